This is an optimization exercise on Yosys and OpenROAD, whose aim is small area, not a production implementation. RTL that was checked went through simulation tests only; none was proved equivalent to the original. Order is by start time. A run may have started before the one above it ended, and the first run may already hold edits. Some runs may be left out. An edit can pass the tests and still lose a function that they never use. For runs 3 to 5, only the layout was checked, not whether the RTL still works.

==> design/flow/constraint.sdc <==
create_clock -name core_clock -period 10.0 [get_ports {clk}]
set_input_delay 2.0000 -clock core_clock [delete_from_list [all_inputs] [get_ports {clk}]]
set_output_delay 2.0000 -clock core_clock [all_outputs]
set_load 0.01 [all_outputs]
==> design/flow/run.sh <==
#!/bin/bash
# synth_recipe.tcl (not shown) runs the flow's synth.tcl, then flattens the netlist and writes it again
# the make line also repeats each setting of config.mk as NAME=value (left out here)
make -C /OpenROAD-flow-scripts/flow DESIGN_CONFIG=/design/flow/config.mk WORK_HOME=/design/flow/orfs CLKGATE_MAP_FILE= SYNTH_SCRIPT=/design/flow/synth_recipe.tcl finish
==> design/flow/config.mk <==
export PLATFORM = sky130hd
export DESIGN_NAME = csb_top
export DESIGN_NICKNAME = csb_top
export VERILOG_FILES = /design/flow/design.v
export SDC_FILE = /design/flow/constraint.sdc
export NUM_CORES = 4
export LEC_CHECK = 0
export CAP_MARGIN = 20
export CORE_MARGIN = 2
export CORE_UTILIZATION = 40
export SLEW_MARGIN = 20
==> design/flow/design.v <==
module csb_top (
    input  wire        clk,
    input  wire        rst,           
    input  wire        ctl_valid,
    input  wire [31:0] ctl_word,
    output reg         resp_valid,
    output reg  [1:0]  resp_code,
    output reg  [31:0] resp_value,
    output reg         lc_line_valid,
    output reg  [1:0]  lc_line,
    output reg         lc_role_valid,
    output reg         lc_role,
    output reg  [1:0]  lc_pull,
    output reg         obs_valid,
    output reg  [1:0]  obs_mask,
    input  wire        cap_valid,
    input  wire [31:0] cap_word,
    output reg         cap_rearm,     
    output wire        meas_req,
    output wire [2:0]  meas_ch,
    input  wire        meas_ack,
    input  wire        meas_err,
    input  wire [15:0] meas_data,
    output wire        tx_valid,
    output wire [7:0]  tx_data,
    input  wire        tx_ready,
    output wire        sleep_req,
    output wire [23:0] sleep_us,
    input  wire        timer_done
);
    localparam integer NSLOTS      = 4;
    localparam integer K           = 10;
    localparam integer TAKE_CYCLES = 8;
    localparam integer WIN_LO      = 500;
    localparam integer WIN_HI      = 2000;
    localparam integer HDR_LEN     = 20;
    localparam integer PAYLOAD_MAX = 32;
    localparam integer SPAN        = HDR_LEN + PAYLOAD_MAX;    
    localparam integer PKT_LEN     = SPAN + 4;                 
    localparam integer STALL_MAX   = 100;
    localparam [23:0]  STALL_SLEEP_US = 24'd500;
    localparam [23:0]  IDLE_US_RESET  = 24'd1000;
    localparam [4:0]   PROTO_VERSION  = 5'd1;
    localparam [3:0] PH_STOPPED     = 4'd0,
                     PH_CYCLE_START = 4'd1,
                     PH_TELEM       = 4'd2,
                     PH_ASSEMBLE    = 4'd3,
                     PH_SEAL        = 4'd4,
                     PH_TX_DECIDE   = 4'd5,
                     PH_TX_WRITE    = 4'd6,
                     PH_TX_SLEEP    = 4'd7,
                     PH_CLEAR       = 4'd8,
                     PH_IDLE_SLEEP  = 4'd9;
    localparam [1:0] RC_OK = 2'd0, RC_ILLEGAL = 2'd1, RC_RESERVED = 2'd2, RC_BADIDX = 2'd3;
    reg [1:0]                 w, r;
    reg [NSLOTS*PAYLOAD_MAX*8-1:0] slot_data;
    reg [NSLOTS*6-1:0]        slot_len;
    reg [NSLOTS-1:0]          slot_line;
    reg [NSLOTS*8-1:0]        slot_type;
    reg [NSLOTS-1:0]          slot_part;
    reg                       lost_pending;
    reg [31:0]                drops;
    reg [PAYLOAD_MAX*8-1:0]   capbuf;
    reg [5:0]                 caplen;
    reg [31:0]                crc;
    reg [3:0]                 phase;
    reg [31:0]                seq;
    reg [3:0]                 cyc;
    reg                       pending0;
    reg [5:0]                 tx_off;
    reg [31:0]                stall;
    reg                       aborted;
    reg                       wake;
    reg                       autostopped;
    reg [2:0]                 tch;         
    reg [5:0]                 seal_idx;    
    reg [31:0]                pkt_seq;
    reg [79:0]                pkt_tel;
    reg [15:0]                pkt_type;
    reg [15:0]                pkt_plen;
    reg [PAYLOAD_MAX*8-1:0]   pkt_pl;
    reg [31:0]                pkt_trl;
    reg [79:0]                tel;         
    reg [4:0]                 meas_errs;
    reg                       active;
    reg                       run;
    reg [1:0]                 line_sel;
    reg                       role;
    reg [1:0]                 pull;
    reg                       suppress;
    reg                       autostop;
    reg [23:0]                idle_us;
    reg [7:0]                 err_code;
    function [31:0] crc_byte;
        input [31:0] c;
        input [7:0]  b;
        integer i;
        reg [31:0] t;
        begin
            t = c ^ {24'd0, b};
            for (i = 0; i < 8; i = i + 1)
                t = t[0] ? ((t >> 1) ^ 32'hEDB88320) : (t >> 1);
            crc_byte = t;
        end
    endfunction
    function [15:0] typeword;
        input       pol;
        input       lost;
        input       part;
        input [7:0] t;
        begin
            typeword = {t, PROTO_VERSION, part, lost, pol};
        end
    endfunction
    wire [PKT_LEN*8-1:0] pkt_bytes = {pkt_trl, pkt_pl, 16'd0, pkt_plen, pkt_type, pkt_tel, pkt_seq};
    wire [7:0] seal_byte = pkt_bytes[seal_idx*8 +: 8];
    function in_window;
        input [15:0] v;
        begin
            in_window = ($signed(v) > WIN_LO) && ($signed(v) < WIN_HI);
        end
    endfunction
    wire [7:0] op = ctl_word[7:0];
    reg  [1:0] ctl_code;
    reg        ctl_exec;       
    reg [31:0] rd_value;
    always @(*) begin
        ctl_code = RC_OK;
        case (op)
            8'h01: if (ctl_word[31:9]  != 0) ctl_code = RC_RESERVED;
            8'h02: if (ctl_word[31:8]  != 0) ctl_code = RC_RESERVED;
            8'h03: if (ctl_word[31:10] != 0) ctl_code = RC_RESERVED;
            8'h04: if (ctl_word[31:11] != 0 || (!ctl_word[8] && ctl_word[10:9] != 0)) ctl_code = RC_RESERVED;
            8'h05: if (ctl_word[31:9]  != 0) ctl_code = RC_RESERVED;
            8'h06: if (ctl_word[31:9]  != 0) ctl_code = RC_RESERVED;
            8'h07: ctl_code = RC_OK;
            8'h08: if (ctl_word[31:16] != 0) ctl_code = RC_RESERVED;
            default: ctl_code = RC_ILLEGAL;
        endcase
        ctl_exec = ctl_valid && (ctl_code == RC_OK);
        rd_value = 32'd0;
        case (ctl_word[15:8])
            8'h00: rd_value = {14'd0, aborted, pending0, phase, meas_errs, active, wake,
                               autostopped, lost_pending, (w == r), (phase != PH_STOPPED), run};
            8'h01: rd_value = {25'd0, autostop, suppress, pull, role, line_sel};
            8'h02: rd_value = {8'd0, idle_us};
            8'h03: rd_value = seq;
            8'h04: rd_value = {30'd0, w};
            8'h05: rd_value = {30'd0, r};
            8'h06: rd_value = {30'd0, w - r};
            8'h07: rd_value = drops;
            8'h08: rd_value = stall;
            8'h09: rd_value = {28'd0, cyc};
            8'h0A: rd_value = {16'd0, tel[15:0]};
            8'h0B: rd_value = {16'd0, tel[31:16]};
            8'h0C: rd_value = {16'd0, tel[47:32]};
            8'h0D: rd_value = {16'd0, tel[63:48]};
            8'h0E: rd_value = {16'd0, tel[79:64]};
            8'h0F: rd_value = crc;
            8'h10: rd_value = {26'd0, caplen};
            8'h11: rd_value = {26'd0, tx_off};
            8'h12: rd_value = {24'd0, err_code};
            default: rd_value = 32'd0;
        endcase
        if (op == 8'h08 && ctl_code == RC_OK && ctl_word[15:8] > 8'h12)
            ctl_code = RC_BADIDX;
    end
    wire cap_ok    = cap_valid && (cap_word[31:16] == 16'd0);
    wire cap_byte  = cap_ok && (cap_word[7:0] == 8'h10);
    wire cap_event = cap_ok && (cap_word[7:0] == 8'h11 || cap_word[7:0] == 8'h12);
    wire cap_cmpl  = cap_word[7:0] == 8'h11;
    assign meas_req  = (phase == PH_TELEM);
    assign meas_ch   = tch;
    assign tx_valid  = (phase == PH_TX_WRITE);
    assign tx_data   = pkt_bytes[tx_off*8 +: 8];
    assign sleep_req = (phase == PH_TX_SLEEP) || (phase == PH_IDLE_SLEEP);
    assign sleep_us  = (phase == PH_TX_SLEEP) ? STALL_SLEEP_US : idle_us;
    reg [1:0]  t_w, t_r;
    reg [NSLOTS*6-1:0] t_len;
    reg [NSLOTS-1:0]   t_line;
    reg [NSLOTS*8-1:0] t_type;
    reg [NSLOTS-1:0]   t_part;
    reg        t_lost;
    reg [31:0] t_drops;
    reg        t_run;
    reg [31:0] t_seq;
    reg [3:0]  t_cyc;
    reg        t_autostopped;
    reg        t_wake;
    reg [1:0]  t_line_sel;
    reg        t_suppress;
    reg        t_autostop;
    reg [1:0]  wn;
    reg        put_now;
    reg [1:0]  put_idx;
    reg [31:0] crc_next;
    reg [31:0] stall_next;
    always @(posedge clk) begin
        if (rst) begin
            w <= 2'd0;
            r <= 2'd0;
            slot_len     <= {NSLOTS*6{1'b0}};
            slot_line    <= {NSLOTS{1'b0}};
            slot_type    <= {NSLOTS*8{1'b0}};
            slot_part    <= {NSLOTS{1'b0}};
            lost_pending <= 1'b0;
            drops        <= 32'd0;
            capbuf       <= {PAYLOAD_MAX*8{1'b0}};
            caplen       <= 6'd0;
            crc          <= 32'hFFFFFFFF;
            phase        <= PH_STOPPED;
            seq          <= 32'd0;
            cyc          <= 4'd0;
            pending0     <= 1'b0;
            tx_off       <= 6'd0;
            stall        <= 32'd0;
            aborted      <= 1'b0;
            wake         <= 1'b0;
            autostopped  <= 1'b0;
            tch          <= 3'd0;
            seal_idx     <= 6'd0;
            pkt_seq      <= 32'd0;
            pkt_tel      <= 80'd0;
            pkt_type     <= 16'd0;
            pkt_plen     <= 16'd0;
            pkt_pl       <= {PAYLOAD_MAX*8{1'b0}};
            pkt_trl      <= 32'd0;
            tel          <= 80'd0;
            meas_errs    <= 5'd0;
            active       <= 1'b0;
            run          <= 1'b0;
            line_sel     <= 2'd0;
            role         <= 1'b0;
            pull         <= 2'd0;
            suppress     <= 1'b0;
            autostop     <= 1'b1;
            idle_us      <= IDLE_US_RESET;
            err_code     <= 8'd0;
            resp_valid    <= 1'b0;
            resp_code     <= 2'd0;
            resp_value    <= 32'd0;
            lc_line_valid <= 1'b0;
            lc_line       <= 2'd0;
            lc_role_valid <= 1'b0;
            lc_role       <= 1'b0;
            lc_pull       <= 2'd0;
            obs_valid     <= 1'b0;
            obs_mask      <= 2'd0;
            cap_rearm     <= 1'b0;
        end else begin
            t_w = w;
            t_r = r;
            t_len  = slot_len;
            t_line = slot_line;
            t_type = slot_type;
            t_part = slot_part;
            t_lost        = lost_pending;
            t_drops       = drops;
            t_run         = run;
            t_seq         = seq;
            t_cyc         = cyc;
            t_autostopped = autostopped;
            t_wake        = wake;
            t_line_sel    = line_sel;
            t_suppress    = suppress;
            t_autostop    = autostop;
            resp_valid    <= ctl_valid;
            resp_code     <= ctl_code;
            resp_value    <= (ctl_valid && op == 8'h08 && ctl_code == RC_OK) ? rd_value : 32'd0;
            lc_line_valid <= 1'b0;
            lc_role_valid <= 1'b0;
            obs_valid     <= 1'b0;
            if (ctl_valid)
                err_code <= {6'd0, ctl_code};
            if (ctl_exec) begin
                case (op)
                    8'h01: begin
                        t_run = ctl_word[8];
                        if (ctl_word[8]) begin
                            t_seq         = 32'd0;
                            t_cyc         = 4'd0;
                            t_autostopped = 1'b0;
                            obs_valid    <= 1'b1;
                            obs_mask     <= line_sel;
                        end
                    end
                    8'h02: begin
                        t_w = 2'd0;
                        t_r = 2'd0;
                        t_len  = {NSLOTS*6{1'b0}};
                        t_line = {NSLOTS{1'b0}};
                        t_type = {NSLOTS*8{1'b0}};
                        t_part = {NSLOTS{1'b0}};
                        t_lost  = 1'b0;
                        t_drops = 32'd0;
                        t_seq   = 32'd0;
                        t_cyc   = 4'd0;
                    end
                    8'h03: begin
                        t_line_sel     = ctl_word[9:8];
                        lc_line_valid <= 1'b1;
                        lc_line       <= ctl_word[9:8];
                    end
                    8'h04: begin
                        role          <= ctl_word[8];
                        pull          <= ctl_word[10:9];
                        lc_role_valid <= 1'b1;
                        lc_role       <= ctl_word[8];
                        lc_pull       <= ctl_word[10:9];
                    end
                    8'h05: t_suppress = ctl_word[8];
                    8'h06: t_autostop = ctl_word[8];
                    8'h07: idle_us   <= ctl_word[31:8];
                    default: ;
                endcase
            end
            put_now  = 1'b0;
            put_idx  = t_w;
            cap_rearm <= cap_event;
            if (cap_byte) begin
                if (caplen < PAYLOAD_MAX) begin
                    capbuf[caplen*8 +: 8] <= cap_word[15:8];
                    caplen <= caplen + 6'd1;
                end
            end else if (cap_event) begin
                put_now         = 1'b1;
                put_idx         = t_w;
                t_len[t_w*6 +: 6]  = caplen;
                t_line[t_w]        = active;
                t_type[t_w*8 +: 8] = cap_word[15:8];
                t_part[t_w]        = ~cap_cmpl;
                wn              = t_w + 2'd1;
                if (wn == t_r) begin
                    t_r     = t_r + 2'd1;
                    t_lost  = 1'b1;
                    t_drops = (t_drops == 32'hFFFFFFFF) ? t_drops : t_drops + 32'd1;
                end
                t_w = wn;
                if (cap_cmpl) t_wake = 1'b1;
                capbuf <= {PAYLOAD_MAX*8{1'b0}};
                caplen <= 6'd0;
            end
            if (put_now)
                slot_data[put_idx*PAYLOAD_MAX*8 +: PAYLOAD_MAX*8] <= capbuf;
            case (phase)
                PH_STOPPED: begin
                    if (t_run) phase <= PH_CYCLE_START;
                end
                PH_CYCLE_START: begin
                    if (!t_run) begin
                        phase <= PH_STOPPED;
                    end else begin
                        t_seq    = t_seq + 32'd1;
                        pkt_seq  <= t_seq;
                        pending0 <= (t_w != t_r);
                        aborted  <= 1'b0;
                        t_wake   = 1'b0;
                        phase    <= (t_cyc == 4'd0) ? PH_TELEM : PH_ASSEMBLE;
                    end
                end
                PH_TELEM: begin
                    if (meas_ack) begin
                        if (!meas_err) begin
                            tel[tch*16 +: 16] <= meas_data;
                            meas_errs[tch] <= 1'b0;
                        end else begin
                            meas_errs[tch] <= 1'b1;
                        end
                        if (tch == 3'd4) begin
                            tch <= 3'd0;
                            if (in_window(tel[15:0]))
                                active <= (t_line_sel == 2'd1);
                            else if (in_window(tel[31:16]))
                                active <= (t_line_sel != 2'd2);
                            phase <= PH_ASSEMBLE;
                        end else begin
                            tch <= tch + 3'd1;
                        end
                    end
                end
                PH_ASSEMBLE: begin
                    if (t_cyc < TAKE_CYCLES) begin
                        pkt_tel <= tel;
                        if (t_r != t_w) begin
                            pkt_pl   <= (put_now && put_idx == t_r) ? capbuf
                                                                        : slot_data[t_r*PAYLOAD_MAX*8 +: PAYLOAD_MAX*8];
                            pkt_plen <= {10'd0, t_len[t_r*6 +: 6]};
                            pkt_type <= typeword(t_line[t_r], t_lost, t_part[t_r], t_type[t_r*8 +: 8]);
                            t_len[t_r*6 +: 6] = 6'd0;
                            t_r = t_r + 2'd1;
                        end else begin
                            pkt_type <= typeword(active, t_lost, 1'b0, 8'd0);
                        end
                        t_lost = 1'b0;
                    end
                    seal_idx <= 6'd0;
                    phase    <= PH_SEAL;
                end
                PH_SEAL: begin
                    crc_next = crc_byte((seal_idx == 6'd0) ? 32'hFFFFFFFF : crc, seal_byte);
                    crc <= crc_next;
                    if (seal_idx == SPAN - 1) begin
                        pkt_trl <= ~crc_next;
                        phase   <= PH_TX_DECIDE;
                    end else begin
                        seal_idx <= seal_idx + 6'd1;
                    end
                end
                PH_TX_DECIDE: begin
                    if (pkt_plen != 16'd0 || !t_suppress) begin
                        tx_off <= 6'd0;
                        stall  <= 32'd0;
                        phase  <= PH_TX_WRITE;
                    end else begin
                        phase  <= PH_CLEAR;
                    end
                end
                PH_TX_WRITE: begin
                    if (tx_ready) begin
                        tx_off <= tx_off + 6'd1;
                        if (tx_off == PKT_LEN - 1) phase <= PH_CLEAR;
                    end else begin
                        stall_next = (stall == 32'hFFFFFFFF) ? stall : stall + 32'd1;
                        stall <= stall_next;
                        if (stall_next > STALL_MAX && t_autostop) begin
                            aborted       <= 1'b1;
                            t_run         = 1'b0;
                            t_autostopped = 1'b1;
                            phase         <= PH_CLEAR;
                        end else begin
                            phase <= PH_TX_SLEEP;
                        end
                    end
                end
                PH_TX_SLEEP: begin
                    if (timer_done || t_wake) begin
                        t_wake = 1'b0;
                        phase <= PH_TX_WRITE;
                    end
                end
                PH_CLEAR: begin
                    pkt_pl   <= {PAYLOAD_MAX*8{1'b0}};
                    pkt_plen <= 16'd0;
                    t_cyc = (t_cyc == K - 1) ? 4'd0 : t_cyc + 4'd1;
                    if (aborted)        phase <= PH_STOPPED;
                    else if (!pending0) phase <= PH_IDLE_SLEEP;
                    else                phase <= PH_CYCLE_START;
                end
                PH_IDLE_SLEEP: begin
                    if (timer_done || t_wake) begin
                        t_wake = 1'b0;
                        phase <= PH_CYCLE_START;
                    end
                end
                default: phase <= PH_STOPPED;
            endcase
            w <= t_w;
            r <= t_r;
            slot_len     <= t_len;
            slot_line    <= t_line;
            slot_type    <= t_type;
            slot_part    <= t_part;
            lost_pending <= t_lost;
            drops        <= t_drops;
            run          <= t_run;
            seq          <= t_seq;
            cyc          <= t_cyc;
            autostopped  <= t_autostopped;
            wake         <= t_wake;
            line_sel     <= t_line_sel;
            suppress     <= t_suppress;
            autostop     <= t_autostop;
        end
    end
endmodule
==> results of run 1 <==
## cells by family (layout without fill, tap and decap cells)
logic type | after synthesis | count (layout) | synth area share (%)
AND/OR/NAND/NOR | 4542 | 4542 | 17.8
AO/OA/AOI/OAI | 3354 | 3354 | 17.6
flip-flops | 2091 | 2091 | 49.0
buffers and inverters | 2050 | 1853 | 7.31
multiplexers | 406 | 406 | 6.23
XOR/XNOR | 187 | 187 | 1.72
adder cells (fa/ha/maj) | 32 | 32 | 0.371
other | 0 | 3 | 0
## area by class of cell
class | count | area [um2] | area share, %
Inverter | 1074 | 4040 | 3.40
Sequential cell | 2091 | 52100 | 43.9
Clock inverter | 83 | 943 | 0.795
Timing Repair Buffer | 352 | 3450 | 2.91
Multi-Input combinational cell | 8521 | 46900 | 39.5
Clock buffer | 344 | 6770 | 5.71
Tap cell | 3533 | 4420 | 3.73
Antenna cell | 3 | 7.51 | 0.00633
## worst min-delay path by stage
stage / end / start / cells after the start
2_1_floorplan: autostopped$_SDFF_PP0_ / autostopped$_SDFF_PP0_ / 2
3_3_place_gp: slot_type[10]$_SDFF_PP0_ / slot_type[10]$_SDFF_PP0_ / 2
3_5_place_dp: slot_type[2]$_SDFF_PP0_ / slot_type[2]$_SDFF_PP0_ / 2
4_1_cts: slot_type[2]$_SDFF_PP0_ / slot_type[2]$_SDFF_PP0_ / 2
5_1_grt: obs_mask[0]$_SDFFE_PP0P_ / obs_mask[0]$_SDFFE_PP0P_ / 2
6_report: slot_type[2]$_SDFF_PP0_ / slot_type[2]$_SDFF_PP0_ / 2
## sequential cells by signal, summed over array words and instances, names as in the netlist, 80 cells and up, named ones only
signal	count
capbuf	256
pkt_pl	256
pkt_tel	80
slot_data	1024
tel	80
## Yosys cell counts (14+ instances only)
cell,n
a211oi_1,65
a21o_1,14
a21oi_1,832
a221oi_1,27
a222oi_1,27
a22o_1,16
a22oi_1,138
a311oi_1,20
a31oi_1,63
and2_1,48
and3_1,33
buf_1,84
buf_2,43
clkbuf_1,841
dfxtp_1,1067
edfxtp_1,1024
ha_1,30
inv_1,1072
mux2_2,56
mux2i_1,150
mux4_2,200
nand2_1,2903
nand2b_1,27
nand3_1,648
nand4_1,54
nor2_1,565
nor2b_1,42
nor3_1,94
nor4_1,29
o211ai_1,253
o21ai_0,1793
o22ai_1,23
or2_2,15
or3_1,31
xnor2_1,93
xor2_1,79
## per-stage QoR
step	worst slack [ns]	setup TNS, ns	cell area (um2)	utilization (%)	hold WS, ns
floorplan	-8.81	-9024.00	107000	-	0.433
global placement	1.91	0	111000	41.9	0.445
detailed placement	1.78	0	111000	41.9	0.450
CTS	2.42	0	119000	44.8	0.458
global route	2.12	0	119000	44.8	0.479
finish	2.31	0	119000	44.8	0.458
## metal layers
| layer | track usage (%) | share of wire (%) | wire, um |
|---|---|---|---|
| met1 | 38.8 | 40 | 161000 |
| met2 | 43.3 | 44 | 174000 |
| met3 | 5.65 | 10 | 41000 |
| met4 | 14.4 | 5.8 | 23200 |
| met5 | 0 | 0.0050 | 20 |
## worst max-delay path, delay by kind of cell (launching register included)
family	cells	cell delay [ns]
buffers and inverters	3	2.15
AO/OA/AOI/OAI	1	0.71
flip-flops	1	0.94
multiplexers	3	0.85
==> impl_metrics.toml, run 1 <==
[yosys]
yosysWarnings = 1
synthFlopType = "dfxtp_1"
syn_area_per_cell_um2 = 8.41
synthCells = 12700
ys_top_cells_by_area = "edfxtp_1 29%, dfxtp_1 20%, nand2_1 10%"
ys_types = 89
synthArstFlopShare_pct = 0
synth_area_leader_cell = "edfxtp_1"
synth-edff-count = 1024
syn_nets = 12800
synth_top_area_share_pct = 28.9
seq_area_frac_synth_pct = 49.0
syn_area_mm2 = 0.106
ys_seq_elements = 2091

[worst_setup_path]
cp_slowest_stage_delay_ns = 0.94
reg2reg_depth = 11
start_kind = "flop"
cp_max_fo = 41
crit_type = "flop to primary output"
cp.required_ns = 8.00
critPathCaptureType = "primary output"
cp_cell_sequence = "buf_4 > buf_4 > mux4_2 > mux4_2 > mux2i_1 > o21ai_0 > clkdlybuf4s50_1"
cp-startpoint = "tx_off[1]$_SDFFE_PP0P_"
r2r-start = "seal_idx[0]$_SDFFE_PP0P_"
critPathCapture = "tx_data[6]"
reg2reg_slack_ns = 4.31
slowest_stage = "dfxtp_4"
cp_data_arrival_time_ns = 5.69
r2r_end = "crc[17]$_SDFFE_PP1P_"

[detailed_routing]
drc = 0
via_per_inst = 5.87
first_iter_violations = 12700
wl_per_cell_um = 25.0
antenna_left = 0
firstDrtPassIters = 10
vias = 93900
routed_wl_mm = 400

[global_routing]
antenna_found_initial = 10
grt_start_max_net_pins = 183
grt_pass1_vias = 86300
grt_pass1_wl_mm = 589
track_usage_pct = 28.6
grt.overflow.total = 0

[layout]
layout_commonest_cell = "nand2_1"
area_growth_syn_to_layout_pct = 11.4
num-nets-final = 12400
layout_common_cells = "2,903 x nand2_1, 1,793 x o21ai_0, 1,070 x inv_1, 1,059 x dfxtp_1, 1,024 x edfxtp_1"
fillCellCount = 26000
final_cells = 16000
layout-drive-gt1-share_pct = 7.16

[timing]
finalHoldViolations = 0
slew_headroom_pct = 12.5
fin_crit_sh_pct = 76.9
clock_skew_ns = 0.0763
worst_slew_pin_slew_ns = 1.30
drv_slew = 0
finalSetupViolations = 0
grt_setup_unrepaired = "no"
fmax_ghz = 0.130
period_needed_ns = 7.69

[floorplan]
rows = 189
io-pin-count = 172
fp.coreArea_mm2 = 0.265
die_w_um = 520
start_util_pct = 40.2
die_area_mm2 = 0.270
die-height_um = 520

[job]
max_cap_violations = 0

[placed_design]
dpl.cell_count = 15600
io_buffers = 171
place_congestion = 1.00
hpwlAfterDp_mm = 242

[cts]
htree_levels = 4
cts_setup_buffers = 0
hold_buffers = 0
cts.path.max_buffers = 3
cts_resized = 0
cts_root_buffer = "clkbuf_16"
cts_sinks = 2091
clock_latency_ns = 0.92
cts_tree = "done"
clk_pin_slew_worst_paths_ns = 0.07
cts_made_buffers = 223

[worst_hold_path]
min_path_type = "flop to flop"

[outcome]
status = "complete, no violations"
Power of run 1 is not shown: the default activity estimate is doubtful for this run.
==> run 2, diff against run 1 <==
==> design/flow/design.v (replaced) <==
module csb_top (
    input  wire        clk,
    input  wire        rst,           
    input  wire        ctl_valid,
    input  wire [31:0] ctl_word,
    output reg         resp_valid,
    output wire [1:0]  resp_code,
    output reg  [31:0] resp_value,
    output reg         lc_line_valid,
    output wire [1:0]  lc_line,
    output reg         lc_role_valid,
    output wire        lc_role,
    output wire [1:0]  lc_pull,
    output reg         obs_valid,
    output wire [1:0]  obs_mask,
    input  wire        cap_valid,
    input  wire [31:0] cap_word,
    output reg         cap_rearm,     
    output wire        meas_req,
    output wire [2:0]  meas_ch,
    input  wire        meas_ack,
    input  wire        meas_err,
    input  wire [15:0] meas_data,
    output wire        tx_valid,
    output wire [7:0]  tx_data,
    input  wire        tx_ready,
    output wire        sleep_req,
    output wire [23:0] sleep_us,
    input  wire        timer_done
);
    localparam integer NSLOTS      = 4;
    localparam integer K           = 10;
    localparam integer TAKE_CYCLES = 8;
    localparam integer WIN_LO      = 500;
    localparam integer WIN_HI      = 2000;
    localparam integer HDR_LEN     = 20;
    localparam integer PAYLOAD_MAX = 32;
    localparam integer SPAN        = HDR_LEN + PAYLOAD_MAX;    
    localparam integer PKT_LEN     = SPAN + 4;                 
    localparam integer STALL_MAX   = 100;
    localparam [23:0]  STALL_SLEEP_US = 24'd500;
    localparam [23:0]  IDLE_US_RESET  = 24'd1000;
    localparam [4:0]   PROTO_VERSION  = 5'd1;
    localparam [3:0] PH_STOPPED     = 4'd0,
                     PH_CYCLE_START = 4'd1,
                     PH_TELEM       = 4'd2,
                     PH_ASSEMBLE    = 4'd3,
                     PH_SEAL        = 4'd4,
                     PH_TX_DECIDE   = 4'd5,
                     PH_TX_WRITE    = 4'd6,
                     PH_TX_SLEEP    = 4'd7,
                     PH_CLEAR       = 4'd8,
                     PH_IDLE_SLEEP  = 4'd9;
    localparam [1:0] RC_OK = 2'd0, RC_ILLEGAL = 2'd1, RC_RESERVED = 2'd2, RC_BADIDX = 2'd3;
    reg [1:0]                 pw, pr, pbase;
    reg [NSLOTS*PAYLOAD_MAX*8-1:0] slot_data;
    reg [NSLOTS*6-1:0]        slot_len;
    reg [NSLOTS-1:0]          slot_line;
    reg [NSLOTS*8-1:0]        slot_type;
    reg [NSLOTS-1:0]          slot_part;
    reg                       lost_pending;
    reg [31:0]                drops;
    reg [5:0]                 caplen;
    reg [31:0]                crc;
    reg [3:0]                 phase;
    reg [31:0]                pkt_seq;
    reg                       seq_zero;    
    reg [3:0]                 cyc;
    reg                       pending0;
    reg [5:0]                 tx_off;
    reg [31:0]                stall;
    reg                       aborted;
    reg                       wake;
    reg                       autostopped;
    reg [2:0]                 tch;
    reg [5:0]                 seal_idx;
    reg [7:0]                 pkt_tcode;
    reg                       pkt_part, pkt_lost, pkt_pol;
    reg [5:0]                 pkt_plen;
    reg [PAYLOAD_MAX*8-1:0]   pkt_pl;      
    reg [79:0]                tel;
    reg [4:0]                 meas_errs;
    reg                       active;
    reg                       run;
    reg [1:0]                 line_sel;
    reg                       role;
    reg [1:0]                 pull;
    reg                       suppress;
    reg                       autostop;
    reg [23:0]                idle_us;
    reg [1:0]                 err_code;
    assign resp_code = err_code;
    assign lc_line   = line_sel;
    assign lc_role   = role;
    assign lc_pull   = pull;
    assign obs_mask  = line_sel;
    function [31:0] crc_byte;
        input [31:0] c;
        input [7:0]  b;
        integer i;
        reg [31:0] t;
        begin
            t = c ^ {24'd0, b};
            for (i = 0; i < 8; i = i + 1)
                t = t[0] ? ((t >> 1) ^ 32'hEDB88320) : (t >> 1);
            crc_byte = t;
        end
    endfunction
    function in_window;
        input [15:0] v;
        begin
            in_window = ($signed(v) > WIN_LO) && ($signed(v) < WIN_HI);
        end
    endfunction
    wire [31:0] seq = seq_zero ? 32'd0 : pkt_seq;
    wire [5:0] bidx = (phase == PH_SEAL) ? seal_idx : tx_off;
    wire [5:0] pidx = bidx - 6'd20;
    wire [7:0] pl_byte = pkt_pl[pidx[4:0]*8 +: 8];
    wire [PKT_LEN*8-1:0] hdr_bytes = {~crc, 256'd0, 16'd0, 10'd0, pkt_plen,
                                      pkt_tcode, PROTO_VERSION, pkt_part, pkt_lost, pkt_pol,
                                      tel, pkt_seq};
    reg [7:0] pkt_byte;
    always @(*) begin
        if (bidx >= 6'd20 && bidx < 6'd52)
            pkt_byte = ({1'b0, pidx[4:0]} < pkt_plen) ? pl_byte : 8'd0;
        else
            pkt_byte = hdr_bytes[bidx*8 +: 8];
    end
    wire [7:0] op = ctl_word[7:0];
    reg  [1:0] ctl_code;
    reg        ctl_exec;
    reg [31:0] rd_value;
    wire [1:0] lw = pw - pbase;
    wire [1:0] lr = pr - pbase;
    always @(*) begin
        ctl_code = RC_OK;
        case (op)
            8'h01: if (ctl_word[31:9]  != 0) ctl_code = RC_RESERVED;
            8'h02: if (ctl_word[31:8]  != 0) ctl_code = RC_RESERVED;
            8'h03: if (ctl_word[31:10] != 0) ctl_code = RC_RESERVED;
            8'h04: if (ctl_word[31:11] != 0 || (!ctl_word[8] && ctl_word[10:9] != 0)) ctl_code = RC_RESERVED;
            8'h05: if (ctl_word[31:9]  != 0) ctl_code = RC_RESERVED;
            8'h06: if (ctl_word[31:9]  != 0) ctl_code = RC_RESERVED;
            8'h07: ctl_code = RC_OK;
            8'h08: if (ctl_word[31:16] != 0) ctl_code = RC_RESERVED;
            default: ctl_code = RC_ILLEGAL;
        endcase
        ctl_exec = ctl_valid && (ctl_code == RC_OK);
        rd_value = 32'd0;
        case (ctl_word[15:8])
            8'h00: rd_value = {14'd0, aborted, pending0, phase, meas_errs, active, wake,
                               autostopped, lost_pending, (pw == pr), (phase != PH_STOPPED), run};
            8'h01: rd_value = {25'd0, autostop, suppress, pull, role, line_sel};
            8'h02: rd_value = {8'd0, idle_us};
            8'h03: rd_value = seq;
            8'h04: rd_value = {30'd0, lw};
            8'h05: rd_value = {30'd0, lr};
            8'h06: rd_value = {30'd0, pw - pr};
            8'h07: rd_value = drops;
            8'h08: rd_value = stall;
            8'h09: rd_value = {28'd0, cyc};
            8'h0A: rd_value = {16'd0, tel[15:0]};
            8'h0B: rd_value = {16'd0, tel[31:16]};
            8'h0C: rd_value = {16'd0, tel[47:32]};
            8'h0D: rd_value = {16'd0, tel[63:48]};
            8'h0E: rd_value = {16'd0, tel[79:64]};
            8'h0F: rd_value = crc;
            8'h10: rd_value = {26'd0, caplen};
            8'h11: rd_value = {26'd0, tx_off};
            8'h12: rd_value = {30'd0, err_code};
            default: rd_value = 32'd0;
        endcase
        if (op == 8'h08 && ctl_code == RC_OK && ctl_word[15:8] > 8'h12)
            ctl_code = RC_BADIDX;
    end
    wire cap_ok    = cap_valid && (cap_word[31:16] == 16'd0);
    wire cap_byte  = cap_ok && (cap_word[7:0] == 8'h10);
    wire cap_event = cap_ok && (cap_word[7:0] == 8'h11 || cap_word[7:0] == 8'h12);
    wire cap_cmpl  = cap_word[7:0] == 8'h11;
    wire cap_wr = !rst && cap_byte && !caplen[5];
    genvar g;
    generate
        for (g = 0; g < NSLOTS*PAYLOAD_MAX; g = g + 1) begin : g_slot_byte
            always @(posedge clk)
                if (cap_wr && {pw, caplen[4:0]} == g)
                    slot_data[g*8 +: 8] <= cap_word[15:8];
        end
    endgenerate
    assign meas_req  = (phase == PH_TELEM);
    assign meas_ch   = tch;
    assign tx_valid  = (phase == PH_TX_WRITE);
    assign tx_data   = pkt_byte;
    assign sleep_req = (phase == PH_TX_SLEEP) || (phase == PH_IDLE_SLEEP);
    assign sleep_us  = (phase == PH_TX_SLEEP) ? STALL_SLEEP_US : idle_us;
    reg [1:0]  t_pw, t_pr, t_base;
    reg [NSLOTS*6-1:0] t_len;
    reg [NSLOTS-1:0]   t_line;
    reg [NSLOTS*8-1:0] t_type;
    reg [NSLOTS-1:0]   t_part;
    reg        t_lost;
    reg [31:0] t_drops;
    reg        t_run;
    reg        t_seq_zero;
    reg [3:0]  t_cyc;
    reg        t_autostopped;
    reg        t_wake;
    reg [1:0]  t_line_sel;
    reg        t_suppress;
    reg        t_autostop;
    reg [1:0]  wn;
    reg [31:0] crc_next;
    reg [31:0] stall_next;
    reg        p_lost, p_wake, p_seq_zero;    
    reg        pl_load;
    reg [1:0]  pl_src;
    always @(posedge clk)
        if (pl_load)
            pkt_pl <= slot_data[pl_src*PAYLOAD_MAX*8 +: PAYLOAD_MAX*8];
    always @(posedge clk) begin
        slot_len  <= t_len;
        slot_line <= t_line;
        slot_type <= t_type;
        slot_part <= t_part;
    end
    always @(*) begin
        t_pw = pw;
        t_pr = pr;
        t_base = pbase;
        t_len  = slot_len;
        t_line = slot_line;
        t_type = slot_type;
        t_part = slot_part;
        t_lost        = lost_pending;
        t_drops       = drops;
        t_run         = run;
        t_seq_zero    = seq_zero;
        t_cyc         = cyc;
        t_autostopped = autostopped;
        t_wake        = wake;
        t_line_sel    = line_sel;
        t_suppress    = suppress;
        t_autostop    = autostop;
        wn = 2'd0;
        stall_next = stall + {31'd0, ~&stall};
        pl_load = 1'b0;
        pl_src  = pr;
        if (ctl_exec) begin
            case (op)
                8'h01: begin
                    t_run = ctl_word[8];
                    if (ctl_word[8]) begin
                        t_seq_zero    = 1'b1;
                        t_cyc         = 4'd0;
                        t_autostopped = 1'b0;
                    end
                end
                8'h02: begin
                    t_pr    = pw;
                    t_base  = pw;
                    t_lost  = 1'b0;
                    t_drops = 32'd0;
                    t_seq_zero = 1'b1;
                    t_cyc   = 4'd0;
                end
                8'h03: t_line_sel = ctl_word[9:8];
                8'h05: t_suppress = ctl_word[8];
                8'h06: t_autostop = ctl_word[8];
                default: ;
            endcase
        end
        if (cap_event) begin
            t_len[t_pw*6 +: 6]  = caplen;
            t_line[t_pw]        = active;
            t_type[t_pw*8 +: 8] = cap_word[15:8];
            t_part[t_pw]        = ~cap_cmpl;
            wn = t_pw + 2'd1;
            if (wn == t_pr) begin
                t_pr    = t_pr + 2'd1;
                t_lost  = 1'b1;
                t_drops = t_drops + {31'd0, ~&t_drops};
            end
            t_pw = wn;
            if (cap_cmpl) t_wake = 1'b1;
        end
        p_lost     = t_lost;
        p_wake     = t_wake;
        p_seq_zero = t_seq_zero;
        case (phase)
            PH_CYCLE_START: begin
                if (t_run) begin
                    t_seq_zero = 1'b0;
                    t_wake     = 1'b0;
                end
            end
            PH_ASSEMBLE: begin
                if (t_cyc < TAKE_CYCLES) begin
                    if (t_pr != t_pw) begin
                        pl_load = 1'b1;
                        pl_src  = t_pr;
                        t_pr = t_pr + 2'd1;
                    end
                    t_lost = 1'b0;
                end
            end
            PH_TX_WRITE: begin
                if (!tx_ready) begin
                    if (stall_next > STALL_MAX && t_autostop) begin
                        t_run         = 1'b0;
                        t_autostopped = 1'b1;
                    end
                end
            end
            PH_TX_SLEEP, PH_IDLE_SLEEP: begin
                if (timer_done || t_wake) t_wake = 1'b0;
            end
            PH_CLEAR: begin
                t_cyc = (t_cyc == K - 1) ? 4'd0 : t_cyc + 4'd1;
            end
            default: ;
        endcase
        if (rst) pl_load = 1'b0;
    end
    always @(posedge clk) begin
        if (rst) begin
            pw <= 2'd0;
            pr <= 2'd0;
            pbase <= 2'd0;
            lost_pending <= 1'b0;
            drops        <= 32'd0;
            caplen       <= 6'd0;
            crc          <= 32'hFFFFFFFF;
            phase        <= PH_STOPPED;
            pkt_seq      <= 32'd0;
            seq_zero     <= 1'b0;
            cyc          <= 4'd0;
            pending0     <= 1'b0;
            tx_off       <= 6'd0;
            stall        <= 32'd0;
            aborted      <= 1'b0;
            wake         <= 1'b0;
            autostopped  <= 1'b0;
            tch          <= 3'd0;
            seal_idx     <= 6'd0;
            pkt_tcode    <= 8'd0;
            pkt_part     <= 1'b0;
            pkt_lost     <= 1'b0;
            pkt_pol      <= 1'b0;
            pkt_plen     <= 6'd0;
            tel          <= 80'd0;
            meas_errs    <= 5'd0;
            active       <= 1'b0;
            run          <= 1'b0;
            line_sel     <= 2'd0;
            role         <= 1'b0;
            pull         <= 2'd0;
            suppress     <= 1'b0;
            autostop     <= 1'b1;
            idle_us      <= IDLE_US_RESET;
            err_code     <= 2'd0;
            resp_valid    <= 1'b0;
            resp_value    <= 32'd0;
            lc_line_valid <= 1'b0;
            lc_role_valid <= 1'b0;
            obs_valid     <= 1'b0;
            cap_rearm     <= 1'b0;
        end else begin
            resp_valid    <= ctl_valid;
            resp_value    <= (ctl_valid && op == 8'h08 && ctl_code == RC_OK) ? rd_value : 32'd0;
            lc_line_valid <= ctl_exec && op == 8'h03;
            lc_role_valid <= ctl_exec && op == 8'h04;
            obs_valid     <= ctl_exec && op == 8'h01 && ctl_word[8];
            if (ctl_valid)
                err_code <= ctl_code;
            if (ctl_exec && op == 8'h04) begin
                role <= ctl_word[8];
                pull <= ctl_word[10:9];
            end
            if (ctl_exec && op == 8'h07)
                idle_us <= ctl_word[31:8];
            cap_rearm <= cap_event;
            if (cap_byte) begin
                if (!caplen[5])
                    caplen <= caplen + 6'd1;
            end else if (cap_event) begin
                caplen <= 6'd0;
            end
            case (phase)
                PH_STOPPED: begin
                    if (t_run) phase <= PH_CYCLE_START;
                end
                PH_CYCLE_START: begin
                    if (!t_run) begin
                        phase <= PH_STOPPED;
                    end else begin
                        pkt_seq  <= (p_seq_zero ? 32'd0 : pkt_seq) + 32'd1;
                        pending0 <= (t_pw != t_pr);
                        aborted  <= 1'b0;
                        phase    <= (t_cyc == 4'd0) ? PH_TELEM : PH_ASSEMBLE;
                    end
                end
                PH_TELEM: begin
                    if (meas_ack) begin
                        if (!meas_err) begin
                            tel[tch*16 +: 16] <= meas_data;
                            meas_errs[tch] <= 1'b0;
                        end else begin
                            meas_errs[tch] <= 1'b1;
                        end
                        if (tch == 3'd4) begin
                            tch <= 3'd0;
                            if (in_window(tel[15:0]))
                                active <= (t_line_sel == 2'd1);
                            else if (in_window(tel[31:16]))
                                active <= (t_line_sel != 2'd2);
                            phase <= PH_ASSEMBLE;
                        end else begin
                            tch <= tch + 3'd1;
                        end
                    end
                end
                PH_ASSEMBLE: begin
                    if (t_cyc < TAKE_CYCLES) begin
                        if (pl_load) begin
                            pkt_plen  <= t_len[pl_src*6 +: 6];
                            pkt_tcode <= t_type[pl_src*8 +: 8];
                            pkt_part  <= t_part[pl_src];
                            pkt_lost  <= p_lost;
                            pkt_pol   <= t_line[pl_src];
                        end else begin
                            pkt_tcode <= 8'd0;
                            pkt_part  <= 1'b0;
                            pkt_lost  <= p_lost;
                            pkt_pol   <= active;
                        end
                    end
                    seal_idx <= 6'd0;
                    phase    <= PH_SEAL;
                end
                PH_SEAL: begin
                    crc_next = crc_byte((seal_idx == 6'd0) ? 32'hFFFFFFFF : crc, pkt_byte);
                    crc <= crc_next;
                    if (seal_idx == SPAN - 1) begin
                        phase   <= PH_TX_DECIDE;
                    end else begin
                        seal_idx <= seal_idx + 6'd1;
                    end
                end
                PH_TX_DECIDE: begin
                    if (pkt_plen != 6'd0 || !t_suppress) begin
                        tx_off <= 6'd0;
                        stall  <= 32'd0;
                        phase  <= PH_TX_WRITE;
                    end else begin
                        phase  <= PH_CLEAR;
                    end
                end
                PH_TX_WRITE: begin
                    if (tx_ready) begin
                        tx_off <= tx_off + 6'd1;
                        if (tx_off == PKT_LEN - 1) phase <= PH_CLEAR;
                    end else begin
                        stall <= stall_next;
                        if (stall_next > STALL_MAX && t_autostop) begin
                            aborted <= 1'b1;
                            phase   <= PH_CLEAR;
                        end else begin
                            phase <= PH_TX_SLEEP;
                        end
                    end
                end
                PH_TX_SLEEP: begin
                    if (timer_done || p_wake) phase <= PH_TX_WRITE;
                end
                PH_CLEAR: begin
                    pkt_plen <= 6'd0;
                    if (aborted)        phase <= PH_STOPPED;
                    else if (!pending0) phase <= PH_IDLE_SLEEP;
                    else                phase <= PH_CYCLE_START;
                end
                PH_IDLE_SLEEP: begin
                    if (timer_done || p_wake) phase <= PH_CYCLE_START;
                end
                default: phase <= PH_STOPPED;
            endcase
            pw <= t_pw;
            pr <= t_pr;
            pbase <= t_base;
            lost_pending <= t_lost;
            drops        <= t_drops;
            run          <= t_run;
            seq_zero     <= t_seq_zero;
            cyc          <= t_cyc;
            autostopped  <= t_autostopped;
            wake         <= t_wake;
            line_sel     <= t_line_sel;
            suppress     <= t_suppress;
            autostop     <= t_autostop;
        end
    end
endmodule
==> impl_metrics.toml, run 2 <==
[cts]
cts.path.max_buffers = 3
cts_root_buffer = "clkbuf_16"
clk_pin_slew_worst_paths_ns = 0.06
hold_buffers = 0
cts_sinks = 1687
cts_setup_buffers = 0
clock_latency_ns = 0.85
cts_made_buffers = 178
cts_resized = 0
cts_tree = "done"
htree_levels = 4

[yosys]
synthCells = 6488
syn_area_per_cell_um2 = 11.1
ys_top_cells_by_area = "edfxtp_1 53%, dfxtp_1 11%, nand2_1 8.1%"
synth-edff-count = 1280
synth_common_cells = "1,565 x nand2_1, 1,280 x edfxtp_1, 506 x nor2_1"
ys_seq_elements = 1687
ys_types = 90
synthArstFlopShare_pct = 0
syn_area_mm2 = 0.0722
synth_area_leader_cell = "edfxtp_1"
synth_top_area_share_pct = 53.2
seq_area_frac_synth_pct = 64.5
syn_nets = 6609
yosysWarnings = 1
synth_most_common_cell = "nand2_1"
synthFlopType = "edfxtp_1"

[floorplan]
die-height_um = 429
start_util_pct = 40.4
io-pin-count = 172
rows = 155
die_w_um = 429
fp.coreArea_mm2 = 0.179
die_area_mm2 = 0.184

[timing]
period_needed_ns = 9.53
finalHoldViolations = 0
hold_slack_ns = 0.461
fmax_ghz = 0.105
worst_slew_pin_slew_ns = 1.23
drv_slew = 0
finalSetupViolations = 0
clock_skew_ns = 0.0613
slew_headroom_pct = 17.6
grt_setup_unrepaired = "no"
totalNegativeSetupSlack_ns = 0
fin_crit_sh_pct = 95.3

[layout]
area_growth_syn_to_layout_pct = 13.5
final_cell_area_mm2 = 0.0819
regMostFlops = "slot_data"
num-nets-final = 6603
fillCellCount = 16300
layout_commonest_cell = "nand2_1"
layout-drive-gt1-share_pct = 6.67
final_cells = 8983
largest_reg_flops = 1024
top_regs = "slot_data: 1024 flops, pkt_pl: 256 flops, tel: 80 flops"
layout_common_cells = "1,559 x nand2_1, 1,280 x edfxtp_1, 502 x nor2_1, 407 x dfxtp_1, 294 x and3_1"

[worst_setup_path]
critPathTopFamily = "simple AND/OR/NAND/NOR gates"
reg2reg_slack_ns = 2.27
r2r-start = "phase[2]$_SDFFE_PP0P_"
reg2reg_depth = 20
start_kind = "flop"
cp.required_ns = 8.00
r2r_end = "crc[19]$_SDFFE_PP1P_"
critPathCaptureType = "primary output"
slowest_stage = "or4b_2"
cpMostUsedCell = "ha_1"
cp_cell_sequence = "or4b_2 > mux2_2 > clkinv_1 > buf_4 > ha_1 > nor2b_1 > o21ai_0 > nand2_1 > inv_1 > ha_1 > a21oi_1 > nor2_1 > nor4_4 > o41ai_1 > or4_1 > o21ai_2 > clkdlybuf4s50_1"
cp_slowest_stage_delay_ns = 0.74
crit_type = "flop to primary output"
cp_max_fo = 25
cp_data_arrival_time_ns = 7.53
crit_buf_inv = 4
cp.depth = 17

[placed_design]
place_congestion = 0.937
dpl.cell_count = 8656
io_buffers = 171
hpwlAfterDp_mm = 144
dpl-instance-area_mm2 = 0.0760

[detailed_routing]
drc = 0
via_per_inst = 5.81
routed_wl_mm = 231
vias = 52200
antenna_left = 0
firstDrtPassIters = 9
wl_per_cell_um = 25.7
first_iter_violations = 6304

[global_routing]
grt_pass1_vias = 49300
grt.overflow.total = 0
track_usage_pct = 24.4
grt_pass1_wl_mm = 337
grt_start_max_net_pins = 172
antenna_found_initial = 6

[worst_hold_path]
hp-start = "pkt_tcode[1]$_SDFFE_PP0P_"
min_path_type = "flop to flop"
worstHoldEndpoint = "pkt_tcode[1]$_SDFFE_PP0P_"
hold_depth = 2

[job]
max_cap_violations = 0

[outcome]
status = "complete, no violations"
[run 2: cell types whose count changed after synthesis, moves of 516 or more]
cell / before / now
nand2_1: 2903 / 1565
clkbuf_1: 841 / 325
inv_1: 1072 / 48
o21ai_0: 1793 / 122
nand3_1: 648 / 117
a21oi_1: 832 / 277
dfxtp_1: 1067 / 407
[run 2: cell families after synthesis]
kind of cell / after synthesis / share of synthesized area, %
mux: 157 / 2.51
simple gates: 2874 / 17.5
xor+xnor: 130 / 1.98
flops: 1687 / 64.5
buf+inv: 493 / 2.81
compound gates: 1114 / 10.1
fa+ha+maj: 33 / 0.572
[run 2: per-stage QoR]
stage / util [%] / setup WS (ns)
detailed placement: 42.5 / 1.43
finish: 45.8 / 0.474
CTS: 45.8 / 0.563
floorplan: - / 1.22
global placement: 42.5 / 1.58
global route: 45.8 / 0.0785
[run 2: worst register-to-register path: stages (launching register included)]
cell and delay [ns]:
dfxtp_1 0.63, or4b_2 0.74, mux2_2 0.70, clkinv_1 0.15, buf_4 0.26, ha_1 0.35
nor2b_1 0.19, o21ai_0 0.53, nand2_1 0.22, inv_1 0.19, ha_1 0.28, a21oi_1 0.14
nor2_1 0.08, nor4_4 0.48, o21ai_0 0.15, or4_1 0.49, o31a_2 0.47, xnor2_4 0.23
xnor2_1 0.58, xnor3_1 0.51, a211o_1 0.29
[run 2: worst max path at each step]
stage,startpoint,endpoint,slack (ns)
floorplan,ctl_word[0],pkt_tcode[0]$_SDFFE_PP0P_,1.22
global placement,phase[2]$_SDFFE_PP0P_,tx_data[7],1.58
detailed placement,phase[2]$_SDFFE_PP0P_,tx_data[5],1.43
CTS,phase[2]$_SDFFE_PP0P_,tx_data[5],0.56
global route,phase[2]$_SDFFE_PP0P_,tx_data[5],0.08
finish,phase[2]$_SDFFE_PP0P_,tx_data[5],0.47
[run 2: routing by layer]
metal | part of all wire [%] | global-route usage (%)
met5 | 0.020 | 0
met2 | 45 | 38.0
met3 | 7.7 | 4.53
met1 | 42 | 33.2
met4 | 5.1 | 11.3
[run 2: final cells by class]
cell class	count	area [um2]	area share (%)
Sequential cell	1687	46600	56.8
Multi-Input combinational cell	4308	23800	29.0
Clock buffer	230	4770	5.82
Tap cell	2355	2950	3.60
Timing Repair Buffer	256	2510	3.06
Clock inverter	95	1150	1.40
Inverter	51	193	0.235
Antenna cell	1	2.50	0.00305
Power of run 2 is not shown: the default activity estimate is doubtful for this run.
==> run 3, diff against run 2 <==
--- a/design/flow/design.v
+++ b/design/flow/design.v
@@ -330,8 +330,7 @@
             caplen       <= 6'd0;
             crc          <= 32'hFFFFFFFF;
             phase        <= PH_STOPPED;
-            pkt_seq      <= 32'd0;
-            seq_zero     <= 1'b0;
+            seq_zero     <= 1'b1;
             cyc          <= 4'd0;
             pending0     <= 1'b0;
             tx_off       <= 6'd0;
@@ -340,12 +339,6 @@
             wake         <= 1'b0;
             autostopped  <= 1'b0;
             tch          <= 3'd0;
-            seal_idx     <= 6'd0;
-            pkt_tcode    <= 8'd0;
-            pkt_part     <= 1'b0;
-            pkt_lost     <= 1'b0;
-            pkt_pol      <= 1'b0;
-            pkt_plen     <= 6'd0;
             tel          <= 80'd0;
             meas_errs    <= 5'd0;
             active       <= 1'b0;
@@ -358,7 +351,6 @@
             idle_us      <= IDLE_US_RESET;
             err_code     <= 2'd0;
             resp_valid    <= 1'b0;
-            resp_value    <= 32'd0;
             lc_line_valid <= 1'b0;
             lc_role_valid <= 1'b0;
             obs_valid     <= 1'b0;
@@ -419,9 +411,9 @@
                     end
                 end
                 PH_ASSEMBLE: begin
+                    pkt_plen <= pl_load ? t_len[pl_src*6 +: 6] : 6'd0;
                     if (t_cyc < TAKE_CYCLES) begin
                         if (pl_load) begin
-                            pkt_plen  <= t_len[pl_src*6 +: 6];
                             pkt_tcode <= t_type[pl_src*8 +: 8];
                             pkt_part  <= t_part[pl_src];
                             pkt_lost  <= p_lost;
@@ -472,7 +464,6 @@
                     if (timer_done || p_wake) phase <= PH_TX_WRITE;
                 end
                 PH_CLEAR: begin
-                    pkt_plen <= 6'd0;
                     if (aborted)        phase <= PH_STOPPED;
                     else if (!pending0) phase <= PH_IDLE_SLEEP;
                     else                phase <= PH_CYCLE_START;
--- a/design/flow/config.mk
+++ b/design/flow/config.mk
@@ -7,5 +7,8 @@
 export LEC_CHECK = 0
 export CAP_MARGIN = 20
 export CORE_MARGIN = 2
-export CORE_UTILIZATION = 40
+export CORE_UTILIZATION = 60
+export CTS_BUF_LIST = sky130_fd_sc_hd__clkbuf_8
+export CTS_CLUSTER_SIZE = 20
+export GPL_TIMING_DRIVEN = 0
 export SLEW_MARGIN = 20
==> impl_metrics.toml, run 3 <==
[yosys]
synthFlopType = "edfxtp_1"
synth_common_cells = "1,552 x nand2_1, 1,367 x edfxtp_1, 556 x nor2_1"
synth_area_leader_cell = "edfxtp_1"
ys_seq_elements = 1687
synth_most_common_cell = "nand2_1"
seq_area_frac_synth_pct = 65.4
syn_area_per_cell_um2 = 11.3
ys_types = 102
yosysWarnings = 1
synthArstFlopShare_pct = 0
syn_area_mm2 = 0.0726
synthCells = 6429
syn_nets = 6550
synth_top_area_share_pct = 56.5
synth-edff-count = 1367
ys_top_cells_by_area = "edfxtp_1 57%, dfxtp_1 8.8%, nand2_1 8.0%"

[cts]
cts_sinks = 1687
clk_pin_slew_worst_paths_ns = 0.06
htree_levels = 5
hold_buffers = 0
cts_root_buffer = "clkbuf_8"
clock_latency_ns = 1.03
cts.path.max_buffers = 4
cts_tree = "done"
cts_setup_buffers = 0
cts_made_buffers = 287
cts_resized = 0

[global_routing]
grt_pass1_vias = 52400
grt_start_max_net_pins = 90
track_usage_pct = 41.3
grt.overflow.total = 0
grt_pass1_wl_mm = 362
antenna_found_initial = 17

[floorplan]
start_util_pct = 60.5
rows = 127
die_w_um = 352
die_area_mm2 = 0.124
fp.coreArea_mm2 = 0.120
die-height_um = 352
io-pin-count = 172

[detailed_routing]
wl_per_cell_um = 29.5
firstDrtPassIters = 9
vias = 56500
antenna_left = 0
first_iter_violations = 9110
drc = 0
routed_wl_mm = 258
via_per_inst = 6.48

[worst_setup_path]
reg2reg_slack_ns = 3.04
crit_type = "flop to primary output"
cp_slowest_stage_delay_ns = 0.95
cp_max_fo = 10
slowest_stage = "clkbuf_1"
start_kind = "flop"
cp_cell_sequence = "buf_2 > nor4b_4 > mux2i_1 > inv_2 > nor2_1 > buf_2 > clkbuf_1 > a32oi_1 > nand4_1 > nand4_1 > a21oi_2 > inv_1 > clkdlybuf4s50_1"
critPathCaptureType = "primary output"
cp.required_ns = 8.00
cp_data_arrival_time_ns = 7.16

[layout]
fin_util_pct = 68.2
area_growth_syn_to_layout_pct = 12.8
layout-drive-gt1-share_pct = 7.94
largest_reg_flops = 1024
layout.area.seq_mm2 = 0.0475
multi_input_area_mm2 = 0.0231
regMostFlops = "slot_data"
top_regs = "slot_data: 1024 flops, pkt_pl: 256 flops, tel: 80 flops"
fillCellCount = 8920
layout_common_cells = "1,552 x nand2_1, 1,367 x edfxtp_1, 550 x nor2_1, 320 x dfxtp_1, 312 x a31oi_1"
layout_commonest_cell = "nand2_1"
num-nets-final = 7025
final_cell_area_mm2 = 0.0819

[outcome]
status = "complete, no violations"

[placed_design]
dpl-instance-area_mm2 = 0.0768
hpwlAfterDp_mm = 180
io_buffers = 166
place_congestion = 1.06

[timing]
slew_headroom_pct = 11.3
finalSetupViolations = 0
fin_crit_sh_pct = 91.6
clock_skew_ns = 0.0621
finalHoldViolations = 0
grt_setup_unrepaired = "no"
worst_slew_pin_slew_ns = 1.33
drv_slew = 0
fmax_ghz = 0.109
period_needed_ns = 9.16

[job]
max_cap_violations = 0

[worst_hold_path]
min_path_type = "flop to flop"
## run 3: kinds of logic after synthesis
family / Yosys count / synth area share [%]
and+or+nand+nor: 2908 / 17.5
DFF: 1687 / 65.4
AOI/OAI and AO/OA: 1050 / 9.71
buffers and inverters: 495 / 2.88
xor gates and xnor gates: 149 / 2.37
muxes: 105 / 1.56
adders and majority gates: 35 / 0.596
## run 3: path summary, 6_finish.rpt
check / startpoint / end / cells past startpoint
setup / recovery: phase[1]$_SDFFE_PP0P_ / tx_data[4] / 13
hold / removal: slot_len[3]$_DFF_P_ / slot_len[3]$_DFF_P_ / 2
setup reg to reg: phase[1]$_SDFFE_PP0P_ / crc[4]$_SDFFE_PP1P_ / 15
hold reg to reg: slot_len[3]$_DFF_P_ / slot_len[3]$_DFF_P_ / 2
## run 3: cell type report
class                           instances  area share [%]
Antenna cell                           13          0.0397
Buffer                                440            2.33
Clock buffer                          303            5.09
Clock inverter                        177            1.05
Inverter                               55           0.252
Multi-Input combinational cell       4247            28.3
Sequential cell                      1687            58.0
Tap cell                             1612            2.46
Timing Repair Buffer                  186            2.56
## run 3: worst max-delay path: cells and delay by family (launching register included)
kind | cells | cell delay [ns]
multiplexers | 1 | 0.34
flip-flops | 1 | 0.29
AO/OA/AOI/OAI | 2 | 0.87
buffers and inverters | 6 | 2.56
AND/OR/NAND/NOR | 4 | 2.08
## run 3: routing by layer
layer	up-vias	share of wire, %	track usage, %
met5	-	0.018	0
met2	3964	44	61.6
met1	27400	36	54.0
met4	8	7.0	25.2
li1	24300	-	-
met3	871	13	11.6
## run 3: stage by stage
stage / setup slack, ns / TNS, ns / hold slack, ns / cells
floorplan: 1.83 / 0 / 0.418 / 6429
global placement: -1.64 / -417.96 / 0.432 / 8207
detailed placement: 2.00 / 0 / 0.440 / 8227
CTS: 1.21 / 0 / 0.455 / 8707
global route: 0.956 / 0 / 0.477 / 8712
finish: 0.839 / 0 / 0.455 / 8720
Power of run 3 is not shown: the default activity estimate is doubtful for this run.
==> run 4, diff against run 3 <==
==> design/flow/flow/run.sh (new file) <==
#!/bin/bash
# Layout flow: the standard flow, except that synthesis maps the logic with
# Yosys's default area-oriented ABC script instead of ORFS's speed script.
# Everything else (register mapping, flattening, renaming, floorplan, power grid,
# placement, CTS, routing) is the standard flow via standard.sh.
set -euo pipefail
W=$(pwd)

# synthesis script: synth_recipe.tcl sourcing a copy of ORFS's synth.tcl whose
# only change is the ABC mapping call
python3 - "$W" <<'PY'
import sys, re, os
w = sys.argv[1]
src = open(os.path.join(os.environ["FLOW_HOME"], "scripts", "synth.tcl")).read()
old = "  log_cmd abc {*}$abc_args\n"
assert src.count(old) == 1, "abc call not found"
src = src.replace(old, "  log_cmd abc {*}$lib_args {*}$lib_dont_use_args\n")
open(os.path.join(w, "own_synth.tcl"), "w").write(src)
b = open(os.path.join(w, "synth_recipe.tcl")).read()
line = "source $::env(SCRIPTS_DIR)/synth.tcl"
assert b.count(line) == 1, "synth.tcl source line not found"
open(os.path.join(w, "own_synth_recipe.tcl"), "w").write(b.replace(line, "source " + os.path.join(w, "own_synth.tcl")))
PY

# the standard make command, with the synthesis script swapped and target synth
MK=$(grep '^make ' standard.sh)
MK=${MK//synth_recipe.tcl/own_synth_recipe.tcl}
MK=${MK//'"${@:-finish}"'/synth}
echo "$MK" > own_synth_cmd.txt
eval "$MK" > own_synth.log 2>&1

# the rest of the standard flow
bash standard.sh > standard_finish.log 2>&1
==> design/flow/standard.sh (new file) <==
#!/bin/bash
# synth_recipe.tcl (not shown) runs the flow's synth.tcl, then flattens the netlist and writes it again
# the make line also repeats each setting of config.mk as NAME=value (left out here)
make -C /OpenROAD-flow-scripts/flow DESIGN_CONFIG=/design/flow/config.mk WORK_HOME=/design/flow/orfs CLKGATE_MAP_FILE= SYNTH_SCRIPT=/design/flow/synth_recipe.tcl "${@:-finish}"
removed: design/flow/run.sh
==> impl_metrics.toml, run 4 <==
[layout]
layout_commonest_cell = "edfxtp_1"
final_cells = 6898
top_regs = "slot_data: 1024 flops, pkt_pl: 256 flops, tel: 80 flops"
num-nets-final = 5306
area_growth_syn_to_layout_pct = 16.2
layout_common_cells = "1,367 x edfxtp_1, 479 x nand2_1, 463 x nor2_1, 315 x dfxtp_1, 307 x clkbuf_8"
largest_reg_flops = 1024
regMostFlops = "slot_data"
layout-drive-gt1-share_pct = 15.3

[cts]
cts_made_buffers = 290
cts_sinks = 1687
htree_levels = 5
cts_root_buffer = "clkbuf_8"
clock_latency_ns = 0.97
cts.path.max_buffers = 4
cts_tree = "done"
clk_pin_slew_worst_paths_ns = 0.06

[outcome]
status = "complete, no violations"

[worst_setup_path]
cp_max_fo = 70
crit_type = "flop to primary output"
slowest_stage = "ha_2"
reg2reg_depth = 16
cp_slowest_stage_delay_ns = 0.91
critPathCaptureType = "primary output"
cp_data_arrival_time_ns = 7.61
cp_cell_sequence = "or4b_4 > mux2_1 > clkinv_1 > ha_2 > clkinvlp_4 > ha_1 > o21a_1 > o21ai_0 > a21o_1 > o211ai_1 > a21oi_1 > clkdlybuf4s50_1"
cp.required_ns = 8.00
start_kind = "flop"

[detailed_routing]
route.met2.wl_mm = 93.3
firstDrtPassIters = 10
top_layer = "met5"
vias = 45800
routed_wl_mm = 201
wl_per_cell_um = 29.2
via_per_inst = 6.64
first_iter_violations = 5983
antenna_left = 0
wl_met3_mm = 18.6
drc = 0
wl_met1_mm = 77.7

[timing]
period_needed_ns = 9.61
fmax_ghz = 0.104
worst_slew_pin_slew_ns = 1.27
finalSetupViolations = 0
finalHoldViolations = 0
drv_slew = 0
grt_setup_unrepaired = "no"
totalNegativeSetupSlack_ns = 0
clock_skew_ns = 0.0944
fin_crit_sh_pct = 96.1
slew_headroom_pct = 14.0

[yosys]
synthArstFlopShare_pct = 0
ys_types = 70
ys_seq_elements = 1687
seq_area_frac_synth_pct = 69.0
synth_top_area_share_pct = 59.7
synth_area_leader_cell = "edfxtp_1"
synth_common_cells = "1,367 x edfxtp_1, 487 x nand2_1, 482 x nor2_1"
syn_area_mm2 = 0.0687
syn_area_per_cell_um2 = 14.8
synthFlopType = "edfxtp_1"
synth-edff-count = 1367
yosysWarnings = 1
syn_nets = 4754
ys_top_cells_by_area = "edfxtp_1 60%, dfxtp_1 9.3%, mux4_2 9.1%"
synthCells = 4633
synth_most_common_cell = "edfxtp_1"

[global_routing]
antenna_found_initial = 5
grt_pass1_vias = 44300
grt.overflow.total = 0
grt_pass1_wl_mm = 294
grt_start_max_net_pins = 109
track_usage_pct = 34.4

[floorplan]
die-height_um = 342
io-pin-count = 172
fp.coreArea_mm2 = 0.114
start_util_pct = 60.3
rows = 124
die_w_um = 342
die_area_mm2 = 0.117

[worst_hold_path]
min_path_type = "flop to flop"
hold_depth = 2

[placed_design]
place_congestion = 1.01
hpwlAfterDp_mm = 133
io_buffers = 171
dpl.cell_count = 6405

[job]
max_cap_violations = 0
[run 4: changes by cell type in the layout (fill, tap and decap cells not counted), moves of 48 or more]
cell	before	now
nand2_1	1552	479
clkbuf_1	294	0
mux4_2	3	278
a31oi_1	312	40
and3_1	305	50
o21ai_0	83	194
nor2_1	550	463
buf_2	86	3
mux2i_1	90	14
nand3_1	153	93
a21oi_1	238	295
a22oi_1	110	55
and2_0	2	50
[run 4: path summary, 6_finish.rpt]
kind | endpoint | start | slack (ns)
hold / removal | slot_type[4]$_DFF_P_ | slot_type[4]$_DFF_P_ | 0.44
hold reg to reg | slot_type[4]$_DFF_P_ | slot_type[4]$_DFF_P_ | 0.44
setup reg to reg | crc[23]$_SDFFE_PP1P_ | phase[2]$_SDFFE_PP0P_ | 2.11
setup / recovery | tx_data[1] | phase[2]$_SDFFE_PP0P_ | 0.39
[run 4: area by class of cell]
cell class              count  area [um2]
flip-flops and latches   1687       47500
fillers                  7867       34200
multi-input cells        2902       21600
clock buffers             307        4230
repair buffers            260        3560
well taps                1512        1890
clock inverters           183         946
inverters                  42         188
plain buffers               2        15.0
diodes                      3        7.51
[run 4: logic make-up (layout without fill, tap and decap cells)]
| kind of cell | Yosys count | in the layout | synth area share, % |
|---|---|---|---|
| flops | 1687 | 1687 | 69.0 |
| xor+xnor | 120 | 120 | 1.63 |
| simple gates | 1485 | 1485 | 9.85 |
| other cells | 0 | 3 | 0 |
| fa+ha+maj | 34 | 34 | 0.615 |
| buf+inv | 44 | 794 | 0.251 |
| compound gates | 957 | 957 | 9.08 |
| mux | 306 | 306 | 9.53 |
[run 4: per-layer routing]
layer	up-vias	GRT usage [%]
met1	22900	46.8
met2	2645	53.1
met3	515	6.72
li1	19700	-
met5	-	0
met4	4	18.1
[run 4: timing repair]
| action | in CTS | in global routing |
|---|---|---|
| setup endpoints to repair | 0 | 7 |
| gates resized for setup | 0 | 2 |
| hold endpoints to repair | 0 | 0 |
| hold buffers | 0 | 0 |
| setup buffers | 0 | 0 |
[run 4: metrics by stage]
| stage | setup WS, ns | hold slack (ns) | instance area [um2] | utilization [%] |
|---|---|---|---|---|
| floorplan | -2.62 | 0.404 | 69000 | - |
| global placement | -8.55 | 0.417 | 72600 | 63.6 |
| detailed placement | 0.641 | 0.421 | 74700 | 65.5 |
| CTS | 0.0307 | 0.441 | 79800 | 70.0 |
| global route | 0.133 | 0.449 | 79800 | 70.0 |
| finish | 0.388 | 0.444 | 79900 | 70.0 |
[run 4: critical path, delay by kind of cell, from the launching register on]
family          cells  cell delay [ns]
buf+inv             3             1.84
flops               1             0.53
compound gates      5             1.49
mux                 1             0.61
fa+ha+maj           2             1.34
simple gates        1             0.87
Power of run 4 is not shown: the default activity estimate is doubtful for this run.
==> run 5, diff against run 4 <==
--- a/design/flow/design.v
+++ b/design/flow/design.v
@@ -114,18 +114,19 @@
     endfunction
     wire [31:0] seq = seq_zero ? 32'd0 : pkt_seq;
     wire [5:0] bidx = (phase == PH_SEAL) ? seal_idx : tx_off;
-    wire [5:0] pidx = bidx - 6'd20;
-    wire [7:0] pl_byte = pkt_pl[pidx[4:0]*8 +: 8];
-    wire [PKT_LEN*8-1:0] hdr_bytes = {~crc, 256'd0, 16'd0, 10'd0, pkt_plen,
+    wire [PKT_LEN*8-1:0] pkt_bytes = {~crc, pkt_pl, 16'd0, 10'd0, pkt_plen,
                                       pkt_tcode, PROTO_VERSION, pkt_part, pkt_lost, pkt_pol,
                                       tel, pkt_seq};
-    reg [7:0] pkt_byte;
+    wire [6:0] pl_end = {1'b0, pkt_plen} + 7'd20;
+    wire       pl_zero = (bidx >= 6'd20) && (bidx < 6'd52) && ({1'b0, bidx} >= pl_end);
+    reg  [7:0] pkt_sel;
+    integer bi;
     always @(*) begin
-        if (bidx >= 6'd20 && bidx < 6'd52)
-            pkt_byte = ({1'b0, pidx[4:0]} < pkt_plen) ? pl_byte : 8'd0;
-        else
-            pkt_byte = hdr_bytes[bidx*8 +: 8];
+        pkt_sel = 8'd0;
+        for (bi = 0; bi < PKT_LEN; bi = bi + 1)
+            pkt_sel = pkt_sel | (pkt_bytes[bi*8 +: 8] & {8{bidx == bi}});
     end
+    wire [7:0] pkt_byte = pkt_sel & {8{~pl_zero}};
     wire [7:0] op = ctl_word[7:0];
     reg  [1:0] ctl_code;
     reg        ctl_exec;
@@ -147,29 +148,25 @@
         endcase
         ctl_exec = ctl_valid && (ctl_code == RC_OK);
         rd_value = 32'd0;
-        case (ctl_word[15:8])
-            8'h00: rd_value = {14'd0, aborted, pending0, phase, meas_errs, active, wake,
-                               autostopped, lost_pending, (pw == pr), (phase != PH_STOPPED), run};
-            8'h01: rd_value = {25'd0, autostop, suppress, pull, role, line_sel};
-            8'h02: rd_value = {8'd0, idle_us};
-            8'h03: rd_value = seq;
-            8'h04: rd_value = {30'd0, lw};
-            8'h05: rd_value = {30'd0, lr};
-            8'h06: rd_value = {30'd0, pw - pr};
-            8'h07: rd_value = drops;
-            8'h08: rd_value = stall;
-            8'h09: rd_value = {28'd0, cyc};
-            8'h0A: rd_value = {16'd0, tel[15:0]};
-            8'h0B: rd_value = {16'd0, tel[31:16]};
-            8'h0C: rd_value = {16'd0, tel[47:32]};
-            8'h0D: rd_value = {16'd0, tel[63:48]};
-            8'h0E: rd_value = {16'd0, tel[79:64]};
-            8'h0F: rd_value = crc;
-            8'h10: rd_value = {26'd0, caplen};
-            8'h11: rd_value = {26'd0, tx_off};
-            8'h12: rd_value = {30'd0, err_code};
-            default: rd_value = 32'd0;
-        endcase
+        rd_value = rd_value | ({32{ctl_word[15:8] == 8'h00}} & ({14'd0, aborted, pending0, phase, meas_errs, active, wake, autostopped, lost_pending, (pw == pr), (phase != PH_STOPPED), run}));
+        rd_value = rd_value | ({32{ctl_word[15:8] == 8'h01}} & ({25'd0, autostop, suppress, pull, role, line_sel}));
+        rd_value = rd_value | ({32{ctl_word[15:8] == 8'h02}} & ({8'd0, idle_us}));
+        rd_value = rd_value | ({32{ctl_word[15:8] == 8'h03}} & (seq));
+        rd_value = rd_value | ({32{ctl_word[15:8] == 8'h04}} & ({30'd0, lw}));
+        rd_value = rd_value | ({32{ctl_word[15:8] == 8'h05}} & ({30'd0, lr}));
+        rd_value = rd_value | ({32{ctl_word[15:8] == 8'h06}} & ({30'd0, pw - pr}));
+        rd_value = rd_value | ({32{ctl_word[15:8] == 8'h07}} & (drops));
+        rd_value = rd_value | ({32{ctl_word[15:8] == 8'h08}} & (stall));
+        rd_value = rd_value | ({32{ctl_word[15:8] == 8'h09}} & ({28'd0, cyc}));
+        rd_value = rd_value | ({32{ctl_word[15:8] == 8'h0A}} & ({16'd0, tel[15:0]}));
+        rd_value = rd_value | ({32{ctl_word[15:8] == 8'h0B}} & ({16'd0, tel[31:16]}));
+        rd_value = rd_value | ({32{ctl_word[15:8] == 8'h0C}} & ({16'd0, tel[47:32]}));
+        rd_value = rd_value | ({32{ctl_word[15:8] == 8'h0D}} & ({16'd0, tel[63:48]}));
+        rd_value = rd_value | ({32{ctl_word[15:8] == 8'h0E}} & ({16'd0, tel[79:64]}));
+        rd_value = rd_value | ({32{ctl_word[15:8] == 8'h0F}} & (crc));
+        rd_value = rd_value | ({32{ctl_word[15:8] == 8'h10}} & ({26'd0, caplen}));
+        rd_value = rd_value | ({32{ctl_word[15:8] == 8'h11}} & ({26'd0, tx_off}));
+        rd_value = rd_value | ({32{ctl_word[15:8] == 8'h12}} & ({30'd0, err_code}));
         if (op == 8'h08 && ctl_code == RC_OK && ctl_word[15:8] > 8'h12)
             ctl_code = RC_BADIDX;
     end
@@ -213,9 +210,15 @@
     reg        p_lost, p_wake, p_seq_zero;    
     reg        pl_load;
     reg [1:0]  pl_src;
+    wire [PAYLOAD_MAX*8-1:0] pl_next;
+    csb_plmux u_plmux (
+        .sel ({pl_src == 2'd3, pl_src == 2'd2, pl_src == 2'd1, pl_src == 2'd0}),
+        .d   (slot_data),
+        .y   (pl_next)
+    );
     always @(posedge clk)
         if (pl_load)
-            pkt_pl <= slot_data[pl_src*PAYLOAD_MAX*8 +: PAYLOAD_MAX*8];
+            pkt_pl <= pl_next;
     always @(posedge clk) begin
         slot_len  <= t_len;
         slot_line <= t_line;
@@ -304,7 +307,7 @@
             end
             PH_TX_WRITE: begin
                 if (!tx_ready) begin
-                    if (stall_next > STALL_MAX && t_autostop) begin
+                    if (stall >= STALL_MAX && t_autostop) begin
                         t_run         = 1'b0;
                         t_autostopped = 1'b1;
                     end
@@ -452,7 +455,7 @@
                         if (tx_off == PKT_LEN - 1) phase <= PH_CLEAR;
                     end else begin
                         stall <= stall_next;
-                        if (stall_next > STALL_MAX && t_autostop) begin
+                        if (stall >= STALL_MAX && t_autostop) begin
                             aborted <= 1'b1;
                             phase   <= PH_CLEAR;
                         end else begin
@@ -489,3 +492,11 @@
         end
     end
 endmodule
+module csb_plmux (
+    input  wire [3:0]    sel,
+    input  wire [1023:0] d,
+    output wire [255:0]  y
+);
+    assign y = ({256{sel[0]}} & d[255:0])   | ({256{sel[1]}} & d[511:256]) |
+               ({256{sel[2]}} & d[767:512]) | ({256{sel[3]}} & d[1023:768]);
+endmodule
--- a/design/flow/flow/run.sh
+++ b/design/flow/flow/run.sh
@@ -29,5 +29,6 @@
 echo "$MK" > own_synth_cmd.txt
 eval "$MK" > own_synth.log 2>&1
 
-# the rest of the standard flow
+# the rest of the standard flow; clock tree: larger sink clusters, no dummy loads
+export CTS_ARGS="-sink_clustering_enable -repair_clock_nets -sink_clustering_size 24 -sink_clustering_max_diameter 80 -buf_list {sky130_fd_sc_hd__clkbuf_8 sky130_fd_sc_hd__clkbuf_16} -dont_use_dummy_load"
 bash standard.sh > standard_finish.log 2>&1
==> design/flow/config.mk (replaced) <==
export PLATFORM = sky130hd
export DESIGN_NAME = csb_top
export DESIGN_NICKNAME = csb_top
export VERILOG_FILES = /design/flow/design.v
export SDC_FILE = /design/flow/constraint.sdc
export NUM_CORES = 4
export LEC_CHECK = 0
export CAP_MARGIN = 0
export CORE_MARGIN = 2
export CORE_UTILIZATION = 55
export SLEW_MARGIN = 0
==> impl_metrics.toml, run 5 <==
[timing]
clock_skew_ns = 0.104
worst_slew_pin_slew_ns = 1.48
hold_slack_ns = 0.450
fin_crit_sh_pct = 89.7
finalHoldViolations = 0
setup_ws_ns = 1.03
finalSetupViolations = 0
totalNegativeSetupSlack_ns = 0
fmax_ghz = 0.112
slew_headroom_pct = -1.13
period_needed_ns = 8.97
drv_slew = 1
grt_setup_unrepaired = "no"

[detailed_routing]
routed_wl_mm = 231
drc = 0
vias = 47000
via_per_inst = 6.88
first_iter_violations = 8811
firstDrtPassIters = 11
antenna_left = 0
wl_per_cell_um = 33.8

[layout]
largest_reg_flops = 1024
layout_common_cells = "1,367 x edfxtp_1, 876 x nand2_1, 392 x nor2_1, 382 x a222oi_1, 320 x dfxtp_1"
layout_commonest_cell = "edfxtp_1"
num-nets-final = 5347
fin_util_pct = 61.6
regMostFlops = "slot_data"
layout-drive-gt1-share_pct = 5.00
top_regs = "slot_data: 1024 flops, pkt_pl: 256 flops, tel: 80 flops"
area_growth_syn_to_layout_pct = 10.9

[worst_hold_path]
worstHoldEndpoint = "slot_len[5]$_DFF_P_"
hold_depth = 2
hp-start = "slot_len[5]$_DFF_P_"
min_path_type = "flop to flop"

[worst_setup_path]
critPathTopFamily = "compound AO/OA/AOI/OAI gates"
cp_data_arrival_time_ns = 6.97
critPathCaptureType = "primary output"
crit_type = "flop to primary output"
r2r_end = "crc[16]$_SDFFE_PP1N_"
crit_buf_inv = 3
cp_max_fo = 11
r2r-start = "phase[0]$_SDFFE_PP0P_"
start_kind = "flop"
cp_slowest_stage_delay_ns = 1.21
reg2reg_depth = 15
reg2reg_slack_ns = 2.55
cp_cell_sequence = "or4b_2 > mux2i_1 > clkinv_1 > nand4_1 > nor2_1 > a222oi_1 > nand4_1 > a2111o_1 > o31ai_1 > clkinv_1 > clkdlybuf4s50_1"
slowest_stage = "a222oi_1"
cp.required_ns = 8.00

[yosys]
syn_area_mm2 = 0.0658
syn_area_per_cell_um2 = 13.6
ys_top_cells_by_area = "edfxtp_1 62%, dfxtp_1 9.7%, a222oi_1 5.8%"
ys_seq_elements = 1687
synth_area_leader_cell = "edfxtp_1"
synthAdderAreaFrac_pct = 0.700
synth-simple-area-share_pct = 12.7
seq_area_frac_synth_pct = 72.1
synth_comb_area_leader = "simple AND/OR/NAND/NOR gates"
synthCells = 4833
synth_compound_area_share_pct = 12.2
synth_most_common_cell = "edfxtp_1"
synth_top_area_share_pct = 62.4
synth_mux_area_share_pct = 0.262
syn_nets = 4957
synth-xor-area-share_pct = 1.59
synthArstFlopShare_pct = 0
synth_common_cells = "1,367 x edfxtp_1, 880 x nand2_1, 401 x nor2_1"
synthFlopType = "edfxtp_1"
synth-edff-count = 1367
yosysWarnings = 1
ys_types = 70

[global_routing]
grt.overflow.total = 0
grt_start_max_net_pins = 132
grt_pass1_wl_mm = 324
grt_pass1_vias = 43000
antenna_found_initial = 7
track_usage_pct = 37.4

[cts]
hold_buffers = 0
cts_tree = "done"
clock_latency_ns = 0.74
cts_made_buffers = 84
cts.path.max_buffers = 3
cts_setup_buffers = 0
clk_pin_slew_worst_paths_ns = 0.09
cts_sinks = 1687
htree_levels = 3
cts_root_buffer = "clkbuf_16"
cts_resized = 0

[outcome]
failed_checks = "max-capacitance violations, max-slew violations"
status = "complete, but fails checks"

[floorplan]
die_w_um = 350
io-pin-count = 172
die-height_um = 350
die_area_mm2 = 0.122
rows = 126
fp.coreArea_mm2 = 0.118
start_util_pct = 55.6

[job]
max_cap_violations = 1

[placed_design]
io_buffers = 171
dp_slack_ns = 1.57
place_congestion = 1.12
hpwlAfterDp_mm = 159
==> run 5: layout make-up <==
class	instances	area [um2]
antenna	8	20.0
sequential	1687	47500
timing repair buffer	306	2930
tap	1600	2000
clock buffer	84	2100
inverter	60	238
fill	9151	45400
multi-input combinational	3084	18200
==> run 5: routing by layer <==
layer / up-vias / track usage (%) / share of wire [%]
met5: - / 0 / 0.013
met4: 4 / 19.8 / 6.6
met3: 596 / 8.96 / 11
met2: 3090 / 56.6 / 44
met1: 23300 / 50.4 / 38
li1: 20000 / - / -
==> run 5: metrics by stage <==
| step | cells | instance area, um2 |
|---|---|---|
| after global placement | 6737 | 70900 |
| after floorplan | 4833 | 65800 |
| after global routing | 6821 | 73000 |
| final | 6829 | 73000 |
| after detailed placement | 6737 | 70900 |
| after CTS | 6821 | 73000 |
==> run 5: worst max-delay path by stage <==
| stage | startpoint | endpoint | slack, ns | depth (start not counted) |
|---|---|---|---|---|
| after global placement | ctl_word[12] | drops[31]$_SDFF_PP0_ | 1.64 | 19 |
| after floorplan | ctl_word[5] | pkt_pl[100]$_DFFE_PP_ | 0.20 | 13 |
| after CTS | phase[0]$_SDFFE_PP0P_ | tx_data[3] | 1.27 | 12 |
| after detailed placement | ctl_word[4] | pkt_seq[31]$_DFFE_PP_ | 1.57 | 16 |
| final | phase[0]$_SDFFE_PP0P_ | tx_data[7] | 1.03 | 11 |
| after global routing | phase[0]$_SDFFE_PP0P_ | tx_data[7] | 0.86 | 14 |
==> run 5: cell families (layout without fill, tap and decap cells) <==
group	after synthesis	count (layout)
multiplexers	17	17
adder cells (fa/ha/maj)	37	37
flip-flops	1687	1687
AND/OR/NAND/NOR	1877	1877
other	0	8
AO/OA/AOI/OAI	1035	1035
XOR/XNOR	118	118
buffers and inverters	62	450
==> run 5: worst reg2reg max path, stage by stage, from the launching register on <==
cell and delay [ns]:
dfxtp_1 0.42, or4b_2 0.90, buf_4 0.39, mux2_1 0.45
clkinv_1 0.30, nand4_1 0.36, nor2_1 0.28, a222oi_1 0.79
nand4_1 0.18, or4_1 0.66, o31ai_1 0.79, xnor2_1 0.55
xnor2_1 0.75, xnor2_1 0.23, and2_0 0.19, o21ai_0 0.14
Power of run 5 is not shown: the default activity estimate is doubtful for this run.
==> run 6, diff against run 5 <==
--- a/design/flow/design.v
+++ b/design/flow/design.v
@@ -207,6 +207,7 @@
     reg [1:0]  wn;
     reg [31:0] crc_next;
     reg [31:0] stall_next;
+    integer    mi;
     reg        p_lost, p_wake, p_seq_zero;    
     reg        pl_load;
     reg [1:0]  pl_src;
@@ -395,12 +396,10 @@
                 end
                 PH_TELEM: begin
                     if (meas_ack) begin
-                        if (!meas_err) begin
+                        if (!meas_err)
                             tel[tch*16 +: 16] <= meas_data;
-                            meas_errs[tch] <= 1'b0;
-                        end else begin
-                            meas_errs[tch] <= 1'b1;
-                        end
+                        for (mi = 0; mi < 5; mi = mi + 1)
+                            if (tch == mi) meas_errs[mi] <= meas_err;
                         if (tch == 3'd4) begin
                             tch <= 3'd0;
                             if (in_window(tel[15:0]))
==> design/flow/flow/run.sh (replaced) <==
#!/bin/bash
# Layout flow: the standard flow, except
#  - synthesis maps the logic with Yosys's default (area-oriented) ABC script
#    instead of ORFS's speed script; registers are mapped exactly as in the
#    standard synthesis, and this is checked against it (falling back to the
#    standard synthesis if they differ);
#  - clock tree: larger sink clusters and no dummy loads.
# Floorplan, power grid, placement, routing and finishing are standard.sh's.
set -euo pipefail
W=$(pwd)

python3 - "$W" <<'PY'
import sys, os
w = sys.argv[1]
src = open(os.path.join(os.environ["FLOW_HOME"], "scripts", "synth.tcl")).read()
old = "  log_cmd abc {*}$abc_args\n"
assert src.count(old) == 1, "abc call not found"
src = src.replace(old, "  log_cmd abc {*}$lib_args {*}$lib_dont_use_args\n")
open(os.path.join(w, "own_synth.tcl"), "w").write(src)
b = open(os.path.join(w, "synth_recipe.tcl")).read()
line = "source $::env(SCRIPTS_DIR)/synth.tcl"
assert b.count(line) == 1, "synth.tcl source line not found"
open(os.path.join(w, "own_synth_recipe.tcl"), "w").write(b.replace(line, "source " + os.path.join(w, "own_synth.tcl")))
PY

MK=$(grep '^make ' standard.sh)
MK=${MK//'"${@:-finish}"'/synth}
# reference: the standard synthesis, in its own folder
REF=${MK//"WORK_HOME=$W/orfs"/"WORK_HOME=$W/ref_orfs"}
echo "$REF" > ref_synth_cmd.txt
eval "$REF" > ref_synth.log 2>&1
# own synthesis
OWN=${MK//synth_recipe.tcl/own_synth_recipe.tcl}
echo "$OWN" > own_synth_cmd.txt
eval "$OWN" > own_synth.log 2>&1

python3 - "$W" > reg_check.log 2>&1 <<'PY' || { echo "registers differ: standard synthesis" >> reg_check.log; rm -rf "$W/orfs"; }
import sys, re
w = sys.argv[1]
def regs(p):
    t = open(p).read()
    return sorted(re.findall(r'^\s*(sky130_fd_sc_hd__\w*df\w*)\s+(\S+)\s*\(', t, re.M))
a = regs(w + "/ref_orfs/results/sky130hd/csb_top/base/1_2_yosys.v")
b = regs(w + "/orfs/results/sky130hd/csb_top/base/1_2_yosys.v")
print(len(a), len(b))
sys.exit(0 if a == b and a else 1)
PY
rm -rf "$W/ref_orfs/objects" "$W/ref_orfs/results"

export CTS_ARGS="-sink_clustering_enable -repair_clock_nets -sink_clustering_size 24 -sink_clustering_max_diameter 80 -buf_list {sky130_fd_sc_hd__clkbuf_8 sky130_fd_sc_hd__clkbuf_16} -dont_use_dummy_load"
bash standard.sh > standard_finish.log 2>&1
==> impl_metrics.toml, run 6 <==
[outcome]
status = "complete, no violations"

[layout]
layout-drive-gt1-share_pct = 5.13
layout_common_cells = "1,367 x edfxtp_1, 872 x nand2_1, 408 x nor2_1, 371 x a222oi_1, 320 x dfxtp_1"
num-nets-final = 5356
largest_reg_flops = 1024
multi_input_area_mm2 = 0.0184
fillCellCount = 9352
area_growth_syn_to_layout_pct = 11.0
top_regs = "slot_data: 1024 flops, pkt_pl: 256 flops, tel: 80 flops"
regMostFlops = "slot_data"
layout_commonest_cell = "edfxtp_1"
layout.area.seq_mm2 = 0.0475

[timing]
finalSetupViolations = 0
slew_headroom_pct = 13.8
period_needed_ns = 9.11
fin_crit_sh_pct = 91.1
worst_slew_pin_slew_ns = 1.28
finalHoldViolations = 0
drv_slew = 0
grt_setup_unrepaired = "no"
totalNegativeSetupSlack_ns = 0
fmax_ghz = 0.110
clock_skew_ns = 0.0942

[global_routing]
antenna_found_initial = 11
grt_start_max_net_pins = 124
grt_pass1_wl_mm = 327
grt_pass1_vias = 43400
track_usage_pct = 37.6
grt.overflow.total = 0

[floorplan]
rows = 127
die_area_mm2 = 0.123
io-pin-count = 172
die_w_um = 350
fp.coreArea_mm2 = 0.119
start_util_pct = 55.2
die-height_um = 350

[yosys]
synth_most_common_cell = "edfxtp_1"
synthFlopType = "edfxtp_1"
synthCells = 4835
yosysWarnings = 1
ys_seq_elements = 1687
seq_area_frac_synth_pct = 72.0
syn_area_per_cell_um2 = 13.6
syn_area_mm2 = 0.0659
synth-edff-count = 1367
synthArstFlopShare_pct = 0
synth_area_leader_cell = "edfxtp_1"
ys_top_cells_by_area = "edfxtp_1 62%, dfxtp_1 9.7%, a222oi_1 5.6%"
syn_nets = 4960
ys_types = 68
synth_common_cells = "1,367 x edfxtp_1, 874 x nand2_1, 421 x nor2_1"
synth_top_area_share_pct = 62.3

[worst_setup_path]
slowest_stage = "mux2i_1"
critPathTopFamily = "buffers and inverters"
critPathCaptureType = "primary output"
cp.depth = 13
cp_data_arrival_time_ns = 7.11
start_kind = "flop"
cp_cell_sequence = "nor4b_2 > buf_4 > mux2i_1 > clkinv_1 > nand2_1 > nor4_2 > buf_4 > a222oi_1 > nand4_1 > or4_1 > o31ai_2 > clkinv_1 > clkdlybuf4s50_1"
cp_max_fo = 19
cp.required_ns = 8.00
reg2reg_depth = 17
crit_buf_inv = 5
crit_type = "flop to primary output"
cp_slowest_stage_delay_ns = 0.92

[cts]
cts.path.max_buffers = 3
cts_sinks = 1687
cts_setup_buffers = 0
cts_tree = "done"
hold_buffers = 0
clk_pin_slew_worst_paths_ns = 0.10
cts_resized = 0
cts_made_buffers = 87
htree_levels = 3
cts_root_buffer = "clkbuf_16"
clock_latency_ns = 0.74

[worst_hold_path]
hold_depth = 2
min_path_type = "flop to flop"

[detailed_routing]
wl_met3_mm = 26.7
antenna_left = 0
route.met2.wl_mm = 103
wl_per_cell_um = 34.1
firstDrtPassIters = 12
top_layer = "met5"
via_per_inst = 6.93
routed_wl_mm = 233
vias = 47500
first_iter_violations = 8950
wl_met1_mm = 87.8
drc = 0

[placed_design]
hpwlAfterDp_mm = 158
io_buffers = 171
place_congestion = 1.05

[job]
max_cap_violations = 0
-- run 6: changes by cell type after synthesis, sizes merged, moves of 14 or more --
cell,previous run,this run
a211oi,13,30
a21oi,195,171
a22oi,169,126
a32oi,1,69
and2,53,91
nand2b,52,13
nand3,86,124
nor2,401,421
nor2b,17,31
nor3,145,89
-- run 6: per-layer routing --
metal  track usage (%)  vias up
li1                  -    20100
met1              51.4    23600
met2              56.7     3177
met3              8.12      594
met4              20.2       12
met5                 0        -
-- run 6: worst paths after layout --
kind | start | endpoint | slack (ns)
setup / recovery | phase[2]$_SDFFE_PP0P_ | tx_data[4] | 0.89
hold / removal | slot_type[3]$_DFF_P_ | slot_type[3]$_DFF_P_ | 0.45
hold reg to reg | slot_type[3]$_DFF_P_ | slot_type[3]$_DFF_P_ | 0.45
setup reg to reg | phase[2]$_SDFFE_PP0P_ | crc[21]$_SDFFE_PP1P_ | 2.12
-- run 6: cell type report --
cell class	count	area share (%)
tap	1612	2.76
antenna	3	0.0103
multi-input combinational	3096	25.2
inverter	50	0.274
clock buffer	87	2.98
timing repair buffer	309	3.97
sequential	1687	64.9
-- run 6: worst min-delay path: stages (launching register included) --
cell     delay, ns
dfxtp_1       0.31
nand2_1       0.04
nand2_1       0.05
-- run 6: cell families after synthesis --
| kind of cell | after synthesis | synth area share (%) |
|---|---|---|
| multiplexers | 14 | 0.218 |
| XOR/XNOR | 114 | 1.51 |
| adder cells (fa/ha/maj) | 37 | 0.702 |
| flip-flops | 1687 | 72.0 |
| buffers and inverters | 52 | 0.307 |
| AND/OR/NAND/NOR | 1904 | 12.9 |
| AO/OA/AOI/OAI | 1027 | 12.3 |
-- run 6: through the flow --
step	cells	area (um2)	setup slack [ns]	hold slack, ns	util [%]
after floorplan	4835	65900	0.390	0.411	-
after global placement	6754	71000	1.57	0.420	59.5
after detailed placement	6754	71000	1.42	0.428	59.5
after CTS	6841	73200	1.08	0.450	61.3
after global routing	6842	73200	0.582	0.469	61.3
final	6844	73200	0.886	0.450	61.3
Power of run 6 is not shown: the default activity estimate is doubtful for this run.
==> run 7, diff against run 6 <==
--- a/design/flow/config.mk
+++ b/design/flow/config.mk
@@ -5,7 +5,7 @@
 export SDC_FILE = /design/flow/constraint.sdc
 export NUM_CORES = 4
 export LEC_CHECK = 0
-export CAP_MARGIN = 0
+export CAP_MARGIN = 10
 export CORE_MARGIN = 2
 export CORE_UTILIZATION = 55
-export SLEW_MARGIN = 0
+export SLEW_MARGIN = 10
==> impl_metrics.toml, run 7 <==
[outcome]
status = "complete, no violations"

[yosys]
synthCells = 4835
ys_seq_elements = 1687
synth_common_cells = "1,367 x edfxtp_1, 874 x nand2_1, 421 x nor2_1"
syn_nets = 4960
synth_area_leader_cell = "edfxtp_1"
ys_top_cells_by_area = "edfxtp_1 62%, dfxtp_1 9.7%, a222oi_1 5.6%"
seq_area_frac_synth_pct = 72.0
synthArstFlopShare_pct = 0
syn_area_per_cell_um2 = 13.6
ys_types = 68
synth_most_common_cell = "edfxtp_1"
synth_top_area_share_pct = 62.3
synthFlopType = "edfxtp_1"
yosysWarnings = 1
syn_area_mm2 = 0.0659
synth-edff-count = 1367

[floorplan]
die_w_um = 350
io-pin-count = 172
rows = 127
die_area_mm2 = 0.123
start_util_pct = 55.2
fp.coreArea_mm2 = 0.119
die-height_um = 350

[placed_design]
place_congestion = 1.05
hpwlAfterDp_mm = 158
io_buffers = 171

[worst_setup_path]
crit_type = "flop to primary output"
reg2reg_depth = 17
cp_max_fo = 19
cp.required_ns = 8.00
cp_data_arrival_time_ns = 7.11
critPathCaptureType = "primary output"
start_kind = "flop"

[layout]
multi_input_area_mm2 = 0.0184
num-nets-final = 5356
layout_common_cells = "1,367 x edfxtp_1, 872 x nand2_1, 408 x nor2_1, 371 x a222oi_1, 320 x dfxtp_1"
area_growth_syn_to_layout_pct = 11.0
layout-drive-gt1-share_pct = 5.13
regMostFlops = "slot_data"
largest_reg_flops = 1024
layout_commonest_cell = "edfxtp_1"
fillCellCount = 9352
top_regs = "slot_data: 1024 flops, pkt_pl: 256 flops, tel: 80 flops"
layout.area.seq_mm2 = 0.0475

[cts]
cts_setup_buffers = 0
cts.path.max_buffers = 3
htree_levels = 3
cts_root_buffer = "clkbuf_16"
cts_made_buffers = 87
clk_pin_slew_worst_paths_ns = 0.10
cts_tree = "done"
clock_latency_ns = 0.74
cts_sinks = 1687
cts_resized = 0
hold_buffers = 0

[global_routing]
grt_pass1_vias = 43400
grt_pass1_wl_mm = 327
grt_start_max_net_pins = 124
antenna_found_initial = 11
track_usage_pct = 37.6
grt.overflow.total = 0

[detailed_routing]
vias = 47500
routed_wl_mm = 233
antenna_left = 0
wl_per_cell_um = 34.1
firstDrtPassIters = 12
first_iter_violations = 8950
drc = 0
via_per_inst = 6.93

[worst_hold_path]
hold_depth = 2
min_path_type = "flop to flop"

[timing]
clock_skew_ns = 0.0942
drv_slew = 0
finalSetupViolations = 0
fin_crit_sh_pct = 91.1
worst_slew_pin_slew_ns = 1.28
totalNegativeSetupSlack_ns = 0
slew_headroom_pct = 13.8
fmax_ghz = 0.110
grt_setup_unrepaired = "no"
hold_slack_ns = 0.450
finalHoldViolations = 0
period_needed_ns = 9.11

[job]
max_cap_violations = 0
run 7: cell counts in the layout (fill, tap and decap cells not counted):
Identical to the previous run, type by type.
run 7: cell families after synthesis:
| logic type | synth area share, % |
|---|---|
| AND/OR/NAND/NOR | 12.9 |
| flip-flops | 72.0 |
| AO/OA/AOI/OAI | 12.3 |
| XOR/XNOR | 1.51 |
| buffers and inverters | 0.307 |
| adder cells (fa/ha/maj) | 0.702 |
| multiplexers | 0.218 |
run 7: cell type report:
class	instances	share of cell area, %
multi-input combinational	3096	25.2
tap	1612	2.76
inverter	50	0.274
timing repair buffer	309	3.97
antenna	3	0.0103
sequential	1687	64.9
clock buffer	87	2.98
run 7: routing by layer:
layer	wire length (um)	GRT usage, %	vias to the layer above	share of wire [%]
li1	-	-	20100	-
met1	87800	51.4	23600	38
met2	103000	56.7	3177	44
met3	26700	8.12	594	11
met4	15700	20.2	12	6.7
met5	121	0	-	0.052
run 7: final timing paths:
path,endpoint,slack (ns),startpoint
setup / recovery,tx_data[4],0.89,phase[2]$_SDFFE_PP0P_
hold / removal,slot_type[3]$_DFF_P_,0.45,slot_type[3]$_DFF_P_
setup reg to reg,crc[21]$_SDFFE_PP1P_,2.12,phase[2]$_SDFFE_PP0P_
hold reg to reg,slot_type[3]$_DFF_P_,0.45,slot_type[3]$_DFF_P_
run 7: metrics by stage:
step                util (%)  worst slack (ns)  instances  cell area [um2]
finish                  61.3             0.886       6844            73200
global route            61.3             0.582       6842            73200
CTS                     61.3              1.08       6841            73200
detailed placement      59.5              1.42       6754            71000
global placement        59.5              1.57       6754            71000
floorplan                  -             0.390       4835            65900
run 7: critical path: stages (launching register included):
cell and delay (ns):
dfxtp_1 0.62, nor4b_2 0.28, buf_4 0.35, mux2i_1 0.92
clkinv_1 0.55, nand2_1 0.28, nor4_2 0.05, buf_4 0.27
a222oi_1 0.52, nand4_1 0.32, or4_1 0.73, o31ai_2 0.82
clkinv_1 0.16, clkdlybuf4s50_1 0.52
Power of run 7 is not shown: the default activity estimate is doubtful for this run.
==> run 8, diff against run 7 <==
--- a/design/flow/design.v
+++ b/design/flow/design.v
@@ -324,6 +324,19 @@
         endcase
         if (rst) pl_load = 1'b0;
     end
+    reg [5:0] sel_len;
+    reg [7:0] sel_type;
+    reg       sel_part, sel_line;
+    integer   si;
+    always @(*) begin
+        sel_len = 6'd0; sel_type = 8'd0; sel_part = 1'b0; sel_line = 1'b0;
+        for (si = 0; si < NSLOTS; si = si + 1) begin
+            sel_len  = sel_len  | (t_len[si*6 +: 6]  & {6{pl_src == si}});
+            sel_type = sel_type | (t_type[si*8 +: 8] & {8{pl_src == si}});
+            sel_part = sel_part | (t_part[si] & (pl_src == si));
+            sel_line = sel_line | (t_line[si] & (pl_src == si));
+        end
+    end
     always @(posedge clk) begin
         if (rst) begin
             pw <= 2'd0;
@@ -397,7 +410,8 @@
                 PH_TELEM: begin
                     if (meas_ack) begin
                         if (!meas_err)
-                            tel[tch*16 +: 16] <= meas_data;
+                            for (mi = 0; mi < 5; mi = mi + 1)
+                                if (tch == mi) tel[mi*16 +: 16] <= meas_data;
                         for (mi = 0; mi < 5; mi = mi + 1)
                             if (tch == mi) meas_errs[mi] <= meas_err;
                         if (tch == 3'd4) begin
@@ -413,13 +427,13 @@
                     end
                 end
                 PH_ASSEMBLE: begin
-                    pkt_plen <= pl_load ? t_len[pl_src*6 +: 6] : 6'd0;
+                    pkt_plen <= pl_load ? sel_len : 6'd0;
                     if (t_cyc < TAKE_CYCLES) begin
                         if (pl_load) begin
-                            pkt_tcode <= t_type[pl_src*8 +: 8];
-                            pkt_part  <= t_part[pl_src];
+                            pkt_tcode <= sel_type;
+                            pkt_part  <= sel_part;
                             pkt_lost  <= p_lost;
-                            pkt_pol   <= t_line[pl_src];
+                            pkt_pol   <= sel_line;
                         end else begin
                             pkt_tcode <= 8'd0;
                             pkt_part  <= 1'b0;
--- a/design/flow/config.mk
+++ b/design/flow/config.mk
@@ -5,7 +5,7 @@
 export SDC_FILE = /design/flow/constraint.sdc
 export NUM_CORES = 4
 export LEC_CHECK = 0
-export CAP_MARGIN = 10
+export CAP_MARGIN = 0
 export CORE_MARGIN = 2
 export CORE_UTILIZATION = 55
-export SLEW_MARGIN = 10
+export SLEW_MARGIN = 0
==> impl_metrics.toml, run 8 <==
[detailed_routing]
drc = 0
antenna_left = 0
firstDrtPassIters = 13
first_iter_violations = 7982
via_per_inst = 6.81
vias = 46800
routed_wl_mm = 233
wl_per_cell_um = 33.9

[layout]
num-nets-final = 5386
layout_commonest_cell = "edfxtp_1"
regMostFlops = "slot_data"
layout_common_cells = "1,367 x edfxtp_1, 986 x nand2_1, 354 x a222oi_1, 320 x dfxtp_1, 298 x nor2_1"
largest_reg_flops = 1024
layout-drive-gt1-share_pct = 5.28
area_growth_syn_to_layout_pct = 11.2
top_regs = "slot_data: 1024 flops, pkt_pl: 256 flops, tel: 80 flops"

[timing]
drv_slew = 0
fin_crit_sh_pct = 89.1
totalNegativeSetupSlack_ns = 0
grt_setup_unrepaired = "no"
finalHoldViolations = 0
fmax_ghz = 0.112
slew_headroom_pct = 14.1
finalSetupViolations = 0
period_needed_ns = 8.91
worst_slew_pin_slew_ns = 1.28
clock_skew_ns = 0.0762

[cts]
hold_buffers = 0
clk_pin_slew_worst_paths_ns = 0.10
cts_resized = 0
clock_latency_ns = 0.75
cts_tree = "done"
cts_root_buffer = "clkbuf_16"
cts_setup_buffers = 0
htree_levels = 3
cts.path.max_buffers = 3
cts_sinks = 1687
cts_made_buffers = 85

[worst_setup_path]
crit_type = "flop to primary output"
cp_max_fo = 58
cp.required_ns = 8.00
cp_data_arrival_time_ns = 6.91
start_kind = "flop"
critPathCaptureType = "primary output"

[job]
max_cap_violations = 0

[global_routing]
track_usage_pct = 37.6
grt_pass1_vias = 43200
grt.overflow.total = 0
grt_pass1_wl_mm = 325
grt_start_max_net_pins = 107
antenna_found_initial = 15

[yosys]
syn_area_per_cell_um2 = 13.5
synthCells = 4858
synthArstFlopShare_pct = 0
synth-edff-count = 1367
syn_nets = 4979
synth_area_leader_cell = "edfxtp_1"
ys_seq_elements = 1687
synth_top_area_share_pct = 62.4
yosysWarnings = 1
synth_common_cells = "1,367 x edfxtp_1, 987 x nand2_1, 354 x a222oi_1"
ys_top_cells_by_area = "edfxtp_1 62%, dfxtp_1 9.7%, nand2_1 5.6%"
seq_area_frac_synth_pct = 72.2
synth_most_common_cell = "edfxtp_1"
ys_types = 65
synthFlopType = "edfxtp_1"
syn_area_mm2 = 0.0658

[placed_design]
place_congestion = 1.02
io_buffers = 171
hpwlAfterDp_mm = 161

[floorplan]
start_util_pct = 55.5
rows = 126
die-height_um = 350
die_w_um = 350
fp.coreArea_mm2 = 0.118
io-pin-count = 172
die_area_mm2 = 0.122

[worst_hold_path]
min_path_type = "flop to flop"

[outcome]
status = "complete, no violations"
## run 8: cell count changes in the layout (fill, tap and decap cells not counted), moves of 10 or more
cell and change:
a222oi_1 -17, nor2_1 -110, a32oi_1 -65, nand3_1 -13
nor2b_1 -21, or3_1 +16, buf_4 +10, a211oi_1 -11
a21oi_1 +83, nand4_1 +13, o21ai_0 +11, nand2_1 +114
## run 8: final timing paths
check	slack, ns	startpoint	cells past startpoint	endpoint
worst min register to register	0.45	slot_len[5]$_DFF_P_	2	slot_len[5]$_DFF_P_
worst max register to register	2.51	phase[0]$_SDFFE_PP0P_	16	crc[23]$_SDFFE_PP1N_
worst min-delay path	0.45	slot_len[5]$_DFF_P_	2	slot_len[5]$_DFF_P_
worst max-delay path	1.09	phase[0]$_SDFFE_PP0P_	13	tx_data[2]
## run 8: area by class of cell
class,count,area [um2]
flip-flops and latches,1687,47500
repair buffers,322,3040
inverters,52,208
clock buffers,85,2130
diodes,7,17.5
multi-input cells,3117,18200
well taps,1600,2000
fillers,9287,45300
## run 8: metal layers
metal / GRT usage (%) / up-vias / wire length [um]
met2: 59.5 / 2890 / 107000
met3: 7.69 / 569 / 25000
li1: - / 20000 / -
met4: 20.4 / 16 / 15200
met1: 49.2 / 23300 / 85400
met5: 0 / - / 94
## run 8: stage by stage
stage | hold slack, ns | cells | setup WS [ns] | cell area, um2 | utilization (%)
floorplan | 0.411 | 4858 | 0.876 | 65800 | -
global placement | 0.419 | 6778 | 1.27 | 70900 | 59.9
detailed placement | 0.430 | 6778 | 1.11 | 70900 | 59.9
CTS | 0.450 | 6863 | 1.28 | 73100 | 61.7
global route | 0.472 | 6864 | 0.958 | 73100 | 61.7
finish | 0.453 | 6870 | 1.09 | 73100 | 61.7
## run 8: critical path, stage by stage, from the launching register on
cell and delay (ns):
dfxtp_1 0.32, or4b_2 0.88, buf_4 0.38, mux2_1 0.54
clkinv_1 0.27, nor4_1 0.09, buf_4 0.20, and2_0 0.37
a22oi_1 0.56, nand4_1 0.52, or4_1 0.60, o21ai_0 0.77
clkinv_1 0.16, clkdlybuf4s50_1 0.52
## run 8: kinds of logic after synthesis
group / synth area share (%)
compound gates: 12.1
xor+xnor: 1.52
fa+ha+maj: 0.643
buf+inv: 0.320
flops: 72.2
mux: 0.341
simple gates: 12.9
Power of run 8 is not shown: the default activity estimate is doubtful for this run.
==> run 9, diff against run 8 <==
--- a/design/flow/flow/run.sh
+++ b/design/flow/flow/run.sh
@@ -48,4 +48,5 @@
 rm -rf "$W/ref_orfs/objects" "$W/ref_orfs/results"
 
 export CTS_ARGS="-sink_clustering_enable -repair_clock_nets -sink_clustering_size 24 -sink_clustering_max_diameter 80 -buf_list {sky130_fd_sc_hd__clkbuf_8 sky130_fd_sc_hd__clkbuf_16} -dont_use_dummy_load"
+export BUFFER_PORTS_ARGS="-buffer_cell sky130_fd_sc_hd__buf_1"
 bash standard.sh > standard_finish.log 2>&1
--- a/design/flow/config.mk
+++ b/design/flow/config.mk
@@ -5,7 +5,7 @@
 export SDC_FILE = /design/flow/constraint.sdc
 export NUM_CORES = 4
 export LEC_CHECK = 0
-export CAP_MARGIN = 0
+export CAP_MARGIN = 10
 export CORE_MARGIN = 2
 export CORE_UTILIZATION = 55
-export SLEW_MARGIN = 0
+export SLEW_MARGIN = 10
==> impl_metrics.toml, run 9 <==
[timing]
finalSetupViolations = 0
fin_crit_sh_pct = 87.9
finalHoldViolations = 0
totalNegativeSetupSlack_ns = 0
period_needed_ns = 8.79
clock_skew_ns = 0.0936
hold_slack_ns = 0.451
slew_headroom_pct = 11.9
fmax_ghz = 0.114
worst_slew_pin_slew_ns = 1.32
drv_slew = 0
grt_setup_unrepaired = "no"

[cts]
cts_setup_buffers = 0
clock_latency_ns = 0.76
clk_pin_slew_worst_paths_ns = 0.10
cts_root_buffer = "clkbuf_16"
hold_buffers = 0
cts_tree = "done"
cts.path.max_buffers = 3
cts_sinks = 1687
htree_levels = 3
cts_resized = 0
cts_made_buffers = 86

[global_routing]
grt.overflow.total = 0
track_usage_pct = 38.0
grt_pass1_vias = 43300
grt_pass1_wl_mm = 326
grt_start_max_net_pins = 99
antenna_found_initial = 14

[layout]
final_cells = 6867
top_regs = "slot_data: 1024 flops, pkt_pl: 256 flops, tel: 80 flops"
fin_util_pct = 60.9
num-nets-final = 5383
regMostFlops = "slot_data"
largest_reg_flops = 1024
area_growth_syn_to_layout_pct = 9.58
layout_common_cells = "1,367 x edfxtp_1, 986 x nand2_1, 354 x a222oi_1, 320 x dfxtp_1, 298 x nor2_1"
layout-drive-gt1-share_pct = 5.17
layout_commonest_cell = "edfxtp_1"

[placed_design]
dpl.cell_count = 6774
hpwlAfterDp_mm = 163
io_buffers = 171
place_congestion = 1.03

[floorplan]
start_util_pct = 55.5
fp.coreArea_mm2 = 0.118
rows = 126
die_w_um = 350
die-height_um = 350
die_area_mm2 = 0.122
io-pin-count = 172

[yosys]
ys_seq_elements = 1687
synth_common_cells = "1,367 x edfxtp_1, 987 x nand2_1, 354 x a222oi_1"
ys_types = 65
synthAdderAreaFrac_pct = 0.643
synth_top_area_share_pct = 62.4
synthCells = 4858
syn_area_mm2 = 0.0658
seq_area_frac_synth_pct = 72.2
synthArstFlopShare_pct = 0
synth_most_common_cell = "edfxtp_1"
synth_compound_area_share_pct = 12.1
synth_area_leader_cell = "edfxtp_1"
yosysWarnings = 1
synth_mux_area_share_pct = 0.341
syn_nets = 4979
synth_comb_area_leader = "simple AND/OR/NAND/NOR gates"
synthFlopType = "edfxtp_1"
synth-simple-area-share_pct = 12.9
synth-xor-area-share_pct = 1.52
ys_top_cells_by_area = "edfxtp_1 62%, dfxtp_1 9.7%, nand2_1 5.6%"
synth-edff-count = 1367
syn_area_per_cell_um2 = 13.5

[worst_setup_path]
cp_data_arrival_time_ns = 6.79
start_kind = "flop"
reg2reg_depth = 14
r2r_end = "crc[18]$_SDFFE_PP1N_"
cp_max_fo = 12
critPathCaptureType = "primary output"
crit_type = "flop to primary output"
r2r-start = "phase[2]$_SDFFE_PP0P_"
cp.required_ns = 8.00
reg2reg_slack_ns = 2.34

[detailed_routing]
first_iter_violations = 8524
wl_met1_mm = 86.4
top_layer = "met5"
antenna_left = 0
wl_met3_mm = 25.1
via_per_inst = 6.82
vias = 46800
wl_per_cell_um = 34.1
routed_wl_mm = 234
route.met2.wl_mm = 106
firstDrtPassIters = 10
drc = 0

[worst_hold_path]
worstHoldEndpoint = "slot_type[0]$_DFF_P_"
hold_depth = 2
min_path_type = "flop to flop"
hp-start = "slot_type[0]$_DFF_P_"

[outcome]
status = "complete, no violations"

[job]
max_cap_violations = 0
-- run 9: cell counts after synthesis --
No cell type changed its count.
-- run 9: per-stage QoR --
stage	setup WS (ns)	instance area, um2
after floorplan	0.876	65800
after global placement	1.66	69900
after detailed placement	1.58	69900
after CTS	1.60	72000
final	1.21	72100
after global routing	1.27	72000
-- run 9: cell type report --
class / instances / area, um2
repair buffers: 318 / 1990
diodes: 7 / 17.5
inverters: 52 / 208
fillers: 9317 / 46300
flip-flops and latches: 1687 / 47500
clock buffers: 86 / 2150
multi-input cells: 3117 / 18200
well taps: 1600 / 2000
-- run 9: how the worst max path moves through the flow --
stage,start,end,slack (ns),depth (start not counted)
after detailed placement,ctl_word[19],pkt_pl[151]$_DFFE_PP_,1.58,16
after floorplan,ctl_word[19],pkt_pol$_DFFE_PP_,0.88,14
after global placement,ctl_word[19],drops[31]$_SDFF_PP0_,1.66,20
after CTS,phase[2]$_SDFFE_PP0P_,tx_data[7],1.60,12
after global routing,phase[2]$_SDFFE_PP0P_,tx_data[0],1.27,10
final,phase[2]$_SDFFE_PP0P_,tx_data[7],1.21,12
-- run 9: worst max-delay path, cell delays in order (launching register included) --
cell and delay [ns]:
dfxtp_1 0.59, or4b_2 0.85, mux2i_1 0.94, clkinv_1 0.64
nand4_1 0.29, nor3_1 0.08, buf_4 0.24, a222oi_1 0.70
nand3_1 0.14, or3_1 0.42, o31ai_1 0.84, clkinv_1 0.19
buf_1 0.17
-- run 9: kinds of logic after synthesis --
group	Yosys count
AOI/OAI and AO/OA	1048
muxes	22
adders and majority gates	34
buffers and inverters	54
and+or+nand+nor	1899
xor gates and xnor gates	114
DFF	1687
-- run 9: routing by layer --
metal	GRT usage [%]	vias up
met2	58.7	3057
li1	-	20100
met1	50.3	23200
met4	22.4	4
met3	7.46	565
met5	0	-
Power of run 9 is not shown: the default activity estimate is doubtful for this run.
==> run 10, diff against run 9 <==
--- a/design/flow/design.v
+++ b/design/flow/design.v
@@ -213,13 +213,14 @@
     reg [1:0]  pl_src;
     wire [PAYLOAD_MAX*8-1:0] pl_next;
     csb_plmux u_plmux (
-        .sel ({pl_src == 2'd3, pl_src == 2'd2, pl_src == 2'd1, pl_src == 2'd0}),
+        .sel ({pl_src == 2'd3, pl_src == 2'd2, pl_src == 2'd1, pl_src == 2'd0} & {4{pl_load}}),
         .d   (slot_data),
         .y   (pl_next)
     );
     always @(posedge clk)
-        if (pl_load)
-            pkt_pl <= pl_next;
+        pkt_pl <= pl_next | ({PAYLOAD_MAX*8{~pl_load}} & pkt_pl);
+    always @(posedge clk)
+        resp_value <= (ctl_valid && op == 8'h08 && ctl_code == RC_OK) ? rd_value : 32'd0;
     always @(posedge clk) begin
         slot_len  <= t_len;
         slot_line <= t_line;
@@ -374,7 +375,6 @@
             cap_rearm     <= 1'b0;
         end else begin
             resp_valid    <= ctl_valid;
-            resp_value    <= (ctl_valid && op == 8'h08 && ctl_code == RC_OK) ? rd_value : 32'd0;
             lc_line_valid <= ctl_exec && op == 8'h03;
             lc_role_valid <= ctl_exec && op == 8'h04;
             obs_valid     <= ctl_exec && op == 8'h01 && ctl_word[8];
--- a/design/flow/flow/run.sh
+++ b/design/flow/flow/run.sh
@@ -48,5 +48,4 @@
 rm -rf "$W/ref_orfs/objects" "$W/ref_orfs/results"
 
 export CTS_ARGS="-sink_clustering_enable -repair_clock_nets -sink_clustering_size 24 -sink_clustering_max_diameter 80 -buf_list {sky130_fd_sc_hd__clkbuf_8 sky130_fd_sc_hd__clkbuf_16} -dont_use_dummy_load"
-export BUFFER_PORTS_ARGS="-buffer_cell sky130_fd_sc_hd__buf_1"
 bash standard.sh > standard_finish.log 2>&1
==> impl_metrics.toml, run 10 <==
[yosys]
synthArstFlopShare_pct = 0
ys_seq_elements = 1687
synthCells = 4819
synthFlopType = "edfxtp_1"
syn_nets = 4940
synth_common_cells = "1,079 x edfxtp_1, 765 x nand2_1, 608 x dfxtp_1"
synth_area_leader_cell = "edfxtp_1"
yosysWarnings = 1
ys_types = 66
synth_top_area_share_pct = 51.1
syn_area_per_cell_um2 = 13.2
synth-edff-count = 1079
ys_top_cells_by_area = "edfxtp_1 51%, dfxtp_1 19%, a222oi_1 6.1%"
seq_area_frac_synth_pct = 70.3
syn_area_mm2 = 0.0634
synth_most_common_cell = "edfxtp_1"

[floorplan]
io-pin-count = 172
rows = 124
die_area_mm2 = 0.118
die-height_um = 344
fp.coreArea_mm2 = 0.114
start_util_pct = 55.5
die_w_um = 344

[detailed_routing]
routed_wl_mm = 225
drc = 0
vias = 47000
firstDrtPassIters = 10
first_iter_violations = 8632
antenna_left = 0
via_per_inst = 6.99
wl_per_cell_um = 33.5

[global_routing]
track_usage_pct = 37.5
antenna_found_initial = 6
grt_start_max_net_pins = 155
grt_pass1_vias = 43000
grt_pass1_wl_mm = 317
grt.overflow.total = 0

[layout]
largest_reg_flops = 1024
area_growth_syn_to_layout_pct = 11.1
fin_util_pct = 61.6
regMostFlops = "slot_data"
layout-drive-gt1-share_pct = 4.94
layout_commonest_cell = "edfxtp_1"
final_cells = 6720
fillCellCount = 9034
layout_common_cells = "1,079 x edfxtp_1, 765 x nand2_1, 608 x dfxtp_1, 389 x a222oi_1, 373 x a22oi_1"
num-nets-final = 5328
top_regs = "slot_data: 1024 flops, pkt_pl: 256 flops, tel: 80 flops"

[cts]
cts_root_buffer = "clkbuf_16"
hold_buffers = 0
cts_sinks = 1687
cts.path.max_buffers = 3
cts_made_buffers = 84
clk_pin_slew_worst_paths_ns = 0.09
htree_levels = 3
cts_resized = 0
cts_tree = "done"
cts_setup_buffers = 0
clock_latency_ns = 0.73

[timing]
finalHoldViolations = 0
setup_ws_ns = 0.531
drv_slew = 0
totalNegativeSetupSlack_ns = 0
fmax_ghz = 0.106
worst_slew_pin_slew_ns = 1.31
period_needed_ns = 9.47
fin_crit_sh_pct = 94.7
finalSetupViolations = 0
grt_setup_unrepaired = "no"
slew_headroom_pct = 11.9
clock_skew_ns = 0.0877

[worst_setup_path]
cp_max_fo = 63
cp-startpoint = "phase[2]$_SDFFE_PP0P_"
r2r-start = "phase[2]$_SDFFE_PP0P_"
cp.required_ns = 8.00
crit_type = "flop to primary output"
cp_data_arrival_time_ns = 7.47
start_kind = "flop"
critPathCaptureType = "primary output"

[placed_design]
hpwlAfterDp_mm = 153
dp_slack_ns = 1.47
dpl.cell_count = 6633
io_buffers = 171
place_congestion = 1.06

[job]
max_cap_violations = 0

[worst_hold_path]
hp-start = "slot_data[863]$_DFFE_PP_"
min_path_type = "flop to flop"

[outcome]
status = "complete, no violations"
## run 10: cell types whose count changed after synthesis, sizes merged, moves of 30 or more
| cell | change |
|---|---|
| and2 | -47 |
| edfxtp | -288 |
| dfxtp | +288 |
| nor2 | +30 |
| a22oi | +246 |
| nand2 | -222 |
| nor3 | +34 |
| a222oi | +35 |
## run 10: worst max-delay path, stage by stage, from the launching register on
cell and delay, ns:
dfxtp_1 0.55, or4b_2 0.80, buf_4 0.37, mux2i_1 0.68, clkinv_1 0.40, nand4_1 0.37, or2_0 0.58, o2bb2ai_1 0.34
a221oi_1 0.27, nand3_1 0.29, or4_1 0.54, o31ai_1 0.85, clkinv_1 0.21, clkdlybuf4s50_1 0.53
## run 10: worst paths after layout
| path | end | slack [ns] | depth (start not counted) |
|---|---|---|---|
| setup / recovery | tx_data[3] | 0.53 | 13 |
| hold / removal | pkt_pl[95]$_DFF_P_ | 0.44 | 2 |
| setup reg to reg | crc[19]$_SDFFE_PP1N_ | 1.86 | 20 |
| hold reg to reg | pkt_pl[95]$_DFF_P_ | 0.44 | 2 |
## run 10: layout make-up
cell class	count	area, um2	share of cell area (%)
tap	1512	1890	2.68
inverter	47	176	0.250
timing repair buffer	304	2870	4.07
clock buffer	84	2100	2.98
antenna	3	7.51	0.0107
multi-input combinational	3083	18900	26.8
sequential	1687	44600	63.2
## run 10: routing by layer
| layer | part of all wire (%) | GRT usage (%) |
|---|---|---|
| met3 | 11 | 7.91 |
| met4 | 6.4 | 19.9 |
| met1 | 38 | 50.7 |
| met5 | 0.029 | 0 |
| met2 | 44 | 57.3 |
## run 10: logic make-up (layout without fill, tap and decap cells)
| kind of cell | Yosys count | after routing | share of synthesized area (%) |
|---|---|---|---|
| compound gates | 1282 | 1282 | 15.4 |
| xor+xnor | 115 | 115 | 1.59 |
| fa+ha+maj | 34 | 34 | 0.667 |
| buf+inv | 49 | 435 | 0.302 |
| flops | 1687 | 1687 | 70.3 |
| mux | 14 | 14 | 0.225 |
| other cells | 0 | 3 | 0 |
| simple gates | 1638 | 1638 | 11.6 |
## run 10: metrics by stage
stage	hold slack (ns)	cell area, um2
after detailed placement	0.426	68400
after global routing	0.460	70500
final	0.443	70500
after CTS	0.445	70500
after floorplan	0.412	63500
after global placement	0.419	68300
Power of run 10 is not shown: the default activity estimate is doubtful for this run.
==> run 11, diff against run 10 <==
--- a/design/flow/flow/run.sh
+++ b/design/flow/flow/run.sh
@@ -47,5 +47,6 @@
 PY
 rm -rf "$W/ref_orfs/objects" "$W/ref_orfs/results"
 
-export CTS_ARGS="-sink_clustering_enable -repair_clock_nets -sink_clustering_size 24 -sink_clustering_max_diameter 80 -buf_list {sky130_fd_sc_hd__clkbuf_8 sky130_fd_sc_hd__clkbuf_16} -dont_use_dummy_load"
+export CTS_ARGS="-sink_clustering_enable -repair_clock_nets -sink_clustering_size 16 -sink_clustering_max_diameter 60 -buf_list {sky130_fd_sc_hd__clkbuf_8} -dont_use_dummy_load"
+export BUFFER_PORTS_ARGS="-buffer_cell sky130_fd_sc_hd__buf_1"
 bash standard.sh > standard_finish.log 2>&1
==> impl_metrics.toml, run 11 <==
[outcome]
status = "complete, no violations"

[placed_design]
hpwlAfterDp_mm = 153
place_congestion = 1.01
io_buffers = 171

[detailed_routing]
first_iter_violations = 8496
wl_per_cell_um = 33.5
via_per_inst = 6.95
drc = 0
routed_wl_mm = 227
vias = 47100
antenna_left = 0
firstDrtPassIters = 10

[floorplan]
rows = 124
fp.coreArea_mm2 = 0.114
start_util_pct = 55.5
die_area_mm2 = 0.118
die-height_um = 344
die_w_um = 344
io-pin-count = 172

[timing]
slew_headroom_pct = 3.53
worst_slew_pin_slew_ns = 1.44
totalNegativeSetupSlack_ns = 0
hold_slack_ns = 0.425
grt_setup_unrepaired = "no"
fmax_ghz = 0.118
period_needed_ns = 8.50
clock_skew_ns = 0.0758
drv_slew = 0
finalSetupViolations = 0
fin_crit_sh_pct = 85.0
finalHoldViolations = 0

[cts]
clk_pin_slew_worst_paths_ns = 0.10
htree_levels = 4
cts_root_buffer = "clkbuf_8"
cts_sinks = 1687
cts.path.max_buffers = 3
cts_tree = "done"
clock_latency_ns = 0.89
cts_made_buffers = 139
cts_resized = 0
cts_setup_buffers = 0
hold_buffers = 0

[worst_setup_path]
cp.required_ns = 8.00
crit_type = "flop to primary output"
slowest_stage = "or4b_2"
r2r_end = "crc[27]$_SDFFE_PP1N_"
critPathCaptureType = "primary output"
cp_data_arrival_time_ns = 6.50
cp-startpoint = "phase[2]$_SDFFE_PP0P_"
r2r-start = "phase[2]$_SDFFE_PP0P_"
critPathCapture = "tx_data[3]"
cp_slowest_stage_delay_ns = 0.86
start_kind = "flop"
reg2reg_slack_ns = 2.66
reg2reg_depth = 16
cp_cell_sequence = "or4b_2 > mux2i_1 > clkinv_1 > nand4_1 > nor2_1 > buf_4 > a222oi_1 > nand4_1 > or4_1 > o31ai_1 > clkinv_1 > buf_1"
cp_max_fo = 12

[global_routing]
antenna_found_initial = 11
grt_start_max_net_pins = 149
grt.overflow.total = 0
grt_pass1_vias = 43400
track_usage_pct = 38.0
grt_pass1_wl_mm = 319

[yosys]
synthFlopType = "edfxtp_1"
syn_area_mm2 = 0.0634
ys_seq_elements = 1687
synth-edff-count = 1079
synth_area_leader_cell = "edfxtp_1"
synth_most_common_cell = "edfxtp_1"
synth_top_area_share_pct = 51.1
seq_area_frac_synth_pct = 70.3
syn_nets = 4940
synthCells = 4819
ys_types = 66
syn_area_per_cell_um2 = 13.2
ys_top_cells_by_area = "edfxtp_1 51%, dfxtp_1 19%, a222oi_1 6.1%"
synthArstFlopShare_pct = 0
yosysWarnings = 1
synth_common_cells = "1,079 x edfxtp_1, 765 x nand2_1, 608 x dfxtp_1"

[layout]
regMostFlops = "slot_data"
largest_reg_flops = 1024
fin_util_pct = 60.5
num-nets-final = 5381
layout_commonest_cell = "edfxtp_1"
area_growth_syn_to_layout_pct = 9.07
layout_common_cells = "1,079 x edfxtp_1, 765 x nand2_1, 608 x dfxtp_1, 389 x a222oi_1, 373 x a22oi_1"
top_regs = "slot_data: 1024 flops, pkt_pl: 256 flops, tel: 80 flops"
layout-drive-gt1-share_pct = 5.90

[worst_hold_path]
min_path_type = "flop to flop"

[job]
max_cap_violations = 0
run 11: cell types whose count changed in the layout (fill, tap and decap cells not counted), moves of 2 or more:
cell	delta
a21boi_1	+2
buf_4	-6
buf_12	-5
clkbuf_16	-84
a21boi_0	-2
diode_2	+2
buf_1	+162
clkdlybuf4s50_1	-162
clkbuf_8	+139
clkbuf_4	+9
run 11: critical path, delay by kind of cell, from the launching register on:
family / cells / cell delay [ns]
AO/OA/AOI/OAI: 2 / 1.30
buffers and inverters: 4 / 1.20
multiplexers: 1 / 0.63
flip-flops: 1 / 0.61
AND/OR/NAND/NOR: 5 / 1.94
run 11: worst min path at each step:
stage | depth (start not counted) | to | slack (ns) | start
2_1_floorplan | 2 | slot_len[5]$_DFF_P_ | 0.41 | slot_len[5]$_DFF_P_
5_1_grt | 2 | pkt_pl[114]$_DFF_P_ | 0.47 | slot_data[626]$_DFFE_PP_
3_5_place_dp | 2 | slot_type[6]$_DFF_P_ | 0.43 | slot_type[6]$_DFF_P_
4_1_cts | 2 | pkt_pl[32]$_DFF_P_ | 0.42 | slot_data[800]$_DFFE_PP_
6_report | 2 | pkt_pl[32]$_DFF_P_ | 0.42 | slot_data[800]$_DFFE_PP_
3_3_place_gp | 2 | slot_type[1]$_DFF_P_ | 0.42 | slot_type[1]$_DFF_P_
run 11: kinds of logic after synthesis:
kind of cell    count (synthesis)  share of synthesized area (%)
flops                        1687                           70.3
simple gates                 1638                           11.6
compound gates               1282                           15.4
xor+xnor                      115                           1.59
buf+inv                        49                          0.302
fa+ha+maj                      34                          0.667
mux                            14                          0.225
run 11: layout make-up:
| class | instances | area (um2) |
|---|---|---|
| Antenna cell | 5 | 12.5 |
| Clock buffer | 139 | 1910 |
| Fill cell | 9145 | 45200 |
| Inverter | 47 | 176 |
| Multi-Input combinational cell | 3083 | 18900 |
| Sequential cell | 1687 | 44600 |
| Tap cell | 1512 | 1890 |
| Timing Repair Buffer | 302 | 1770 |
run 11: per-stage QoR:
| step | instance area [um2] | std cells | setup WS, ns |
|---|---|---|---|
| 2_1_floorplan | 63500 | 4819 | -10.49 |
| 3_3_place_gp | 67300 | 6630 | 1.66 |
| 3_5_place_dp | 67300 | 6630 | 1.52 |
| 4_1_cts | 69200 | 6769 | 1.34 |
| 5_1_grt | 69200 | 6772 | 1.36 |
| 6_report | 69200 | 6775 | 1.50 |
run 11: routing by layer:
metal | part of all wire, % | vias to the layer above | global-route usage [%]
met5 | 0.033 | - | 0
met4 | 6.3 | 10 | 21.5
met3 | 11 | 550 | 8.21
met2 | 44 | 3004 | 57.2
met1 | 38 | 23300 | 51.5
li1 | - | 20200 | -
Power of run 11 is not shown: the default activity estimate is doubtful for this run.
==> run 12, diff against run 11 <==
--- a/design/flow/flow/run.sh
+++ b/design/flow/flow/run.sh
@@ -1,10 +1,11 @@
 #!/bin/bash
 # Layout flow: the standard flow, except
-#  - synthesis maps the logic with Yosys's default (area-oriented) ABC script
-#    instead of ORFS's speed script; registers are mapped exactly as in the
+#  - synthesis maps the logic with Yosys's default (area-oriented) ABC script,
+#    with more area-recovery rounds, instead of ORFS's speed script; registers are mapped exactly as in the
 #    standard synthesis, and this is checked against it (falling back to the
 #    standard synthesis if they differ);
-#  - clock tree: larger sink clusters and no dummy loads.
+#  - clock tree: clkbuf_8 leaf clusters of up to 16 sinks and no dummy loads;
+#  - port buffers: buf_1 on every input and output port.
 # Floorplan, power grid, placement, routing and finishing are standard.sh's.
 set -euo pipefail
 W=$(pwd)
@@ -15,7 +16,7 @@
 src = open(os.path.join(os.environ["FLOW_HOME"], "scripts", "synth.tcl")).read()
 old = "  log_cmd abc {*}$abc_args\n"
 assert src.count(old) == 1, "abc call not found"
-src = src.replace(old, "  log_cmd abc {*}$lib_args {*}$lib_dont_use_args\n")
+src = src.replace(old, "  log_cmd abc {*}$lib_args {*}$lib_dont_use_args -script {+strash;&get,-n;&fraig,-x;&put;scorr;dc2;dretime;strash;&get,-n;&dch,-f;&nf,-R,1000;&put}\n")
 open(os.path.join(w, "own_synth.tcl"), "w").write(src)
 b = open(os.path.join(w, "synth_recipe.tcl")).read()
 line = "source $::env(SCRIPTS_DIR)/synth.tcl"
==> impl_metrics.toml, run 12 <==
[yosys]
synth-simple-area-share_pct = 11.7
synth_top_area_share_pct = 51.3
synth-edff-count = 1079
yosysWarnings = 1
synth_compound_area_share_pct = 15.0
synth_comb_area_leader = "compound AO/OA/AOI/OAI gates"
ys_seq_elements = 1687
synth_common_cells = "1,079 x edfxtp_1, 706 x nand2_1, 608 x dfxtp_1"
syn_area_per_cell_um2 = 13.2
synthArstFlopShare_pct = 0
synthAdderAreaFrac_pct = 0.669
synth_area_leader_cell = "edfxtp_1"
syn_area_mm2 = 0.0632
seq_area_frac_synth_pct = 70.5
ys_top_cells_by_area = "edfxtp_1 51%, dfxtp_1 19%, a222oi_1 6.2%"
ys_types = 59
synth_most_common_cell = "edfxtp_1"
synthCells = 4802
synth_mux_area_share_pct = 0.257
synth-xor-area-share_pct = 1.61
syn_nets = 4923
synthFlopType = "edfxtp_1"

[placed_design]
place_congestion = 0.989
dpl.cell_count = 6622
hpwlAfterDp_mm = 148
io_buffers = 171

[detailed_routing]
antenna_left = 0
routed_wl_mm = 221
drc = 0
first_iter_violations = 8229
firstDrtPassIters = 10
wl_per_cell_um = 32.6
vias = 46500
via_per_inst = 6.88

[global_routing]
gr-usage-met1_pct = 50.4
grt.overflow.total = 0
grt_pass1_vias = 42600
grt_pass1_wl_mm = 310
grtUsageMet3_pct = 6.70
grt_start_max_net_pins = 136
track_usage_pct = 36.8
antenna_found_initial = 7
busiest_layer = "met2"
grtUsageMet2_pct = 57.1

[floorplan]
die-height_um = 343
die_area_mm2 = 0.118
rows = 124
die_w_um = 343
start_util_pct = 55.4
fp.coreArea_mm2 = 0.114
io-pin-count = 172

[layout]
regMostFlops = "slot_data"
num-nets-final = 5370
layout_common_cells = "1,079 x edfxtp_1, 705 x nand2_1, 608 x dfxtp_1, 422 x nor2_1, 391 x a222oi_1"
area_growth_syn_to_layout_pct = 9.20
final_cells = 6766
top_regs = "slot_data: 1024 flops, pkt_pl: 256 flops, tel: 80 flops"
layout_commonest_cell = "edfxtp_1"
layout-drive-gt1-share_pct = 6.06
largest_reg_flops = 1024

[timing]
totalNegativeSetupSlack_ns = 0
finalHoldViolations = 0
grt_setup_unrepaired = "no"
slew_headroom_pct = 13.0
finalSetupViolations = 0
hold_slack_ns = 0.427
drv_slew = 0
period_needed_ns = 8.86
fmax_ghz = 0.113
fin_crit_sh_pct = 88.6
worst_slew_pin_slew_ns = 1.31
clock_skew_ns = 0.0760

[worst_setup_path]
cp-startpoint = "phase[2]$_SDFFE_PP0P_"
cp_data_arrival_time_ns = 6.86
reg2reg_slack_ns = 2.46
cp_slowest_stage_delay_ns = 0.97
critPathTopFamily = "compound AO/OA/AOI/OAI gates"
cp_max_fo = 16
cp.required_ns = 8.00
crit_buf_inv = 7
cpMostUsedCell = "buf_4"
cp_cell_sequence = "nand2b_1 > nor3_2 > buf_4 > mux2i_1 > clkinv_1 > nand2_1 > nor2_1 > buf_4 > a222oi_1 > nand4_1 > a2111oi_0 > buf_4 > nand4_1 > o31ai_1 > buf_4 > clkinv_1 > buf_1"
slowest_stage = "a222oi_1"
reg2reg_depth = 19
crit_type = "flop to primary output"
r2r-start = "phase[2]$_SDFFE_PP0P_"
start_kind = "flop"
r2r_end = "crc[19]$_SDFFE_PP1N_"
critPathCaptureType = "primary output"

[cts]
cts_tree = "done"
cts_sinks = 1687
cts_setup_buffers = 0
cts_made_buffers = 137
cts_root_buffer = "clkbuf_8"
cts_resized = 0
hold_buffers = 0
clock_latency_ns = 0.89
cts.path.max_buffers = 3
clk_pin_slew_worst_paths_ns = 0.10
htree_levels = 4

[outcome]
status = "complete, no violations"

[worst_hold_path]
worstHoldEndpoint = "pkt_pl[27]$_DFF_P_"
min_path_type = "flop to flop"
hp-start = "slot_data[283]$_DFFE_PP_"
hold_depth = 2

[job]
max_cap_violations = 0
## run 12: cell count changes after synthesis, moves of 14 or more
cell,previous run,this run
a22oi_1,373,353
a21oi_1,250,218
nor2_1,338,430
and3_1,47,33
nor3_1,121,141
nand2_1,765,706
## run 12: through the flow
step	instance area, um2	util (%)	setup slack [ns]
after global placement	67100	58.8	1.50
after detailed placement	67100	58.8	1.36
after floorplan	63300	-	-10.87
final	69000	60.4	1.14
after global routing	69000	60.4	0.953
after CTS	69000	60.4	1.37
## run 12: cells by family (layout without fill, tap and decap cells)
| family | count (synthesis) | after routing |
|---|---|---|
| flops | 1687 | 1687 |
| simple gates | 1660 | 1660 |
| compound gates | 1239 | 1239 |
| xor+xnor | 116 | 116 |
| buf+inv | 50 | 495 |
| fa+ha+maj | 34 | 34 |
| mux | 16 | 16 |
| other cells | 0 | 7 |
## run 12: layer usage
layer	wire [um]	vias to the layer above
met3	23400	487
met2	100000	2885
met5	77	-
met4	12300	6
met1	84900	23100
li1	-	20100
## run 12: layout make-up
class | instances | area (um2)
Timing Repair Buffer | 310 | 1860
Clock buffer | 137 | 1890
Inverter | 48 | 180
Antenna cell | 7 | 17.5
Tap cell | 1512 | 1890
Multi-Input combinational cell | 3065 | 18600
Sequential cell | 1687 | 44600
Fill cell | 9199 | 45200
## run 12: tightest hold or removal path, delay by kind of cell, from the launching register on
kind	cells	cell delay, ns
flops	1	0.33
compound gates	1	0.08
simple gates	1	0.05
## run 12: worst max-delay path by stage
stage                                endpoint  slack, ns  cells past startpoint
floorplan           pkt_plen[2]$_SDFFCE_PN0P_     -10.87                     19
global placement        pkt_seq[31]$_DFFE_PP_       1.50                     28
detailed placement      pkt_seq[31]$_DFFE_PP_       1.36                     28
CTS                                tx_data[3]       1.37                     17
global route                       tx_data[3]       0.95                     17
finish                             tx_data[3]       1.14                     17
Power of run 12 is not shown: the default activity estimate is doubtful for this run.
==> run 13, diff against run 12 <==
--- a/design/flow/config.mk
+++ b/design/flow/config.mk
@@ -7,5 +7,5 @@
 export LEC_CHECK = 0
 export CAP_MARGIN = 10
 export CORE_MARGIN = 2
-export CORE_UTILIZATION = 55
+export CORE_UTILIZATION = 70
 export SLEW_MARGIN = 10
==> impl_metrics.toml, run 13 <==
[detailed_routing]
via_per_inst = 7.47
antenna_left = 0
vias = 48000
wl_per_cell_um = 33.0
first_iter_violations = 10400
routed_wl_mm = 212
firstDrtPassIters = 15
drc = 0

[global_routing]
grt_pass1_wl_mm = 303
grt_pass1_vias = 44400
track_usage_pct = 45.1
grt.overflow.total = 0
grt_start_max_net_pins = 140
antenna_found_initial = 13

[placed_design]
hpwlAfterDp_mm = 143
place_congestion = 1.06
dpl-instance-area_mm2 = 0.0666
io_buffers = 171

[layout]
final_cell_area_mm2 = 0.0685
area_growth_syn_to_layout_pct = 8.31
top_regs = "slot_data: 1024 flops, pkt_pl: 256 flops, tel: 80 flops"
fillCellCount = 5541
multi_input_area_mm2 = 0.0186
regMostFlops = "slot_data"
layout.area.seq_mm2 = 0.0446
largest_reg_flops = 1024
layout-drive-gt1-share_pct = 5.79
layout_commonest_cell = "edfxtp_1"
layout_common_cells = "1,079 x edfxtp_1, 705 x nand2_1, 608 x dfxtp_1, 423 x nor2_1, 391 x a222oi_1"
num-nets-final = 5357

[floorplan]
die_w_um = 305
die-height_um = 305
rows = 110
io-pin-count = 172
die_area_mm2 = 0.0927
fp.coreArea_mm2 = 0.0897
start_util_pct = 70.4

[worst_setup_path]
cp-startpoint = "phase[3]$_SDFFE_PP0P_"
cp.depth = 14
crit_buf_inv = 3
critPathCaptureType = "primary output"
reg2reg_slack_ns = 2.45
critPathCapture = "tx_data[4]"
crit_type = "flop to primary output"
r2r_end = "crc[27]$_SDFFE_PP1N_"
start_kind = "flop"
cp_max_fo = 12
slowest_stage = "a2111oi_1"
cp_slowest_stage_delay_ns = 1.10
cp_data_arrival_time_ns = 6.59
critPathTopFamily = "compound AO/OA/AOI/OAI gates"
cp_cell_sequence = "nand2b_1 > nor3_2 > buf_4 > mux2i_1 > nor2_1 > nand2_1 > nor2_1 > buf_4 > a222oi_1 > nand3_1 > a2111oi_1 > nand4_1 > o21a_1 > buf_1"
cp.required_ns = 8.00
r2r-start = "phase[3]$_SDFFE_PP0P_"
reg2reg_depth = 18

[yosys]
ys_top_cells_by_area = "edfxtp_1 51%, dfxtp_1 19%, a222oi_1 6.2%"
syn_nets = 4923
synth_common_cells = "1,079 x edfxtp_1, 706 x nand2_1, 608 x dfxtp_1"
seq_area_frac_synth_pct = 70.5
synth_most_common_cell = "edfxtp_1"
ys_seq_elements = 1687
synthCells = 4802
synth_top_area_share_pct = 51.3
synth_area_leader_cell = "edfxtp_1"
syn_area_mm2 = 0.0632
yosysWarnings = 1
ys_types = 59
synthFlopType = "edfxtp_1"
synth-edff-count = 1079
syn_area_per_cell_um2 = 13.2
synthArstFlopShare_pct = 0

[cts]
clk_pin_slew_worst_paths_ns = 0.10
cts_made_buffers = 131
cts_setup_buffers = 0
htree_levels = 4
cts_sinks = 1687
cts_root_buffer = "clkbuf_8"
cts_resized = 0
hold_buffers = 0
clock_latency_ns = 0.88
cts.path.max_buffers = 3
cts_tree = "done"

[timing]
fmax_ghz = 0.116
clock_skew_ns = 0.0782
slew_headroom_pct = 8.15
worst_slew_pin_slew_ns = 1.38
totalNegativeSetupSlack_ns = 0
grt_setup_unrepaired = "no"
drv_slew = 0
fin_crit_sh_pct = 85.9
finalSetupViolations = 0
period_needed_ns = 8.59
finalHoldViolations = 0

[worst_hold_path]
min_path_type = "flop to flop"
hp-start = "slot_data[772]$_DFFE_PP_"

[outcome]
status = "complete, no violations"

[job]
max_cap_violations = 0
==> run 13: worst reg2reg max path: cells and delay by family, from the launching register on <==
kind | cells | cell delay [ns]
buffers and inverters | 2 | 0.51
AOI/OAI and AO/OA | 5 | 2.81
xor gates and xnor gates | 3 | 1.49
muxes | 1 | 0.66
and+or+nand+nor | 7 | 1.53
DFF | 1 | 0.43
==> run 13: cells by family after synthesis <==
| family | share of synthesized area (%) |
|---|---|
| DFF | 70.5 |
| adders and majority gates | 0.669 |
| buffers and inverters | 0.309 |
| muxes | 0.257 |
| AOI/OAI and AO/OA | 15.0 |
| xor gates and xnor gates | 1.61 |
| and+or+nand+nor | 11.7 |
==> run 13: metrics by stage <==
step	worst slack [ns]	hold slack, ns	instances	utilization (%)
6_report	1.41	0.432	6419	76.3
5_1_grt	1.40	0.456	6414	76.3
4_1_cts	1.71	0.439	6410	76.3
3_5_place_dp	1.41	0.431	6279	74.3
3_3_place_gp	1.63	0.420	6279	74.3
2_1_floorplan	-10.87	0.412	4802	-
==> run 13: final cells by class <==
| type | instances | share of cell area, % |
|---|---|---|
| antenna | 9 | 0.0329 |
| clock buffer | 131 | 2.63 |
| inverter | 48 | 0.263 |
| multi-input combinational | 3065 | 27.2 |
| sequential | 1687 | 65.1 |
| tap | 1176 | 2.15 |
| timing repair buffer | 303 | 2.64 |
==> run 13: worst min path at each step <==
stage / endpoint / depth (start not counted)
floorplan: slot_type[3]$_DFF_P_ / 2
global placement: slot_type[4]$_DFF_P_ / 2
detailed placement: slot_type[7]$_DFF_P_ / 2
CTS: pkt_pl[0]$_DFF_P_ / 2
global route: pkt_pl[4]$_DFF_P_ / 2
finish: pkt_pl[4]$_DFF_P_ / 2
==> run 13: per-layer routing <==
layer | GRT usage [%] | vias up | wire [um]
li1 | - | 20000 | -
met4 | 30.3 | 10 | 17400
met1 | 58.8 | 22900 | 71000
met2 | 67.1 | 4188 | 92400
met5 | 0 | - | 57
met3 | 12.0 | 842 | 30700
Power of run 13 is not shown: the default activity estimate is doubtful for this run.

[afterwards: timing with drivers on the ports]
In the flow no input, the clock included, has a driving cell. The finished layouts below were timed again as built, in two steps. Step 1 sets driving cells, clkbuf_16 on the clock port and buf_2 on the other inputs (assumed; they add their load-dependent delay and slew). Step 2 adds t to the input delays and takes it off the output delays; t is the mean of the earliest and latest rising clock arrival at the registers after step 1. Input paths then give back, and output paths get back, about the clock's delay inside the block. Three values: ideal, step 1, step 2; two values: the first two.
run	t (ns)	setup slack, ns	hold WS [ns]	worst setup path after step 2	worst slew at a driven data input, ns
run 1	0.980	2.308 / 2.214 / 1.564	0.458 / 0.458 / 0.458	input to register	0.12
run 2	0.904	0.474 / 0.392 / 1.296	0.461 / 0.461 / 0.461	register to output	0.05
run 3	1.064	0.839 / 0.773 / 1.775	0.455 / 0.455 / 0.455	input to register	0.09
run 4	0.988	0.388 / 0.318 / 0.730	0.444 / 0.444 / 0.444	input to register	0.10
run 5	0.762	1.034 / 0.961 / 1.427	0.450 / 0.450 / 0.450	input to register	0.08
run 6	0.770	0.886 / 0.804 / 1.261	0.450 / 0.450 / 0.450	input to register	0.06
run 7	0.770	0.886 / 0.804 / 1.261	0.450 / 0.450 / 0.450	input to register	0.06
run 8	0.780	1.085 / 1.005 / 1.089	0.453 / 0.453 / 0.453	input to register	0.13
run 9	0.791	1.215 / 1.130 / 1.395	0.451 / 0.451 / 0.451	input to register	0.14
run 10	0.767	0.531 / 0.451 / 1.218	0.443 / 0.443 / 0.443	register to output	0.09
run 11	0.922	1.498 / 1.422 / 1.343	0.425 / 0.425 / 0.425	input to register	0.13
run 12	0.906	1.145 / 1.070 / 1.190	0.427 / 0.427 / 0.427	input to register	0.14
run 13	0.901	1.412 / 1.342 / 1.196	0.432 / 0.432 / 0.432	input to register	0.11
The setup slack of run 1, which loses most, moves by -0.094 ns with the drivers and by -0.744 ns with both steps.
